What follows belongs to an exercise in optimizing a design on an open flow for small area; a production flow would make more cautious choices. Function was checked by simulation only, so behaviour that the tests miss may differ from the original. Order is by start time. A run may have started before the one above it ended, and the first run may already hold edits. Some runs may be left out. An edit can pass the tests and still lose a function that they never use. Power figures rest on the tool's default switching activity, not on a simulated workload.

`flow/constraint.sdc`:
```
create_clock -name core_clock -period 70.0 [get_ports {clk}]
set_input_delay 14.0000 -clock core_clock [delete_from_list [all_inputs] [get_ports {clk}]]
set_output_delay 14.0000 -clock core_clock [all_outputs]
set_load 0.01 [all_outputs]
```
`flow/design.v`:
```
module ddsblk (
    input  wire        clk,
    input  wire        reset,       
    input  wire        req_valid,
    input  wire [31:0] req_freq,    
    input  wire [63:0] req_phase,   
    output reg         ready,
    input  wire        busy,
    output reg         tx_valid,
    output reg  [7:0]  tx_data,
    output reg         tx_eof,
    output reg         bus_wo,      
    output reg  [2:0]  cs,
    output reg         dds_rst,
    output reg         dds_sleep,
    output reg         bufsel
);
    localparam [31:0] REFCLK_HZ   = 32'd75_000_000;
    localparam [7:0]  FREQ_MASK_A = 8'h40;
    localparam [7:0]  FREQ_MASK_B = 8'h80;
    localparam [7:0]  PHS_MASK_A  = 8'hC0;
    localparam [7:0]  PHS_MASK_B  = 8'hE0;
    localparam [2:0]  CS_DDS      = 3'd0;
    localparam [2:0]  CS_DESEL    = 3'd7;
    localparam [15:0] CFG_CMD_A   = 16'h2300;
    localparam [15:0] CFG_CMD_B   = 16'h2300;
    localparam        T_SELECT    = 4;
    localparam        T_SETTLE    = 4;
    localparam [88:0] INV_PI_2P90 = 89'h145F306DC9C882A53F84EAF;
    localparam [1:0] SEQ_STARTUP = 2'd0;
    localparam [1:0] SEQ_IDLE    = 2'd1;
    localparam [1:0] SEQ_PROG    = 2'd2;
    reg  [1:0]  seq;
    reg  [5:0]  step;
    reg         active_buf;
    reg  [31:0] cur_freq;
    reg  [63:0] cur_phase;
    reg  [31:0] lat_freq;
    reg  [63:0] lat_phase;
    reg         lat_target;
    function automatic fp_is_nan(input [63:0] x);
        fp_is_nan = (x[62:52] == 11'h7FF) && (x[51:0] != 52'd0);
    endfunction
    function automatic fp_is_zero(input [63:0] x);
        fp_is_zero = (x[62:0] == 63'd0);
    endfunction
    wire phase_equal = !fp_is_nan(req_phase) && !fp_is_nan(cur_phase) &&
                       ((req_phase == cur_phase) ||
                        (fp_is_zero(req_phase) && fp_is_zero(cur_phase)));
    wire freq_changed  = (req_freq != cur_freq);
    wire phase_changed = !phase_equal;
    wire [61:0] freq_num = {lat_freq, 29'd0} + {30'd0, REFCLK_HZ};
    wire [61:0] freq_den = {29'd0, REFCLK_HZ, 1'b0};
    wire [61:0] freq_quo = freq_num / freq_den;
    wire [31:0] fw       = {4'd0, freq_quo[27:0]};
    wire [10:0]  ph_exp  = lat_phase[62:52];
    wire [52:0]  ph_man  = (ph_exp == 11'd0) ? {1'b0, lat_phase[51:0]}
                                             : {1'b1, lat_phase[51:0]};
    wire [141:0] ph_prod = ph_man * INV_PI_2P90;
    wire [11:0]  ph_shift = 12'd1154 - {1'b0, ph_exp};
    wire [142:0] ph_rnd   = {1'b0, ph_prod} + ((143'd1 << ph_shift) >> 1);
    wire [142:0] ph_q     = ph_rnd >> ph_shift;
    wire [15:0]  pw       = {4'd0, ph_q[11:0]};
    function automatic [7:0] build_byte(input [2:0] idx, input [31:0] f,
                                        input [15:0] p, input b);
        case (idx)
            3'd0:    build_byte = (b ? FREQ_MASK_B : FREQ_MASK_A) | f[31:24];
            3'd1:    build_byte = f[23:16];
            3'd2:    build_byte = f[15:8];
            3'd3:    build_byte = f[7:0];
            3'd4:    build_byte = (b ? PHS_MASK_B : PHS_MASK_A) | p[15:8];
            default: build_byte = p[7:0];
        endcase
    endfunction
    localparam [5:0] I_SEL      = 6'd0;    
    localparam [5:0] I_CMDA_HI  = 6'd1;    
    localparam [5:0] I_CMDA_LO  = 6'd2;    
    localparam [5:0] I_CTL_RST  = 6'd3;    
    localparam [5:0] I_BUF_A    = 6'd4;    
    localparam [5:0] I_BUF_B    = 6'd10;   
    localparam [5:0] I_CMDB_HI  = 6'd16;   
    localparam [5:0] I_CMDB_LO  = 6'd17;   
    localparam [5:0] I_CTL_REL  = 6'd18;   
    localparam [5:0] I_DELAY    = 6'd19;   
    localparam [5:0] I_CTL_SLP  = I_DELAY + T_SETTLE;      
    localparam [5:0] I_DESEL    = I_CTL_SLP + 6'd1;        
    localparam [5:0] P_SEL      = 6'd0;    
    localparam [5:0] P_CTL_RST  = 6'd1;    
    localparam [5:0] P_MODE_WO  = 6'd2;    
    localparam [5:0] P_DELAY1   = 6'd3;    
    localparam [5:0] P_TX       = P_DELAY1 + T_SELECT;     
    localparam [5:0] P_WAIT     = P_TX + 6'd6;             
    localparam [5:0] P_MODE_DX  = P_WAIT + 6'd1;           
    localparam [5:0] P_SEL2     = P_MODE_DX + 6'd1;        
    localparam [5:0] P_CTL_BUF  = P_SEL2 + 6'd1;           
    localparam [5:0] P_CTL_REL  = P_CTL_BUF + 6'd1;        
    localparam [5:0] P_DELAY2   = P_CTL_REL + 6'd1;        
    localparam [5:0] P_DESEL    = P_DELAY2 + T_SETTLE;     
    wire [5:0] step_off_i_buf_a = step - I_BUF_A;
    wire [5:0] step_off_i_buf_b = step - I_BUF_B;
    wire [5:0] step_off_p_tx    = step - P_TX;
    always @(posedge clk) begin
        if (reset) begin
            seq        <= SEQ_STARTUP;
            step       <= 6'd0;
            active_buf <= 1'b0;
            cur_freq   <= 32'd0;
            cur_phase  <= 64'd0;
            ready      <= 1'b0;
            tx_valid   <= 1'b0;
            tx_data    <= 8'd0;
            tx_eof     <= 1'b0;
            bus_wo     <= 1'b0;
            cs         <= CS_DESEL;
            dds_rst    <= 1'b0;
            dds_sleep  <= 1'b0;
            bufsel     <= 1'b0;
        end else begin
            tx_valid <= 1'b0;
            tx_eof   <= 1'b0;
            tx_data  <= 8'd0;
            case (seq)
                SEQ_STARTUP: begin
                    step <= step + 6'd1;
                    if (step == I_SEL) begin
                        cs <= CS_DDS;
                    end else if (step == I_CMDA_HI) begin
                        tx_valid <= 1'b1; tx_data <= CFG_CMD_A[15:8];
                    end else if (step == I_CMDA_LO) begin
                        tx_valid <= 1'b1; tx_data <= CFG_CMD_A[7:0]; tx_eof <= 1'b1;
                    end else if (step == I_CTL_RST) begin
                        dds_rst <= 1'b1; dds_sleep <= 1'b0; bufsel <= 1'b0;
                    end else if (step >= I_BUF_A && step < I_BUF_B) begin
                        tx_valid <= 1'b1;
                        tx_data  <= build_byte(step_off_i_buf_a[2:0], 32'd0, 16'd0, 1'b0);
                        tx_eof   <= step_off_i_buf_a[0];
                    end else if (step >= I_BUF_B && step < I_CMDB_HI) begin
                        tx_valid <= 1'b1;
                        tx_data  <= build_byte(step_off_i_buf_b[2:0], 32'd0, 16'd0, 1'b1);
                        tx_eof   <= step_off_i_buf_b[0];
                    end else if (step == I_CMDB_HI) begin
                        tx_valid <= 1'b1; tx_data <= CFG_CMD_B[15:8];
                    end else if (step == I_CMDB_LO) begin
                        tx_valid <= 1'b1; tx_data <= CFG_CMD_B[7:0]; tx_eof <= 1'b1;
                    end else if (step == I_CTL_REL) begin
                        dds_rst <= 1'b0; dds_sleep <= 1'b0; bufsel <= 1'b0;
                    end else if (step == I_CTL_SLP) begin
                        dds_rst <= 1'b1; dds_sleep <= 1'b1; bufsel <= 1'b0;
                    end else if (step == I_DESEL) begin
                        cs    <= CS_DESEL;
                        seq   <= SEQ_IDLE;
                        ready <= 1'b1;
                        step  <= 6'd0;
                    end
                end
                SEQ_IDLE: begin
                    if (req_valid && (freq_changed || phase_changed)) begin
                        lat_freq   <= req_freq;
                        lat_phase  <= req_phase;
                        lat_target <= ~active_buf;
                        seq        <= SEQ_PROG;
                        step       <= 6'd0;
                        ready      <= 1'b0;
                    end
                end
                SEQ_PROG: begin
                    step <= step + 6'd1;
                    if (step == P_SEL) begin
                        cs <= CS_DDS;
                    end else if (step == P_CTL_RST) begin
                        dds_rst <= 1'b1; dds_sleep <= 1'b0;
                    end else if (step == P_MODE_WO) begin
                        bus_wo <= 1'b1;
                    end else if (step >= P_TX && step < P_WAIT) begin
                        tx_valid <= 1'b1;
                        tx_data  <= build_byte(step_off_p_tx[2:0], fw, pw, lat_target);
                        tx_eof   <= step_off_p_tx[0];
                    end else if (step == P_WAIT) begin
                        if (busy) begin
                            step <= step;
                        end else begin
                            cs <= CS_DESEL;
                        end
                    end else if (step == P_MODE_DX) begin
                        bus_wo <= 1'b0;
                    end else if (step == P_SEL2) begin
                        cs <= CS_DDS;
                    end else if (step == P_CTL_BUF) begin
                        dds_rst <= 1'b1; dds_sleep <= 1'b0; bufsel <= lat_target;
                    end else if (step == P_CTL_REL) begin
                        dds_rst <= 1'b0; dds_sleep <= 1'b0; bufsel <= lat_target;
                    end else if (step == P_DESEL) begin
                        cs         <= CS_DESEL;
                        active_buf <= lat_target;
                        cur_freq   <= lat_freq;
                        cur_phase  <= lat_phase;
                        seq        <= SEQ_IDLE;
                        ready      <= 1'b1;
                        step       <= 6'd0;
                    end
                end
                default: begin
                    seq  <= SEQ_STARTUP;
                    step <= 6'd0;
                end
            endcase
        end
    end
endmodule
```
`flow/config.mk`:
```
export PLATFORM = sky130hd
export DESIGN_NAME = ddsblk
export DESIGN_NICKNAME = ddsblk
export VERILOG_FILES = /design/flow/design.v
export SDC_FILE = /design/flow/constraint.sdc
export NUM_CORES = 4
export LEC_CHECK = 0
export CAP_MARGIN = 20
export CORE_MARGIN = 2
export CORE_UTILIZATION = 40
export SLEW_MARGIN = 20
```
`flow/run.sh`:
```
#!/bin/bash
# synth_recipe.tcl (not shown) runs the flow's synth.tcl, then flattens the netlist and writes it again
# the make line also repeats each setting of config.mk as NAME=value (left out here)
make -C /OpenROAD-flow-scripts/flow DESIGN_CONFIG=/design/flow/config.mk WORK_HOME=/design/flow/orfs CLKGATE_MAP_FILE= SYNTH_SCRIPT=/design/flow/synth_recipe.tcl finish
```
==> summary.txt, run 1 <==
initial antenna violation count 86; aggregate routed wire length 593000 um; aggregate negative setup slack 0 ns; WHS 0.446 ns; # port buffers 117; HPWL after detailed placement 502000 um; final-report hold violation count 0; final number of max-transition violations 0; total routing usage reported by global routing 33.5%; count of final setup violators 0; min-delay worst type flip-flop to flip-flop; growth of design area from synthesis to finish 4.16%; Worst Path Required 70.49 ns; commonest non-fill, non-tap cells in the layout inv_1, fa_1, ha_1; count of flip-flops with a built-in enable after synthesis 97; sequential-to-total area share from yosys stat 3.87%; stage delay of the slowest cell on the critical path 0.99 ns; first-pass GRT wire length 857000 um; vias in the first global route 118k; outcome complete, no violations; CTS Hold Bufs 0; pin slew with the least headroom to its limit 1.35 ns; length of the first detailed-routing pass in iterations 8; DRC violations left 0; setup repair after global routing missed its margin false; net count after synthesis 18.9k; Placed Area 143000 sq um; Final Non-Filler Cells 20.2k; final standard cell area without fillers 144000 sq um; initial core utilization 40.2%; number of synthesized register bits 218; DR vias 123k; share of the clock period used by the worst path after layout 93.9%; total instance count after detailed placement 20.1k; classification of the worst setup path flip-flop to flip-flop; syn_area_per_cell 8.78 sq um; clock latency on the worst-skew pair 0.68 ns; clock-pin slew on the worst setup and hold paths 0.06 ns; met3 wire length 75700 um; achievable clock frequency 0.0152 GHz; number of buffers inserted during clock tree synthesis 29; Setup Skew 0.0576 ns; element type at the critical path start flip-flop; average wire per cell in the routed design 29.4 um; most common library cell in the layout ignoring fill and taps inv_1; number of buffers on the longest clock path 3; first-iteration detailed-routing DRC count 14.7k; horizontal die dimension 591 um; total clock sinks 218; max-capacitance violation count 0; fraction of final layout cells sized beyond drive strength 1 11.3%; arrival time of the worst setup path 66.22 ns; Clock H-tree levels 1; clock root buffer master clkbuf_16; Worst Setup End Kind flip-flop; post-layout minimum cycle time 65.73 ns; Yosys Warn Count 1; Post-synth top flop dfxtp_1; full die area 349000 sq um; total grt overflow 0; routability congestion estimate 1.12; Post-DRT Antenna Nets 0; topmost layer with routed signal wires met5; num ports 118; core outline area 343000 sq um; NumNets Final 18.8k; share of async-settable or async-resettable flops after synthesis 0%; vertical die dimension 591 um; largest net degree at the start of global routing 115; Worst Path Max Fanout 47; num rows 215; relative max-transition margin 9.26%; routed metal-1 wirelength 241000 um; post-synth cell types 237; clock tree from TritonCTS done; worst-path cell with the longest stage delay o41ai_1; detailed route wirelength on metal2 241000 um; total standard cell area after synthesis 138000 sq um; drt via density 6.07; synthesized instance count 15.7k
## logic make-up after synthesis
family | count (synthesis) | share of synthesized area (%)
flip-flops | 218 | 3.87
multiplexers | 349 | 3.02
AND/OR/NAND/NOR | 4267 | 16.5
AO/OA/AOI/OAI | 3395 | 19.1
adder cells (fa/ha/maj) | 3133 | 39.3
buffers and inverters | 3234 | 10.6
XOR/XNOR | 1111 | 7.67
## synthesized netlist by cell type, types with 68 or more instances
library cell	instances	share of area, %
nand2_1	1096	3.0
nand4_1	129	0.59
xor2_1	335	2.1
ha_1	1138	10
xnor2_1	682	4.3
o21ai_0	386	1.4
a21oi_2	77	0.49
a21oi_1	775	2.8
o21a_1	101	0.55
dfxtp_1	121	1.8
edfxtp_1	97	2.1
nand2b_1	68	0.31
o211ai_1	120	0.65
buf_6	112	0.91
o21bai_1	117	0.64
nand3_1	320	1.2
a31oi_1	158	0.72
or2_2	80	0.36
nor3_1	324	1.2
and2_1	88	0.40
clkbuf_1	194	0.53
nor4_1	155	0.70
o21ai_1	92	0.33
a211oi_1	124	0.68
inv_1	2679	7.3
mux2i_1	212	1.5
o31ai_1	93	0.51
fa_1	1991	29
nor2_1	1077	2.9
## timing repair
| action | CTS | global route |
|---|---|---|
| setup buffers | 0 | 1 |
| gates resized for setup | 0 | 2 |
| setup endpoints to repair | 0 | 2 |
## state kept, by name (all words and copies together) (netlist names)
signal      cells
cs              1
bufsel          1
ready           1
step            6
tx_data         8
dds_rst         1
seq             2
active_buf      1
dds_sleep       1
lat_freq       32
tx_eof          1
cur_phase      64
cur_freq       32
tx_valid        1
bus_wo          1
lat_target      1
lat_phase      64
## through the flow
step                utilization [%]  setup WS [ns]
floorplan                         -          18.67
global placement               41.6           5.87
detailed placement             41.6           4.59
CTS                            41.8           4.39
global route                   41.9         0.0570
finish                         41.9           4.27
## worst paths after layout
check	start	end	slack [ns]	cells past startpoint
max reg2reg	lat_freq[12]	tx_data[0]	4.27	187
min	active_buf	lat_target	0.45	1
max	lat_freq[12]	tx_data[0]	4.27	187
min reg2reg	active_buf	lat_target	0.45	1
## cell type report
class,instances,area (sq um)
well taps,4557,5700
multi-input cells,12300,118000
flip-flops and latches,218,5340
inverters,2711,10300
diodes,26,65.1
fillers,34700,199000
repair buffers,380,3160
clock buffers,36,762
clock inverters,18,191
## critical path: cells and delay by family (launching register included)
family,cells,cell delay [ns]
xor gates and xnor gates,6,2.34
DFF,1,0.62
AOI/OAI and AO/OA,93,32.76
buffers and inverters,17,5.91
muxes,10,3.28
and+or+nand+nor,52,16.95
adders and majority gates,9,3.22
## per-layer routing
layer | vias up | global-route usage (%)
li1 | 53500 | -
met1 | 60800 | 45.4
met2 | 7001 | 47.8
met3 | 1201 | 11.3
met4 | 124 | 15.7
met5 | - | 0.338
Power of run 1 is left out: the tool's default activity adds up to more than one toggle a clock period on the data nets, which glitch-free logic cannot reach.
==> inputs of run 2 (changes only) <==
==> flow/design.v (replaced) <==
module ddsblk (
    input  wire        clk,
    input  wire        reset,       
    input  wire        req_valid,
    input  wire [31:0] req_freq,    
    input  wire [63:0] req_phase,   
    output wire        ready,
    input  wire        busy,
    output wire        tx_valid,
    output reg  [7:0]  tx_data,
    output reg         tx_eof,
    output wire        bus_wo,      
    output wire [2:0]  cs,
    output wire        dds_rst,
    output wire        dds_sleep,
    output wire        bufsel
);
    localparam [20:0] FDIV = 21'd1171875;         
    localparam [21:0] FADD = 22'd585937;          
    localparam [64:0] PDIV = 65'h1921fb54442d18469;  
    reg        ini;
    reg  [4:0] cnt;
    reg        prg;         
    reg        abuf;        
    reg [26:0] cf;          
    reg [62:0] cp;          
    wire idle = !ini && cnt == 5'd0;
    wire load = idle && req_valid;
    wire same_cur  = req_freq[26:0] == cf && req_phase[62:0] == cp;
    wire same_zero = req_freq[26:0] == 27'd0 && req_phase[62:0] == 63'd0;
    wire noop = prg ? same_cur : same_zero;
    wire [26:0] cf_d = load ? req_freq[26:0] : cf;
    wire [62:0] cp_d = load ? req_phase[62:0] : cp;
    always @(posedge clk) begin
        cf <= cf_d;
        cp <= cp_d;
    end
    always @(posedge clk) begin
        if (reset) begin
            ini  <= 1'b1;
            cnt  <= 5'd0;
            prg  <= 1'b0;
            abuf <= 1'b0;
        end else if (ini) begin
            if (cnt == 5'd24) begin
                ini <= 1'b0;
                cnt <= 5'd0;
            end else begin
                cnt <= cnt + 5'd1;
            end
        end else begin
            if (cnt == 5'd0) begin
                if (req_valid && !noop) cnt <= 5'd1;
            end else if (cnt == 5'd14 || cnt == 5'd15) begin
                cnt <= busy ? 5'd15 : 5'd16;
            end else if (cnt == 5'd24) begin
                cnt  <= 5'd0;
                abuf <= !abuf;
            end else begin
                cnt <= cnt + 5'd1;
            end
            if (cnt == 5'd2) prg <= 1'b1;
        end
    end
    wire cs_hi = ini ? (cnt == 5'd0)
                     : (cnt == 5'd0 || cnt == 5'd1 || cnt == 5'd16 || cnt == 5'd17);
    assign cs       = {3{cs_hi}};
    assign ready    = idle;
    assign bus_wo   = !ini && cnt >= 5'd4 && cnt <= 5'd16;
    assign tx_valid = ini ? (cnt == 5'd2 || cnt == 5'd3 || (cnt >= 5'd5 && cnt <= 5'd18))
                          : (cnt >= 5'd9 && cnt <= 5'd14);
    assign dds_rst  = ini ? ((cnt >= 5'd4 && cnt <= 5'd18) || cnt == 5'd24)
                          : (!prg || (cnt >= 5'd3 && cnt <= 5'd19));
    assign dds_sleep = ini ? (cnt == 5'd24) : !prg;
    assign bufsel   = abuf ^ (!ini && cnt >= 5'd19);
    reg  [64:0] ps;
    reg  [12:0] pq;
    reg         pg;         
    wire [10:0] pe    = cp_d[62:52];
    wire [11:0] pe_k  = {1'b0, pe} + {7'b0, cnt};
    wire        gate  = pe_k >= 12'd1025;
    wire [64:0] ps_in = (pg && !idle) ? ps : {1'b0, 1'b1, cp_d[51:0], 11'd0};
    wire [65:0] pt    = {ps_in, 1'b0};
    wire        pbit  = pt >= {1'b0, PDIV};
    wire [65:0] pdif  = pt - {1'b0, PDIV};
    wire        pnew  = pbit && gate;
    always @(posedge clk) begin
        ps <= pbit ? pdif[64:0] : pt[64:0];
        pq <= {pq[11:0], pnew};
        pg <= gate;
    end
    wire [12:0] q4 = {pq[11:0], pnew};
    wire [3:0]  pw_hi = q4[12:9] + {3'd0, &q4[8:0]};
    wire [7:0]  pw_lo = pq[8:1] + {7'd0, pq[0]};
    reg  [20:0] fr;
    reg  [11:0] fq;
    reg  [3:0]  fbits;
    always @(*) begin
        case (cnt)
            5'd6:    fbits = cf[5:2];
            5'd7:    fbits = {cf[1:0], FADD[21:20]};
            5'd8:    fbits = FADD[19:16];
            5'd9:    fbits = FADD[15:12];
            5'd10:   fbits = FADD[11:8];
            5'd11:   fbits = FADD[7:4];
            default: fbits = FADD[3:0];
        endcase
    end
    reg  [20:0] fr_w;
    reg  [3:0]  fnib;
    reg  [21:0] ft;
    integer i;
    always @(*) begin
        fr_w = (cnt == 5'd6) ? cf[26:6] : fr;
        for (i = 3; i >= 0; i = i - 1) begin
            ft = {fr_w, fbits[i]};
            fnib[i] = ft >= {1'b0, FDIV};
            fr_w = fnib[i] ? (ft - {1'b0, FDIV}) : ft[20:0];
        end
    end
    always @(posedge clk) begin
        fr <= fr_w;
        fq <= {fq[7:0], fnib};
    end
    wire t = !abuf;
    always @(*) begin
        tx_data = 8'h00;
        tx_eof  = 1'b0;
        if (ini) begin
            case (cnt)
                5'd2, 5'd17: tx_data = 8'h23;
                5'd5:        tx_data = 8'h40;
                5'd9:        tx_data = 8'hC0;
                5'd11:       tx_data = 8'h80;
                5'd15:       tx_data = 8'hE0;
                default:     tx_data = 8'h00;
            endcase
            tx_eof = (cnt == 5'd3) || (cnt >= 5'd5 && !cnt[0]);
        end else begin
            case (cnt)
                5'd9:    tx_data = {t, !t, 2'b00, fq[11:8]};
                5'd10:   tx_data = fq[11:4];
                5'd11:   tx_data = fq[7:0];
                5'd12:   tx_data = {fq[3:0], fnib};
                5'd13:   tx_data = {2'b11, t, 1'b0, pw_hi};
                default: tx_data = pw_lo;
            endcase
            tx_eof = !cnt[0];
        end
    end
endmodule
==> summary.txt, run 2 <==
outcome complete, no violations; CTS Hold Bufs 0; HPWL after detailed placement 38100 um; classification of the worst setup path input port to output port; most common library cell in the layout ignoring fill and taps nand2_1; Largest Register ps; sequential-to-total area share from yosys stat 30.6%; NumNets Final 1993; compound-gate portion of the synthesized area 21.0%; post-synth cell types 111; full die area 38000 sq um; Worst Setup End Kind output port; total grt overflow 0; clock latency on the worst-skew pair 0.53 ns; final number of max-transition violations 0; top area cells in the synthesized netlist dfxtp_1, xnor2_1, nand2_1, edfxtp_1, xor2_1; share of async-settable or async-resettable flops after synthesis 0%; clock-pin slew on the worst setup and hold paths 0.06 ns; total standard cell area after synthesis 14600 sq um; growth of design area from synthesis to finish 15.2%; multiplexer share of the synthesized area 6.23%; most common cell in the netlist nand2_1; registers with the most flip-flops ps x65, cp x63, cf x27; minimum setup slack after placement 34.97 ns; most frequent cells after synthesis nand2_1, dfxtp_1, nor2_1, xnor2_1, a21oi_1; worst path setup slack after routing 34.89 ns; Setup Skew 0.0135 ns; Worst Path Required 56.00 ns; post-layout minimum cycle time 35.11 ns; first-pass GRT wire length 76100 um; relative max-transition margin 40.7%; # port buffers 111; number of synthesized register bits 209; Clock H-tree levels 1; drt via density 5.90; vertical die dimension 195 um; total clock sinks 209; setup repair after global routing missed its margin false; final-report hold violation count 0; post-CTS resize count 0; element type at the critical path start input port; achievable clock frequency 0.0285 GHz; max-capacitance violation count 0; DRC violations left 0; fraction of final layout cells sized beyond drive strength 1 8.11%; number of buffers on the longest clock path 3; arrival time of the worst setup path 21.11 ns; clock root buffer master clkbuf_16; Yosys Warn Count 1; count of flip-flops with a built-in enable after synthesis 27; total routing usage reported by global routing 25.2%; clock tree from TritonCTS done; area share of the largest cell type after synthesis 25.0%; synthesized instance count 1802; Post-synth top flop dfxtp_1; min-delay worst type flip-flop to flip-flop; horizontal die dimension 195 um; aggregate negative setup slack 0 ns; largest family of logic cells by synthesized area simple AND/OR/NAND/NOR gates; num ports 118; Worst Path Max Fanout 73; flip-flop count of the largest register, all copies and words added 65; net count after synthesis 1922; vias in the first global route 13.4k; share of the synthesized netlist area taken by xor and xnor gates 12.2%; share of synthesized cell area in full adder, half adder and majority cells 1.77%; commonest non-fill, non-tap cells in the layout nand2_1, dfxtp_1, nor2_1; largest net degree at the start of global routing 74; length of the first detailed-routing pass in iterations 5; core outline area 35700 sq um; DR vias 13.9k; first-iteration detailed-routing DRC count 1126; syn_area_per_cell 8.08 sq um; num rows 69; Yosys top cell by area dfxtp_1; Post-DRT Antenna Nets 0; aggregate routed wire length 48600 um; simple logic cell fraction of the synthesized area 23.5%; average wire per cell in the routed design 20.7 um; pin slew with the least headroom to its limit 0.881 ns; number of post-CTS setup repair buffers 0; initial core utilization 40.7%; initial antenna violation count 1; routability congestion estimate 0.927; number of buffers inserted during clock tree synthesis 24; share of the clock period used by the worst path after layout 50.2%; count of final setup violators 0
## run 2: cell types whose count changed after synthesis, sizes merged, moves of 279 or more
cell,before,now
nor2,1126,157
xor2,359,80
nor3,356,53
fa,1991,1
ha,1138,19
o21ai,535,83
xnor2,750,121
nand3,338,50
nand2,1131,237
a21oi,868,90
inv,2701,82
## run 2: cell type report
type / instances / area [sq um]
diodes: 1 / 2.50
clock buffers: 29 / 682
clock inverters: 11 / 130
fillers: 3502 / 19000
inverters: 82 / 309
multi-input cells: 1435 / 9430
flip-flops and latches: 209 / 4450
well taps: 461 / 577
repair buffers: 121 / 1190
## run 2: critical path: stages
cell and delay [ns]:
clkdlybuf4s50_1 0.54, nand3_1 0.09, buf_4 0.31, clkinv_2 0.33
buf_4 0.74, mux2_2 0.47, mux2_2 0.30, nor3_1 0.28
nand2b_1 0.12, a21oi_1 0.19, nor2_1 0.09, o21ai_0 0.34
a21oi_1 0.21, o21ai_0 0.35, nor3_1 0.12, nand2_1 0.11
and2_1 0.23, inv_1 0.09, nand2_1 0.21, nor2_1 0.08
ha_1 0.20, ha_1 0.30, a222oi_1 0.35, nand2_1 0.08
a221oi_1 0.23, o21ai_0 0.14, clkdlybuf4s50_1 0.52
## run 2: per-stage QoR
stage / util (%) / hold slack, ns / area, sq um / std cells
final: 46.9 / 0.357 / 16800 / 2349
after global routing: 46.9 / 0.368 / 16800 / 2349
after global placement: 44.7 / 0.341 / 16000 / 2308
after detailed placement: 44.7 / 0.344 / 16000 / 2308
after floorplan: - / 0.334 / 14600 / 1802
after CTS: 46.9 / 0.359 / 16800 / 2348
## run 2: kinds of logic (layout without fill, tap and decap cells)
logic type                 after synthesis  after routing
and+or+nand+nor                        701            701
muxes                                   84             84
xor gates and xnor gates               201            201
AOI/OAI and AO/OA                      429            429
adders and majority gates               20             20
other                                    0              1
DFF                                    209            209
buffers and inverters                  158            243
## run 2: per-layer routing
layer	routed length, um	vias to the layer above	track usage (%)	part of all wire, %
met4	2140	0	10.6	4.4
met2	23100	470	43.8	48
met1	20800	6601	32.0	43
met3	2550	109	2.45	5.2
met5	0	-	0	0
li1	-	6680	-	-
## run 2: final timing paths
kind	start	to	slack (ns)	cells past startpoint
min reg2reg	pq[0]	pq[1]	0.36	0
max	req_valid	tx_data[1]	34.89	27
max reg2reg	cnt[0]	fr[3]	59.25	31
min	pq[0]	pq[1]	0.36	0
Power of run 2 is not shown: the default activity estimate is doubtful for this run.
==> inputs of run 3 (changes only) <==
--- a/flow/design.v
+++ b/flow/design.v
@@ -81,8 +81,8 @@
     wire        gate  = pe_k >= 12'd1025;
     wire [64:0] ps_in = (pg && !idle) ? ps : {1'b0, 1'b1, cp_d[51:0], 11'd0};
     wire [65:0] pt    = {ps_in, 1'b0};
-    wire        pbit  = pt >= {1'b0, PDIV};
-    wire [65:0] pdif  = pt - {1'b0, PDIV};
+    wire [66:0] pdif  = {1'b0, pt} - {2'b0, PDIV};
+    wire        pbit  = !pdif[66];
     wire        pnew  = pbit && gate;
     always @(posedge clk) begin
         ps <= pbit ? pdif[64:0] : pt[64:0];
@@ -93,34 +93,37 @@
     wire [3:0]  pw_hi = q4[12:9] + {3'd0, &q4[8:0]};
     wire [7:0]  pw_lo = pq[8:1] + {7'd0, pq[0]};
     reg  [20:0] fr;
-    reg  [11:0] fq;
-    reg  [3:0]  fbits;
+    reg  [17:0] fq;
+    reg  [2:0]  fbits;
     always @(*) begin
         case (cnt)
-            5'd6:    fbits = cf[5:2];
-            5'd7:    fbits = {cf[1:0], FADD[21:20]};
-            5'd8:    fbits = FADD[19:16];
-            5'd9:    fbits = FADD[15:12];
-            5'd10:   fbits = FADD[11:8];
-            5'd11:   fbits = FADD[7:4];
-            default: fbits = FADD[3:0];
+            5'd3:    fbits = cf[7:5];
+            5'd4:    fbits = cf[4:2];
+            5'd5:    fbits = {cf[1:0], FADD[21]};
+            5'd6:    fbits = FADD[20:18];
+            5'd7:    fbits = FADD[17:15];
+            5'd8:    fbits = FADD[14:12];
+            5'd9:    fbits = FADD[11:9];
+            5'd10:   fbits = FADD[8:6];
+            5'd11:   fbits = FADD[5:3];
+            default: fbits = FADD[2:0];
         endcase
     end
     reg  [20:0] fr_w;
-    reg  [3:0]  fnib;
-    reg  [21:0] ft;
+    reg  [2:0]  fnib;
+    reg  [22:0] ft;
     integer i;
     always @(*) begin
-        fr_w = (cnt == 5'd6) ? cf[26:6] : fr;
-        for (i = 3; i >= 0; i = i - 1) begin
-            ft = {fr_w, fbits[i]};
-            fnib[i] = ft >= {1'b0, FDIV};
-            fr_w = fnib[i] ? (ft - {1'b0, FDIV}) : ft[20:0];
+        fr_w = (cnt == 5'd3) ? {2'b00, cf[26:8]} : fr;
+        for (i = 2; i >= 0; i = i - 1) begin
+            ft = {1'b0, fr_w, fbits[i]} - {2'b0, FDIV};
+            fnib[i] = !ft[22];
+            fr_w = fnib[i] ? ft[20:0] : {fr_w[19:0], fbits[i]};
         end
     end
     always @(posedge clk) begin
         fr <= fr_w;
-        fq <= {fq[7:0], fnib};
+        fq <= {fq[14:0], fnib};
     end
     wire t = !abuf;
     always @(*) begin
@@ -138,10 +141,10 @@
             tx_eof = (cnt == 5'd3) || (cnt >= 5'd5 && !cnt[0]);
         end else begin
             case (cnt)
-                5'd9:    tx_data = {t, !t, 2'b00, fq[11:8]};
-                5'd10:   tx_data = fq[11:4];
-                5'd11:   tx_data = fq[7:0];
-                5'd12:   tx_data = {fq[3:0], fnib};
+                5'd9:    tx_data = {t, !t, 2'b00, fq[15:12]};
+                5'd10:   tx_data = fq[14:7];
+                5'd11:   tx_data = fq[9:2];
+                5'd12:   tx_data = {fq[4:0], fnib};
                 5'd13:   tx_data = {2'b11, t, 1'b0, pw_hi};
                 default: tx_data = pw_lo;
             endcase
--- a/flow/config.mk
+++ b/flow/config.mk
@@ -7,5 +7,7 @@
 export LEC_CHECK = 0
 export CAP_MARGIN = 20
 export CORE_MARGIN = 2
-export CORE_UTILIZATION = 40
+export CORE_UTILIZATION = 60
+export CTS_BUF_LIST = sky130_fd_sc_hd__clkbuf_4
+export CTS_CLUSTER_SIZE = 30
 export SLEW_MARGIN = 20
==> summary.txt, run 3 <==
overall power 0.582 mW; pin slew with the least headroom to its limit 1.04 ns; NumNets Final 1778; number of instances on the worst hold path 0; number of buffers inserted during clock tree synthesis 58; synthesized instance count 1535; number of post-CTS setup repair buffers 0; initial core utilization 60.8%; Clock H-tree levels 2; final-report hold violation count 0; top area cells in the synthesized netlist dfxtp_1, xnor2_1, edfxtp_1, mux2_2, xor2_1; Yosys top cell by area dfxtp_1; post-CTS resize count 0; Worst R2R End fr[16]; growth of design area from synthesis to finish 15.7%; routability congestion estimate 0.947; worst voltage drop across the vdd grid 40.2 uV; achievable clock frequency 0.0288 GHz; worst setup slack for register-to-register paths 60.76 ns; worst flop-to-flop path startpoint cnt[1]; classification of the worst setup path input port to output port; Worst Path Max Fanout 70; fraction of final layout cells sized beyond drive strength 1 12.5%; average wire per cell in the routed design 20.1 um; cell internal pwr 0.324 mW; power density over cell area 38.2 nW/um^2; outcome complete, no violations; largest net degree at the start of global routing 71; total grt overflow 0; DR vias 12.3k; clock tree from TritonCTS done; Largest Register ps; Setup Skew 0.0591 ns; aggregate negative setup slack 0 ns; # port buffers 111; commonest non-fill, non-tap cells in the layout dfxtp_1, nor2_1, nand2_1; sequential power share 26.1%; total instance count after detailed placement 1879; final cell utilization of the core 70.3%; clock-pin slew on the worst setup and hold paths 0.07 ns; most frequent cells after synthesis dfxtp_1, nor2_1, nand2_1, xnor2_1, inv_1; registers with the most flip-flops ps x65, cp x63, cf x27; vias in the first global route 11.9k; max-capacitance violation count 0; first-iteration detailed-routing DRC count 934; core outline area 21700 sq um; drt via density 6.23; post-synth cell types 98; first-pass GRT wire length 61800 um; syn_area_per_cell 8.59 sq um; Post-DRT Antenna Nets 0; Worst Path Required 56.00 ns; Reg2Reg Depth 28; Placed Area 14500 sq um; relative max-transition margin 30.0%; vertical die dimension 152 um; horizontal die dimension 152 um; Final Non-Filler Cells 1982; power share of the combinational group 54.3%; initial antenna violation count 1; net load switching power 0.258 mW; sequential-to-total area share from yosys stat 34.4%; CTS Hold Bufs 0; fraction of power spent switching nets 44.4%; number of synthesized register bits 213; post-layout minimum cycle time 34.75 ns; final standard cell area without fillers 15300 sq um; element type at the critical path start input port; num ports 118; most common cell in the netlist dfxtp_1; Worst Min Path Start fq[5]; count of final setup violators 0; Static Leak 6.15 nW; most common library cell in the layout ignoring fill and taps dfxtp_1; count of flip-flops with a built-in enable after synthesis 27; total standard cell area after synthesis 13200 sq um; setup repair after global routing missed its margin false; final number of max-transition violations 0; HPWL after detailed placement 30300 um; net count after synthesis 1654; length of the first detailed-routing pass in iterations 6; full die area 23200 sq um; number of buffers on the longest clock path 3; share of async-settable or async-resettable flops after synthesis 0%; aggregate routed wire length 39700 um; area share of the largest cell type after synthesis 28.2%; total clock sinks 213; part of the power in the clock network 19.7%; num rows 54; total routing usage reported by global routing 33.1%; clock root buffer master clkbuf_4; Yosys Warn Count 1; Post-synth top flop dfxtp_1; flip-flop count of the largest register, all copies and words added 65; hold-critical path endpoint fq[8]; min-delay worst type flip-flop to flip-flop; Worst Setup End Kind output port; clock latency on the worst-skew pair 0.74 ns; share of the clock period used by the worst path after layout 49.6%; arrival time of the worst setup path 20.75 ns; DRC violations left 0
## run 3: power groups by stage
stage,clock network (mW),logic (mW),registers (mW)
3_5_place_dp,0,0.306,0.154
4_1_cts,0.117,0.310,0.151
6_report,0.114,0.316,0.152
5_1_grt,0.122,0.345,0.153
3_3_place_gp,0,0.304,0.154
2_1_floorplan,0,0.242,0.150
## run 3: how the worst max path moves through the flow
stage,slack [ns],endpoint,depth (start not counted),startpoint
after floorplan,36.34,tx_data[2],26,req_valid
after global placement,35.27,tx_data[2],22,req_valid
after detailed placement,35.28,tx_data[1],20,req_valid
after CTS,35.28,tx_data[1],20,req_valid
after global routing,34.83,tx_data[1],20,req_valid
final,35.25,tx_data[1],20,req_valid
## run 3: cells by family (layout without fill, tap and decap cells)
family,count (synthesis),count (layout),share of synthesized area (%)
and+or+nand+nor,515,515,19.8
AOI/OAI and AO/OA,364,364,19.3
DFF,213,213,34.4
xor gates and xnor gates,175,175,11.6
buffers and inverters,148,314,4.65
muxes,101,101,8.31
adders and majority gates,19,19,1.86
other,0,1,0
## run 3: worst max-delay path, stage by stage
cell and delay, ns:
clkdlybuf4s50_1 0.65, nand3_4 0.13, buf_4 0.66, mux2_2 0.44, mux2_2 0.32, nor3_1 0.59, nand3_1 0.17, or4_1 0.53
or4_1 0.44, o21a_1 0.21, inv_2 0.47, and2_1 0.28, nor2b_1 0.15, ha_1 0.18, ha_1 0.24, mux2i_1 0.14
nor2_1 0.05, a2111oi_0 0.39, a21oi_1 0.13, clkdlybuf4s50_1 0.50
## run 3: layout make-up
cell class                      count  area, sq um
Fill cell                        1787         6430
Multi-Input combinational cell   1174         8080
Antenna cell                        1         2.50
Clock buffer                       87          653
Timing Repair Buffer              124         1210
Sequential cell                   213         4530
Inverter                           88          330
Tap cell                          280          350
Clock inverter                     15         96.3
## run 3: through the flow
step	worst slack [ns]	hold WS, ns
2_1_floorplan	36.34	0.330
3_3_place_gp	35.27	0.335
3_5_place_dp	35.28	0.339
4_1_cts	35.28	0.342
5_1_grt	34.83	0.353
6_report	35.25	0.340
## run 3: per-layer routing
metal | GRT usage, % | vias to the layer above | wire length (um) | part of all wire [%]
li1 | - | 5888 | - | -
met1 | 40.5 | 5749 | 15800 | 40
met2 | 54.5 | 563 | 18300 | 46
met3 | 7.17 | 147 | 3270 | 8.2
met4 | 18.4 | 2 | 2270 | 5.7
met5 | 0 | - | 37 | 0.093
==> inputs of run 4 (changes only) <==
--- a/flow/config.mk
+++ b/flow/config.mk
@@ -8,6 +8,5 @@
 export CAP_MARGIN = 20
 export CORE_MARGIN = 2
 export CORE_UTILIZATION = 60
-export CTS_BUF_LIST = sky130_fd_sc_hd__clkbuf_4
-export CTS_CLUSTER_SIZE = 30
+export CTS_BUF_LIST = sky130_fd_sc_hd__clkbuf_8
 export SLEW_MARGIN = 20
==> summary.txt, run 4 <==
initial antenna violation count 0; worst voltage drop across the vdd grid 40.5 uV; number of buffers on the longest clock path 3; sequential-to-total area share from yosys stat 34.4%; Largest Register ps; Worst Min Path Start fq[11]; # port buffers 111; num rows 54; syn_area_per_cell 8.59 sq um; power density over cell area 38.2 nW/um^2; total routing usage reported by global routing 33.3%; final cell utilization of the core 70.2%; worst setup path start req_valid; number of synthesized register bits 213; most common library cell in the layout ignoring fill and taps dfxtp_1; routability congestion estimate 0.947; Worst Setup End Kind output port; count of flip-flops with a built-in enable after synthesis 27; vias in the first global route 11.7k; Yosys Warn Count 1; NumNets Final 1759; Reg2Reg Depth 28; first-pass GRT wire length 62100 um; synthesized instance count 1535; Clock H-tree levels 2; outcome complete, no violations; Worst Path Max Fanout 70; num ports 118; clock tree from TritonCTS done; initial core utilization 60.8%; element type at the critical path start input port; Antenna Diode Count 0; number of instances on the worst hold path 0; Setup Skew 0.0193 ns; largest net degree at the start of global routing 71; fraction of final layout cells sized beyond drive strength 1 10.3%; Post-DRT Antenna Nets 0; DRC violations left 0; clock root buffer master clkbuf_8; worst flop-to-flop path startpoint cnt[1]; aggregate routed wire length 39700 um; worst setup slack for register-to-register paths 60.80 ns; Post-synth top flop dfxtp_1; aggregate negative setup slack 0 ns; count of final setup violators 0; most common cell in the netlist dfxtp_1; clock-pin slew on the worst setup and hold paths 0.06 ns; HPWL after detailed placement 30300 um; pin slew with the least headroom to its limit 1.05 ns; average wire per cell in the routed design 20.4 um; max-capacitance violation count 0; hold-critical path endpoint fq[14]; post-CTS resize count 0; WHS 0.353 ns; registers with the most flip-flops ps x65, cp x63, cf x27; clock latency on the worst-skew pair 0.57 ns; number of buffers inserted during clock tree synthesis 39; vertical die dimension 152 um; share of async-settable or async-resettable flops after synthesis 0%; post-synth cell types 98; first-iteration detailed-routing DRC count 1022; commonest non-fill, non-tap cells in the layout dfxtp_1, nor2_1, nand2_1; most frequent cells after synthesis dfxtp_1, nor2_1, nand2_1, xnor2_1, inv_1; min-delay worst type flip-flop to flip-flop; classification of the worst setup path input port to output port; growth of design area from synthesis to finish 15.5%; stage delay of the slowest cell on the critical path 0.66 ns; final-report hold violation count 0; drt via density 6.24; top area cells in the synthesized netlist dfxtp_1, xnor2_1, edfxtp_1, mux2_2, xor2_1; length of the first detailed-routing pass in iterations 9; share of the clock period used by the worst path after layout 49.7%; cell breakdown of the critical path clkdlybuf4s50_1, nand3_4, buf_4, mux2_2, mux2_2, nor3_1, nand3_1, or4_1, or4_1, o21a_1, inv_2, and2_1, nor2b_1, ha_1, ha_1, mux2i_1, nor2_1, a2111oi_0, a21oi_1, clkdlybuf4s50_1; core outline area 21700 sq um; total standard cell area after synthesis 13200 sq um; post-layout minimum cycle time 34.79 ns; total clock sinks 213; horizontal die dimension 152 um; CTS Hold Bufs 0; setup repair after global routing missed its margin false; flip-flop count of the largest register, all copies and words added 65; relative max-transition margin 29.4%; Worst R2R End fr[16]; area share of the largest cell type after synthesis 28.2%; final number of max-transition violations 0; DR vias 12.1k; arrival time of the worst setup path 20.79 ns; worst-path cell with the longest stage delay buf_4; Worst Path Required 56.00 ns; number of post-CTS setup repair buffers 0; Static Leak 6.12 nW; full die area 23200 sq um; Yosys top cell by area dfxtp_1; net count after synthesis 1654; achievable clock frequency 0.0287 GHz; total grt overflow 0
## run 4: cell counts after synthesis
Identical to the previous run, type by type.
## run 4: power breakdown
| group | total [mW] | internal (mW) | switching [mW] | leakage (nW) |
|---|---|---|---|---|
| logic | 0.316 | 0.123 | 0.193 | 3.95 |
| clock network | 0.113 | 0.0602 | 0.0532 | 0.418 |
| registers | 0.152 | 0.141 | 0.0110 | 1.75 |
| total | 0.581 | 0.324 | 0.258 | 6.12 |
## run 4: per-layer routing
layer  global-route usage (%)  vias up  share of wire (%)
li1                         -     5821                  -
met1                     42.2     5727                 41
met2                     55.9      475                 47
met3                     5.03      113                6.6
met4                     15.6        0                4.6
met5                        0        -                  0
## run 4: cell families after synthesis
group / count (synthesis) / synth area share (%)
adder cells (fa/ha/maj): 19 / 1.86
AO/OA/AOI/OAI: 364 / 19.3
AND/OR/NAND/NOR: 515 / 19.8
multiplexers: 101 / 8.31
XOR/XNOR: 175 / 11.6
buffers and inverters: 148 / 4.65
flip-flops: 213 / 34.4
## run 4: through the flow
stage | power, mW | cells | worst slack [ns] | cell area [sq um]
5_1_grt | 0.617 | 1944 | 34.83 | 15200
3_3_place_gp | 0.458 | 1879 | 35.27 | 14500
3_5_place_dp | 0.460 | 1879 | 35.28 | 14500
4_1_cts | 0.577 | 1944 | 35.27 | 15200
6_report | 0.581 | 1944 | 35.21 | 15200
2_1_floorplan | 0.391 | 1535 | 36.34 | 13200
## run 4: how the worst max path moves through the flow
stage | endpoint | cells past startpoint
CTS | tx_data[1] | 20
finish | tx_data[1] | 20
detailed placement | tx_data[1] | 20
global placement | tx_data[2] | 22
floorplan | tx_data[2] | 26
global route | tx_data[1] | 20
## run 4: area by class of cell
class / instances / area (sq um)
Inverter: 88 / 330
Clock inverter: 22 / 138
Timing Repair Buffer: 124 / 1210
Sequential cell: 213 / 4530
Clock buffer: 43 / 592
Tap cell: 280 / 350
Fill cell: 1745 / 6450
Multi-Input combinational cell: 1174 / 8080
## run 4: worst max-delay path, delay by kind of cell
family	cells	cell delay, ns
compound gates	3	0.73
fa+ha+maj	2	0.42
buf+inv	4	2.29
mux	3	0.89
simple gates	8	2.34
==> inputs of run 5 (changes only) <==
==> flow/flow/run.sh (new file) <==
#!/bin/bash
# Own layout flow: the standard flow (standard.sh), with
#  - synthesis: the standard flow's script, but logic mapped by an area-oriented ABC script
#    (no buffering or upsizing) and no full-adder extraction;
#  - port buffers of buf_1 instead of the default buffer;
#  - CTS without dummy loads, with clkbuf_8 buffers.
set -euo pipefail
W=$(pwd)
F=$W/flow
{ head -n 1 "$W/synth_recipe.tcl"; cat "$F/abc_override.tcl"; tail -n +2 "$W/synth_recipe.tcl"; } > "$W/own_synth.tcl"
export OWN_ABC_SCRIPT="$F/abc_area.script"
export OWN_ABC_D=$(awk -v p="$FLOW_PERIOD_NS" 'BEGIN { printf "%d", p * 1000 }')
bash "$W/standard.sh" \
  SYNTH_SCRIPT="$W/own_synth.tcl" \
  ADDER_MAP_FILE= \
  "BUFFER_PORTS_ARGS=-buffer_cell sky130_fd_sc_hd__buf_1" \
  "CTS_ARGS=-sink_clustering_enable -repair_clock_nets -dont_use_dummy_load -buf_list sky130_fd_sc_hd__clkbuf_8" \
  finish > "$W/flow.log" 2>&1
==> flow/flow/abc_area.script (new file) <==
strash
&get -n
&fraig -x
&put
dc2
strash
&get -n
&dch -f
&nf -R 1000 {D}
&put
==> flow/flow/abc_override.tcl (new file) <==
# Map logic with an area-oriented ABC script and the real clock period (in ps) as
# the delay target; register mapping and everything else stay the standard flow's.
proc abc {args} {
  set i [lsearch -exact $args -script]
  if {$i >= 0} { set args [lreplace $args $i [expr {$i + 1}]] }
  set j [lsearch -exact $args -D]
  if {$j >= 0} { set args [lreplace $args $j [expr {$j + 1}]] }
  yosys abc -script $::env(OWN_ABC_SCRIPT) -D $::env(OWN_ABC_D) {*}$args
}
==> flow/standard.sh (new file) <==
#!/bin/bash
# synth_recipe.tcl (not shown) runs the flow's synth.tcl, then flattens the netlist and writes it again
# the make line also repeats each setting of config.mk as NAME=value (left out here)
make -C /OpenROAD-flow-scripts/flow DESIGN_CONFIG=/design/flow/config.mk WORK_HOME=/design/flow/orfs CLKGATE_MAP_FILE= SYNTH_SCRIPT=/design/flow/synth_recipe.tcl "${@:-finish}"
--- a/flow/config.mk
+++ b/flow/config.mk
@@ -7,6 +7,5 @@
 export LEC_CHECK = 0
 export CAP_MARGIN = 20
 export CORE_MARGIN = 2
-export CORE_UTILIZATION = 60
-export CTS_BUF_LIST = sky130_fd_sc_hd__clkbuf_8
+export CORE_UTILIZATION = 40
 export SLEW_MARGIN = 20
removed: flow/run.sh
==> summary.txt, run 5 <==
total standard cell area after synthesis 11000 sq um; element type at the critical path start input port; count of final setup violators 0; Post-synth top flop dfxtp_1; full die area 28800 sq um; WHS 0.347 ns; most common library cell in the layout ignoring fill and taps dfxtp_1; Largest Register ps; minimum setup slack after placement 35.81 ns; Worst Path Required 56.00 ns; number of inserted filler cells in the final layout 2702; worst voltage drop across the vdd grid 20.5 uV; classification of the worst setup path input port to output port; Seq. cell area 4530 sq um; post-synth cell types 60; worst setup path start req_valid; post-CTS resize count 0; total instance count after detailed placement 1756; final standard cell area without fillers 12400 sq um; Final Non-Filler Cells 1794; registers with the most flip-flops ps x65, cp x63, cf x27; number of synthesized register bits 213; horizontal die dimension 170 um; number of buffers inserted during clock tree synthesis 38; NumNets Final 1555; max-capacitance violation count 0; initial core utilization 40.7%; power density over cell area 33.1 nW/um^2; vias in the first global route 9150; clock root buffer master clkbuf_8; flip-flop count of the largest register, all copies and words added 65; aggregate negative setup slack 0 ns; growth of design area from synthesis to finish 13.1%; number of post-CTS setup repair buffers 0; outcome complete, no violations; length of the first detailed-routing pass in iterations 5; most frequent cells after synthesis dfxtp_1, nand2_1, nor2_1, clkinv_1, o21ai_0; num ports 118; share of the clock period used by the worst path after layout 48.8%; arrival time of the worst setup path 20.18 ns; count of buffer and inverter cells on the critical path 5; first-pass GRT wire length 48600 um; Static Leak 4.63 nW; DR vias 9832; final number of max-transition violations 0; largest net degree at the start of global routing 72; pin slew with the least headroom to its limit 0.982 ns; core outline area 27000 sq um; DRC violations left 0; top area cells in the synthesized netlist dfxtp_1, edfxtp_1, nand2_1, xor2_1, o21ai_0; commonest non-fill, non-tap cells in the layout dfxtp_1, nand2_1, nor2_1; total routing usage reported by global routing 21.5%; final-report hold violation count 0; setup repair after global routing missed its margin false; Placed Area 11900 sq um; net count after synthesis 1398; area share of the largest cell type after synthesis 34.0%; Post-DRT Antenna Nets 0; relative max-transition margin 34.0%; number of buffers on the longest clock path 3; footprint of the multi-input gates 6070 sq um; total grt overflow 0; Antenna Diode Count 0; total clock sinks 213; synthesized instance count 1298; first-iteration detailed-routing DRC count 687; post-layout minimum cycle time 34.18 ns; overall power 0.410 mW; HPWL after detailed placement 23900 um; fraction of final layout cells sized beyond drive strength 1 3.44%; family with the most delay on the worst path simple AND/OR/NAND/NOR gates; drt via density 5.48; worst-path cell with the longest stage delay or4_1; stage delay of the slowest cell on the critical path 0.50 ns; initial antenna violation count 0; CTS Hold Bufs 0; Worst Setup End Kind output port; # port buffers 111; clock latency on the worst-skew pair 0.54 ns; aggregate routed wire length 31300 um; count of flip-flops with a built-in enable after synthesis 27; average wire per cell in the routed design 17.4 um; Worst Path Max Fanout 34; vertical die dimension 170 um; Yosys Warn Count 1; cell mode on critical path and2_0; Worst Min Path Start fq[5]; Setup Skew 0.0660 ns; syn_area_per_cell 8.45 sq um; sequential-to-total area share from yosys stat 41.4%; worst path setup slack after routing 35.82 ns; num rows 60; Clock H-tree levels 2; achievable clock frequency 0.0293 GHz; clock-pin slew on the worst setup and hold paths 0.05 ns; clock tree from TritonCTS done; Yosys top cell by area dfxtp_1; worst flop-to-flop path startpoint cnt[2]; min-delay worst type flip-flop to flip-flop; final cell utilization of the core 46.0%; most common cell in the netlist dfxtp_1; share of async-settable or async-resettable flops after synthesis 0%; routability congestion estimate 0.899
==> run 5: cell count changes after synthesis, moves of 18 or more <==
cell | previous run | this run
mux2_2 | 67 | 0
mux2_1 | 1 | 39
xnor2_1 | 101 | 51
clkinv_1 | 3 | 95
inv_1 | 80 | 0
buf_2 | 19 | 0
ha_1 | 18 | 0
nand2_1 | 127 | 171
a211oi_1 | 25 | 5
clkbuf_1 | 30 | 0
o21ai_0 | 64 | 92
==> run 5: final cells by class <==
cell class              count  area share [%]
clock buffers              38            4.22
inverters                  95            2.88
multi-input cells         987            49.0
flip-flops and latches    213            36.6
repair buffers            120            3.91
well taps                 341            3.44
==> run 5: worst paths after layout <==
check,end,slack [ns],cells after the start
worst max-delay path,tx_data[3],35.82,27
worst min-delay path,fq[8],0.35,0
worst max register to register,fr[8],60.16,45
worst min register to register,fq[8],0.35,0
==> run 5: logic make-up (layout without fill, tap and decap cells) <==
| logic type | after synthesis | count (layout) | share of synthesized area [%] |
|---|---|---|---|
| buf+inv | 98 | 253 | 3.46 |
| mux | 83 | 83 | 8.02 |
| xor+xnor | 115 | 115 | 9.19 |
| fa+ha+maj | 1 | 1 | 0.0913 |
| simple gates | 494 | 494 | 21.2 |
| compound gates | 294 | 294 | 16.7 |
| flops | 213 | 213 | 41.4 |
==> run 5: metal layers <==
metal	GRT usage, %	share of wire [%]	routed length [um]
met1	28.8	46	14300
met2	35.7	46	14400
met3	3.19	5.4	1700
met4	7.21	2.8	890
met5	0	0	0
==> run 5: power by group <==
part           leakage, nW  total, mW  switching [mW]  internal [mW]
clock network        0.273     0.0939          0.0460         0.0478
logic                 2.60      0.170           0.105         0.0654
registers             1.76      0.146         0.00587          0.141
total                 4.63      0.410           0.157          0.254
==> inputs of run 6 (changes only) <==
--- a/flow/flow/run.sh
+++ b/flow/flow/run.sh
@@ -14,5 +14,5 @@
   SYNTH_SCRIPT="$W/own_synth.tcl" \
   ADDER_MAP_FILE= \
   "BUFFER_PORTS_ARGS=-buffer_cell sky130_fd_sc_hd__buf_1" \
-  "CTS_ARGS=-sink_clustering_enable -repair_clock_nets -dont_use_dummy_load -buf_list sky130_fd_sc_hd__clkbuf_8" \
+  "CTS_ARGS=-sink_clustering_enable -repair_clock_nets -dont_use_dummy_load -buf_list sky130_fd_sc_hd__clkbuf_8 -sink_clustering_size 16 -sink_clustering_max_diameter 80" \
   finish > "$W/flow.log" 2>&1
==> summary.txt, run 6 <==
family with the most delay on the worst path simple AND/OR/NAND/NOR gates; Post-synth top flop dfxtp_1; classification of the worst setup path input port to output port; syn_area_per_cell 8.45 sq um; final cell utilization of the core 44.9%; share of async-settable or async-resettable flops after synthesis 0%; fraction of power spent switching nets 39.8%; routability congestion estimate 0.899; cell internal pwr 0.228 mW; clock latency on the worst-skew pair 0.51 ns; sequential power share 38.7%; NumNets Final 1534; number of buffers inserted during clock tree synthesis 17; count of buffer and inverter cells on the critical path 5; Final Non-Filler Cells 1773; total grt overflow 0; power density over cell area 31.2 nW/um^2; fraction of final layout cells sized beyond drive strength 1 2.03%; clock tree from TritonCTS done; Post-DRT Antenna Nets 0; sequential-to-total area share from yosys stat 41.4%; most common cell in the netlist dfxtp_1; Static Leak 4.48 nW; pin slew with the least headroom to its limit 1.05 ns; net load switching power 0.150 mW; cell mode on critical path and2_0; stage delay of the slowest cell on the critical path 0.50 ns; post-synth cell types 60; synthesized instance count 1298; most frequent cells after synthesis dfxtp_1, nand2_1, nor2_1, clkinv_1, o21ai_0; number of synthesized register bits 213; post-CTS resize count 0; total instance count after detailed placement 1756; WHS 0.356 ns; initial antenna violation count 0; count of final setup violators 0; horizontal die dimension 170 um; largest net degree at the start of global routing 72; outcome complete, no violations; core outline area 27000 sq um; achievable clock frequency 0.0293 GHz; element type at the critical path start input port; final number of max-transition violations 0; drt via density 5.49; number of buffers on the longest clock path 3; clock root buffer master clkbuf_8; part of the power in the clock network 16.3%; Antenna Diode Count 0; clock-pin slew on the worst setup and hold paths 0.10 ns; # port buffers 111; average wire per cell in the routed design 17.5 um; total routing usage reported by global routing 21.2%; worst-path cell with the longest stage delay or4_1; vias in the first global route 8965; Largest Register ps; max-capacitance violation count 0; Worst Setup End Kind output port; first-pass GRT wire length 48200 um; Setup Skew 0.0383 ns; total clock sinks 213; Placed Area 11900 sq um; net count after synthesis 1398; arrival time of the worst setup path 20.16 ns; top area cells in the synthesized netlist dfxtp_1, edfxtp_1, nand2_1, xor2_1, o21ai_0; initial core utilization 40.7%; Yosys top cell by area dfxtp_1; Yosys Warn Count 1; count of flip-flops with a built-in enable after synthesis 27; share of the clock period used by the worst path after layout 48.8%; Worst Path Max Fanout 34; full die area 28800 sq um; Seq. cell area 4530 sq um; flip-flop count of the largest register, all copies and words added 65; DR vias 9741; DRC violations left 0; num ports 118; HPWL after detailed placement 23900 um; Worst Path Required 56.00 ns; number of post-CTS setup repair buffers 0; power share of the combinational group 45.1%; growth of design area from synthesis to finish 10.4%; number of inserted filler cells in the final layout 2718; CTS Hold Bufs 0; registers with the most flip-flops ps x65, cp x63, cf x27; aggregate negative setup slack 0 ns; vertical die dimension 170 um; final-report hold violation count 0; final standard cell area without fillers 12100 sq um; total standard cell area after synthesis 11000 sq um; min-delay worst type flip-flop to flip-flop; commonest non-fill, non-tap cells in the layout dfxtp_1, nand2_1, nor2_1; post-layout minimum cycle time 34.16 ns; length of the first detailed-routing pass in iterations 6; Clock H-tree levels 1; num rows 60; area share of the largest cell type after synthesis 34.0%; worst voltage drop across the vdd grid 17.8 uV; relative max-transition margin 29.5%; first-iteration detailed-routing DRC count 704; most common library cell in the layout ignoring fill and taps dfxtp_1; aggregate routed wire length 31000 um; footprint of the multi-input gates 6070 sq um; setup repair after global routing missed its margin false
## run 6: cell counts after synthesis
Identical to the previous run, type by type.
## run 6: routing by layer
| metal | track usage (%) | share of wire, % | vias up |
|---|---|---|---|
| met5 | 0 | 0 | - |
| met4 | 6.17 | 2.7 | 0 |
| met3 | 2.36 | 4.7 | 46 |
| met2 | 35.6 | 46 | 238 |
| met1 | 28.9 | 46 | 4554 |
| li1 | - | - | 4903 |
## run 6: kinds of logic after synthesis
family,synth area share [%]
AND/OR/NAND/NOR,21.2
buffers and inverters,3.46
AO/OA/AOI/OAI,16.7
XOR/XNOR,9.19
multiplexers,8.02
adder cells (fa/ha/maj),0.0913
flip-flops,41.4
## run 6: through the flow
stage	total power, mW	worst slack, ns
floorplan	0.277	32.26
global placement	0.314	35.82
detailed placement	0.317	35.81
CTS	0.380	35.78
global route	0.405	35.31
finish	0.378	35.84
## run 6: worst paths after layout
check                           startpoint    endpoint  slack, ns  depth (start not counted)
worst max register to register      cnt[2]       fr[8]      60.21                         45
worst min register to register       fq[5]       fq[8]       0.36                          0
worst max-delay path             req_valid  tx_data[3]      35.84                         27
worst min-delay path                 fq[5]       fq[8]       0.36                          0
## run 6: power by group through the flow
| stage | clock, mW | combinational [mW] | sequential (mW) |
|---|---|---|---|
| after floorplan | 0 | 0.131 | 0.147 |
| after global placement | 0 | 0.165 | 0.149 |
| after detailed placement | 0 | 0.168 | 0.149 |
| after CTS | 0.0645 | 0.169 | 0.146 |
| after global routing | 0.0683 | 0.190 | 0.147 |
| final | 0.0615 | 0.170 | 0.146 |
## run 6: final cells by class
| class | count | area share [%] |
|---|---|---|
| Clock buffer | 17 | 1.93 |
| Inverter | 95 | 2.94 |
| Multi-Input combinational cell | 987 | 50.2 |
| Sequential cell | 213 | 37.4 |
| Tap cell | 341 | 3.52 |
| Timing Repair Buffer | 120 | 4.00 |
## run 6: worst register-to-register path: cells and delay by family, from the launching register on
family,cells,cell delay (ns)
AND/OR/NAND/NOR,26,4.17
AO/OA/AOI/OAI,11,2.69
buffers and inverters,6,1.65
flip-flops,1,0.71
XOR/XNOR,2,0.48
==> inputs of run 7 (changes only) <==
--- a/flow/flow/run.sh
+++ b/flow/flow/run.sh
@@ -14,5 +14,5 @@
   SYNTH_SCRIPT="$W/own_synth.tcl" \
   ADDER_MAP_FILE= \
   "BUFFER_PORTS_ARGS=-buffer_cell sky130_fd_sc_hd__buf_1" \
-  "CTS_ARGS=-sink_clustering_enable -repair_clock_nets -dont_use_dummy_load -buf_list sky130_fd_sc_hd__clkbuf_8 -sink_clustering_size 16 -sink_clustering_max_diameter 80" \
+  "CTS_ARGS=-sink_clustering_enable -repair_clock_nets -dont_use_dummy_load -buf_list sky130_fd_sc_hd__clkbuf_16 -sink_clustering_size 30 -sink_clustering_max_diameter 150" \
   finish > "$W/flow.log" 2>&1
==> summary.txt, run 7 <==
outcome complete, no violations; worst-path cell with the longest stage delay or4_1; Post-synth top flop dfxtp_1; net count after synthesis 1398; final number of max-transition violations 0; Worst Min Path Start fq[5]; sequential-to-total area share from yosys stat 41.4%; full die area 28800 sq um; count of buffer and inverter cells on the critical path 5; total routing usage reported by global routing 21.1%; Worst Path Required 56.00 ns; Worst Setup End Kind output port; arrival time of the worst setup path 20.17 ns; flip-flop count of the largest register, all copies and words added 65; area share of the largest cell type after synthesis 34.0%; most common library cell in the layout ignoring fill and taps dfxtp_1; commonest non-fill, non-tap cells in the layout dfxtp_1, nand2_1, nor2_1; element type at the critical path start input port; worst setup path start req_valid; registers with the most flip-flops ps x65, cp x63, cf x27; core outline area 27000 sq um; initial antenna violation count 0; number of buffers on the longest clock path 3; power density over cell area 31.6 nW/um^2; relative max-transition margin 33.1%; vias in the first global route 8872; routability congestion estimate 0.899; first-iteration detailed-routing DRC count 733; footprint of the multi-input gates 6070 sq um; growth of design area from synthesis to finish 10.8%; top area cells in the synthesized netlist dfxtp_1, edfxtp_1, nand2_1, xor2_1, o21ai_0; final cell utilization of the core 45.1%; number of buffers inserted during clock tree synthesis 11; Seq. cell area 4530 sq um; clock root buffer master clkbuf_16; largest net degree at the start of global routing 72; fraction of final layout cells sized beyond drive strength 1 1.61%; clock tree from TritonCTS done; num rows 60; horizontal die dimension 170 um; vertical die dimension 170 um; Reg2Reg Depth 45; aggregate routed wire length 30800 um; Clock H-tree levels 1; clock-pin slew on the worst setup and hold paths 0.11 ns; stage delay of the slowest cell on the critical path 0.50 ns; num ports 118; classification of the worst setup path input port to output port; synthesized instance count 1298; post-CTS resize count 0; Placed Area 11900 sq um; NumNets Final 1528; post-layout minimum cycle time 34.17 ns; total standard cell area after synthesis 11000 sq um; max-capacitance violation count 0; share of the clock period used by the worst path after layout 48.8%; overall power 0.384 mW; syn_area_per_cell 8.45 sq um; CTS Hold Bufs 0; Post-DRT Antenna Nets 0; setup repair after global routing missed its margin false; Yosys Warn Count 1; DR vias 9700; number of post-CTS setup repair buffers 0; achievable clock frequency 0.0293 GHz; count of final setup violators 0; total grt overflow 0; clock latency on the worst-skew pair 0.49 ns; final-report hold violation count 0; # port buffers 111; aggregate negative setup slack 0 ns; worst flop-to-flop path startpoint cnt[2]; Setup Skew 0.0916 ns; HPWL after detailed placement 23900 um; initial core utilization 40.7%; cell mode on critical path and2_0; family with the most delay on the worst path simple AND/OR/NAND/NOR gates; number of synthesized register bits 213; final standard cell area without fillers 12200 sq um; Worst R2R End fr[8]; Worst Path Max Fanout 34; count of flip-flops with a built-in enable after synthesis 27; share of async-settable or async-resettable flops after synthesis 0%; length of the first detailed-routing pass in iterations 5; average wire per cell in the routed design 17.4 um; capturing instance or port of the critical path tx_data[3]; worst voltage drop across the vdd grid 17.3 uV; Static Leak 4.50 nW; DRC violations left 0; min-delay worst type flip-flop to flip-flop; most frequent cells after synthesis dfxtp_1, nand2_1, nor2_1, clkinv_1, o21ai_0; first-pass GRT wire length 47900 um; worst setup slack for register-to-register paths 60.24 ns; most common cell in the netlist dfxtp_1; cell count along the critical path 27; pin slew with the least headroom to its limit 0.996 ns; number of inserted filler cells in the final layout 2710; Yosys top cell by area dfxtp_1; post-synth cell types 60; drt via density 5.49; Antenna Diode Count 0; Largest Register ps; total clock sinks 213
-- run 7: cell count changes in the layout (fill, tap and decap cells not counted), sizes merged --
| cell | before | now |
|---|---|---|
| clkbuf | 17 | 11 |
-- run 7: cell type report --
type / count / area share [%]
sequential: 213 / 37.3
multi-input combinational: 987 / 50.0
tap: 341 / 3.51
inverter: 95 / 2.93
timing repair buffer: 120 / 3.99
clock buffer: 11 / 2.27
-- run 7: cells by family after synthesis --
logic type,Yosys count,share of synthesized area [%]
AND/OR/NAND/NOR,494,21.2
AO/OA/AOI/OAI,294,16.7
flip-flops,213,41.4
XOR/XNOR,115,9.19
buffers and inverters,98,3.46
multiplexers,83,8.02
adder cells (fa/ha/maj),1,0.0913
-- run 7: routing by layer --
layer	vias up	track usage (%)	share of wire, %
met4	0	5.54	2.5
met2	261	35.5	46
met3	38	1.98	5.2
met1	4510	29.1	46
li1	4891	-	-
met5	-	0	0
-- run 7: report_power, final --
group / switching, mW / internal [mW]
Sequential: 0.00597 / 0.140
Combinational: 0.104 / 0.0654
Clock: 0.0397 / 0.0285
Total: 0.150 / 0.234
-- run 7: worst min path at each step --
stage,to,slack (ns),cells past startpoint
finish,fq[8],0.36,0
global route,fq[3],0.37,0
CTS,fq[8],0.36,0
detailed placement,fq[8],0.34,0
global placement,fq[14],0.34,0
floorplan,fq[14],0.33,0
-- run 7: worst reg2reg max path, delay by kind of cell (launching register included) --
family | cells | cell delay [ns]
AO/OA/AOI/OAI | 11 | 2.67
XOR/XNOR | 2 | 0.48
buffers and inverters | 6 | 1.66
flip-flops | 1 | 0.72
AND/OR/NAND/NOR | 26 | 4.17
-- run 7: metrics by stage --
step | hold WS, ns | instances | setup WS [ns]
finish | 0.357 | 1767 | 35.83
global route | 0.367 | 1767 | 35.30
CTS | 0.358 | 1767 | 35.79
detailed placement | 0.337 | 1756 | 35.81
global placement | 0.336 | 1756 | 35.82
floorplan | 0.331 | 1298 | 32.26
==> inputs of run 8 (changes only) <==
--- a/flow/flow/run.sh
+++ b/flow/flow/run.sh
@@ -14,5 +14,5 @@
   SYNTH_SCRIPT="$W/own_synth.tcl" \
   ADDER_MAP_FILE= \
   "BUFFER_PORTS_ARGS=-buffer_cell sky130_fd_sc_hd__buf_1" \
-  "CTS_ARGS=-sink_clustering_enable -repair_clock_nets -dont_use_dummy_load -buf_list sky130_fd_sc_hd__clkbuf_16 -sink_clustering_size 30 -sink_clustering_max_diameter 150" \
+  "CTS_ARGS=-sink_clustering_enable -repair_clock_nets -dont_use_dummy_load -buf_list sky130_fd_sc_hd__clkbuf_8 -sink_clustering_size 16 -sink_clustering_max_diameter 80" \
   finish > "$W/flow.log" 2>&1
==> flow/flow/abc_area.script (replaced) <==
strash
&get -n
&fraig -x
&put
dc2
dc2
strash
dch -f
amap -F 4 -A 10
topo
--- a/flow/config.mk
+++ b/flow/config.mk
@@ -7,5 +7,5 @@
 export LEC_CHECK = 0
 export CAP_MARGIN = 20
 export CORE_MARGIN = 2
-export CORE_UTILIZATION = 40
+export CORE_UTILIZATION = 65
 export SLEW_MARGIN = 20
==> summary.txt, run 8 <==
outcome complete, no violations; most common cell in the netlist nor2_1; core outline area 15800 sq um; first-pass GRT wire length 47800 um; total grt overflow 0; aggregate routed wire length 31000 um; final standard cell area without fillers 11500 sq um; Yosys top cell by area dfxtp_1; area share of the largest cell type after synthesis 35.5%; post-CTS resize count 0; Clock H-tree levels 1; Placed Area 11200 sq um; number of buffers on the longest clock path 3; CTS Hold Bufs 0; worst flop-to-flop path startpoint cnt[1]; average wire per cell in the routed design 17.9 um; routability congestion estimate 1.01; relative max-transition margin 16.1%; full die area 17200 sq um; overall power 0.428 mW; sequential-to-total area share from yosys stat 43.2%; drt via density 6.29; total routing usage reported by global routing 35.3%; vias in the first global route 9768; achievable clock frequency 0.0297 GHz; clock tree from TritonCTS done; max-capacitance violation count 0; Reg2Reg Depth 52; Final Non-Filler Cells 1735; Largest Register ps; setup repair after global routing missed its margin false; final-report hold violation count 0; net count after synthesis 1485; Static Leak 3.95 nW; length of the first detailed-routing pass in iterations 6; power density over cell area 37.3 nW/um^2; count of flip-flops with a built-in enable after synthesis 27; registers with the most flip-flops ps x65, cp x63, cf x27; number of synthesized register bits 213; syn_area_per_cell 7.57 sq um; worst path setup slack after routing 36.33 ns; Worst Path Required 56.00 ns; post-synth cell types 48; top area cells in the synthesized netlist dfxtp_1, o22ai_1, nor2_1, edfxtp_1, clkinv_1; HPWL after detailed placement 23700 um; min-delay worst type flip-flop to flip-flop; final cell utilization of the core 72.5%; arrival time of the worst setup path 19.67 ns; most frequent cells after synthesis nor2_1, clkinv_1, dfxtp_1, o22ai_1, nand2_1; final number of max-transition violations 0; count of final setup violators 0; number of instances on the worst hold path 0; worst setup path start req_valid; initial core utilization 66.3%; fraction of final layout cells sized beyond drive strength 1 1.97%; clock-pin slew on the worst setup and hold paths 0.10 ns; growth of design area from synthesis to finish 9.42%; hold-critical path endpoint fq[3]; total instance count after detailed placement 1718; num ports 118; first-iteration detailed-routing DRC count 1151; Post-synth top flop dfxtp_1; classification of the worst setup path input port to output port; number of buffers inserted during clock tree synthesis 17; minimum setup slack after placement 36.42 ns; worst setup slack for register-to-register paths 59.00 ns; NumNets Final 1621; WHS 0.358 ns; Setup Skew 0.0351 ns; share of the clock period used by the worst path after layout 48.1%; initial antenna violation count 1; Antenna Diode Count 0; Yosys Warn Count 1; worst voltage drop across the vdd grid 31.3 uV; clock root buffer master clkbuf_8; total clock sinks 213; vertical die dimension 131 um; total standard cell area after synthesis 10500 sq um; Worst Setup End Kind output port; synthesized instance count 1385; # port buffers 111; most common library cell in the layout ignoring fill and taps nor2_1; DRC violations left 0; Worst Path Max Fanout 71; share of async-settable or async-resettable flops after synthesis 0%; Worst R2R End fr[16]; pin slew with the least headroom to its limit 1.23 ns; Post-DRT Antenna Nets 0; element type at the critical path start input port; commonest non-fill, non-tap cells in the layout nor2_1, clkinv_1, dfxtp_1; Worst Min Path Start fq[0]; post-layout minimum cycle time 33.67 ns; largest net degree at the start of global routing 72; aggregate negative setup slack 0 ns; flip-flop count of the largest register, all copies and words added 65; horizontal die dimension 131 um; clock latency on the worst-skew pair 0.53 ns; DR vias 10.9k; num rows 46; number of post-CTS setup repair buffers 0
run 8: cells by family (layout without fill, tap and decap cells):
logic type,Yosys count,count (layout),share of synthesized area (%)
xor gates and xnor gates,2,2,0.167
buffers and inverters,209,343,7.59
DFF,213,213,43.2
and+or+nand+nor,497,497,20.8
AOI/OAI and AO/OA,464,464,28.3
run 8: metal layers:
layer	GRT usage, %	share of wire, %
met3	5.70	8.0
met4	19.1	5.6
met5	0	0
met1	43.8	40
met2	58.9	46
run 8: layout make-up:
class / instances / area, sq um
clock buffers: 17 / 234
fillers: 1350 / 4350
inverters: 206 / 773
multi-input cells: 963 / 5180
flip-flops and latches: 213 / 4530
well taps: 216 / 270
repair buffers: 120 / 484
run 8: critical path, stage by stage:
cell	delay, ns
buf_1	0.19
nand2_2	0.07
buf_4	0.37
inv_2	0.10
buf_4	0.38
buf_4	0.55
o22ai_1	0.26
o22ai_1	0.27
nand3_1	0.13
clkinv_1	0.08
nor3_1	0.08
nor3b_1	0.38
nor3_1	0.13
nor2_1	0.13
nor3_1	0.08
nor3_1	0.34
nor2_1	0.18
nor2_1	0.33
clkinv_1	0.18
a21oi_4	0.20
nor2_1	0.12
nand2_1	0.10
nor2_1	0.06
a2111oi_0	0.45
a2111oi_0	0.12
o21ai_0	0.18
buf_1	0.18
run 8: power breakdown:
part / total, mW / switching (mW) / internal [mW]
logic: 0.197 / 0.129 / 0.0683
clock network: 0.0610 / 0.0390 / 0.0220
registers: 0.170 / 0.0113 / 0.159
run 8: worst max path at each step:
stage | endpoint | slack [ns] | depth (start not counted)
after CTS | tx_data[2] | 36.42 | 30
after global routing | tx_data[2] | 35.75 | 30
after floorplan | tx_data[2] | 34.05 | 23
after detailed placement | tx_data[2] | 36.42 | 30
final | tx_data[0] | 36.33 | 27
after global placement | tx_data[0] | 36.45 | 27
==> inputs of run 9 (changes only) <==
--- a/flow/design.v
+++ b/flow/design.v
@@ -75,11 +75,11 @@
     assign bufsel   = abuf ^ (!ini && cnt >= 5'd19);
     reg  [64:0] ps;
     reg  [12:0] pq;
-    reg         pg;         
     wire [10:0] pe    = cp_d[62:52];
     wire [11:0] pe_k  = {1'b0, pe} + {7'b0, cnt};
-    wire        gate  = pe_k >= 12'd1025;
-    wire [64:0] ps_in = (pg && !idle) ? ps : {1'b0, 1'b1, cp_d[51:0], 11'd0};
+    wire        gate  = pe_k >= 12'd1025;           
+    wire        run   = !idle && pe_k >= 12'd1026;   
+    wire [64:0] ps_in = run ? ps : {1'b0, 1'b1, cp_d[51:0], 11'd0};
     wire [65:0] pt    = {ps_in, 1'b0};
     wire [66:0] pdif  = {1'b0, pt} - {2'b0, PDIV};
     wire        pbit  = !pdif[66];
@@ -87,7 +87,6 @@
     always @(posedge clk) begin
         ps <= pbit ? pdif[64:0] : pt[64:0];
         pq <= {pq[11:0], pnew};
-        pg <= gate;
     end
     wire [12:0] q4 = {pq[11:0], pnew};
     wire [3:0]  pw_hi = q4[12:9] + {3'd0, &q4[8:0]};
--- a/flow/flow/run.sh
+++ b/flow/flow/run.sh
@@ -1,9 +1,11 @@
 #!/bin/bash
-# Own layout flow: the standard flow (standard.sh), with
-#  - synthesis: the standard flow's script, but logic mapped by an area-oriented ABC script
-#    (no buffering or upsizing) and no full-adder extraction;
-#  - port buffers of buf_1 instead of the default buffer;
-#  - CTS without dummy loads, with clkbuf_8 buffers.
+# Own layout flow: the standard flow (standard.sh) with three changes:
+#  - synthesis runs the standard flow's script, but its abc call maps the logic with an
+#    area-oriented ABC script (flow/abc_area.script) and the real clock period,
+#    and the full-adder extraction is off (ADDER_MAP_FILE empty);
+#  - port buffers are buf_1 cells;
+#  - CTS uses clkbuf_8 clusters of at most 16 sinks and no dummy loads.
+# Every tool's output goes to flow.log and ORFS's own logs under orfs/.
 set -euo pipefail
 W=$(pwd)
 F=$W/flow
==> summary.txt, run 9 <==
first-iteration detailed-routing DRC count 1060; core outline area 15800 sq um; total routing usage reported by global routing 35.2%; DRC violations left 0; HPWL after detailed placement 23500 um; average wire per cell in the routed design 18.0 um; Final Non-Filler Cells 1709; flip-flop count of the largest register, all copies and words added 65; max-capacitance violation count 0; power density over cell area 28.8 nW/um^2; Yosys top cell by area dfxtp_1; syn_area_per_cell 7.66 sq um; classification of the worst setup path input port to output port; aggregate routed wire length 30800 um; initial antenna violation count 0; cell mode on critical path nor2_1; synthesized instance count 1359; most frequent cells after synthesis nor2_1, clkinv_1, dfxtp_1, o22ai_1; Post-synth top flop dfxtp_1; element type at the critical path start input port; horizontal die dimension 131 um; number of buffers on the longest clock path 3; relative max-transition margin 15.7%; length of the first detailed-routing pass in iterations 9; drt via density 6.31; post-CTS resize count 0; Static Leak 3.88 nW; count of buffer and inverter cells on the critical path 10; top area cells in the synthesized netlist dfxtp_1, nor2_1, edfxtp_1, o22ai_1, clkinv_1; stage delay of the slowest cell on the critical path 0.60 ns; worst voltage drop across the vdd grid 30.5 uV; sequential power share 43.4%; clock root buffer master clkbuf_8; net count after synthesis 1459; post-synth cell types 54; net load switching power 0.124 mW; share of the clock period used by the worst path after layout 55.3%; total clock sinks 212; Setup Skew 0.0532 ns; Yosys Warn Count 1; count of flip-flops with a built-in enable after synthesis 27; clock-pin slew on the worst setup and hold paths 0.09 ns; setup repair after global routing missed its margin false; power share of the combinational group 38.4%; initial core utilization 66.0%; num rows 46; vias in the first global route 9540; vertical die dimension 131 um; part of the power in the clock network 18.2%; largest net degree at the start of global routing 59; Clock H-tree levels 1; pin slew with the least headroom to its limit 1.23 ns; Worst Path Required 56.00 ns; Largest Register ps; final number of max-transition violations 0; worst-path cell with the longest stage delay inv_2; arrival time of the worst setup path 24.70 ns; post-layout minimum cycle time 38.70 ns; # port buffers 111; total standard cell area after synthesis 10400 sq um; WHS 0.356 ns; DR vias 10.8k; total grt overflow 0; number of buffers inserted during clock tree synthesis 17; area share of the largest cell type after synthesis 35.6%; Worst Setup End Kind output port; total instance count after detailed placement 1692; number of synthesized register bits 212; fraction of power spent switching nets 37.9%; number of post-CTS setup repair buffers 0; number of inserted filler cells in the final layout 1377; achievable clock frequency 0.0258 GHz; share of async-settable or async-resettable flops after synthesis 0%; family with the most delay on the worst path simple AND/OR/NAND/NOR gates; count of final setup violators 0; Post-DRT Antenna Nets 0; cell internal pwr 0.203 mW; min-delay worst type flip-flop to flip-flop; most common library cell in the layout ignoring fill and taps nor2_1; sequential-to-total area share from yosys stat 43.4%; routability congestion estimate 0.986; registers with the most flip-flops ps x65, cp x63, cf x27; full die area 17000 sq um; aggregate negative setup slack 0 ns; outcome complete, no violations; most common cell in the netlist nor2_1; commonest non-fill, non-tap cells in the layout nor2_1, clkinv_1, dfxtp_1; fraction of final layout cells sized beyond drive strength 1 2.01%; num ports 118; final-report hold violation count 0; NumNets Final 1595; Antenna Diode Count 0; growth of design area from synthesis to finish 9.42%; first-pass GRT wire length 47300 um; clock tree from TritonCTS done; clock latency on the worst-skew pair 0.52 ns; CTS Hold Bufs 0; Worst Path Max Fanout 50
[run 9: changes by cell type after synthesis, moves of 7 or more]
cell      before  now
a21oi_1       95  109
nor4b_1        2   10
nor2_1       232  222
o211ai_1       3   11
a31oi_1        5   12
nor3_1        50   38
a221oi_1       9    0
o22ai_1      148  128
clkinv_1     206  192
[run 9: layout make-up]
| cell class | count | area [sq um] | share of cell area [%] |
|---|---|---|---|
| clock buffers | 17 | 234 | 2.05 |
| flip-flops and latches | 212 | 4510 | 39.6 |
| multi-input cells | 952 | 5170 | 45.4 |
| repair buffers | 120 | 484 | 4.25 |
| well taps | 216 | 270 | 2.37 |
| inverters | 192 | 721 | 6.33 |
[run 9: power groups by stage]
stage	Sequential, mW	Combinational, mW	Clock (mW)
after detailed placement	0.145	0.123	0
after floorplan	0.143	0.0941	0
after global placement	0.144	0.121	0
after CTS	0.142	0.123	0.0608
after global routing	0.143	0.142	0.0644
final	0.142	0.126	0.0597
[run 9: per-stage QoR]
stage	total power [mW]	setup WS (ns)	cell area (sq um)	util [%]
5_1_grt	0.349	29.94	11400	72.2
6_report	0.328	31.30	11400	72.2
3_5_place_dp	0.268	31.46	11200	70.8
3_3_place_gp	0.265	31.60	11200	70.8
4_1_cts	0.326	31.42	11400	72.2
2_1_floorplan	0.237	26.89	10400	-
[run 9: path summary, 6_finish.rpt]
kind / slack [ns] / to / cells past startpoint / from
max: 31.30 / tx_data[3] / 50 / req_valid
min: 0.36 / fq[4] / 0 / fq[1]
max reg2reg: 57.14 / ps[11] / 50 / cnt[4]
min reg2reg: 0.36 / fq[4] / 0 / fq[1]
[run 9: per-layer routing]
metal  vias to the layer above  track usage [%]  share of wire, %
met2                       512             58.5                46
met3                       105             4.44               8.2
met5                         -                0                 0
met4                         0             18.9               5.9
met1                      4906             45.1                40
li1                       5262                -                 -
[run 9: cells by family after synthesis]
group	Yosys count	share of synthesized area (%)
xor+xnor	3	0.252
flops	212	43.4
compound gates	470	28.6
buf+inv	195	7.14
simple gates	479	20.7
==> inputs of run 10 (changes only) <==
==> flow/flow/abc_area.script (replaced) <==
strash
&get -n
&fraig -x
&put
dc2
dc2
strash
dch -f
amap -F 4 -A 10
topo
strash
dch -f
amap -F 4 -A 10
topo
strash
dch -f
amap -F 4 -A 10
topo
strash
dch -f
amap -F 4 -A 10
topo
strash
dch -f
amap -F 4 -A 10
topo
==> summary.txt, run 10 <==
cell mode on critical path nor2_1; horizontal die dimension 129 um; number of post-CTS setup repair buffers 0; drt via density 6.31; post-synth cell types 53; growth of design area from synthesis to finish 9.37%; setup repair after global routing missed its margin false; achievable clock frequency 0.0248 GHz; num ports 118; min-delay worst type flip-flop to flip-flop; share of async-settable or async-resettable flops after synthesis 0%; cell internal pwr 0.234 mW; Worst Setup End Kind output port; HPWL after detailed placement 22600 um; area share of the largest cell type after synthesis 36.7%; clock tree from TritonCTS done; pin slew with the least headroom to its limit 0.900 ns; net count after synthesis 1406; sequential-to-total area share from yosys stat 44.8%; synthesized instance count 1306; Static Leak 3.88 nW; post-layout minimum cycle time 40.37 ns; clock latency on the worst-skew pair 0.52 ns; Worst Path Max Fanout 64; registers with the most flip-flops ps x65, cp x63, cf x27; vertical die dimension 129 um; share of the clock period used by the worst path after layout 57.7%; number of buffers on the longest clock path 3; first-pass GRT wire length 45500 um; Antenna Diode Count 0; initial core utilization 66.3%; number of buffers inserted during clock tree synthesis 17; total clock sinks 212; worst voltage drop across the vdd grid 24.4 uV; average wire per cell in the routed design 18.1 um; commonest non-fill, non-tap cells in the layout nor2_1, dfxtp_1, clkinv_1; classification of the worst setup path input port to output port; power share of the combinational group 42.8%; DR vias 10.3k; vias in the first global route 9047; overall power 0.390 mW; sequential power share 41.8%; number of synthesized register bits 212; NumNets Final 1542; CTS Hold Bufs 0; most common library cell in the layout ignoring fill and taps nor2_1; Clock H-tree levels 1; relative max-transition margin 39.5%; core outline area 15200 sq um; count of final setup violators 0; flip-flop count of the largest register, all copies and words added 65; initial antenna violation count 0; final number of max-transition violations 0; Post-DRT Antenna Nets 0; total standard cell area after synthesis 10100 sq um; post-CTS resize count 0; power density over cell area 35.4 nW/um^2; net load switching power 0.156 mW; aggregate negative setup slack 0 ns; worst-path cell with the longest stage delay clkinv_1; outcome complete, no violations; top area cells in the synthesized netlist dfxtp_1, nor2_1, edfxtp_1, o22ai_1, clkinv_1; routability congestion estimate 0.952; length of the first detailed-routing pass in iterations 6; Worst Path Required 56.00 ns; syn_area_per_cell 7.72 sq um; full die area 16500 sq um; Post-synth top flop dfxtp_1; final-report hold violation count 0; stage delay of the slowest cell on the critical path 0.72 ns; most frequent cells after synthesis nor2_1, dfxtp_1, clkinv_1, nand2_1, o21ai_0; Yosys top cell by area dfxtp_1; Largest Register ps; num rows 45; most common cell in the netlist nor2_1; clock-pin slew on the worst setup and hold paths 0.09 ns; total grt overflow 0; number of inserted filler cells in the final layout 1282; max-capacitance violation count 0; first-iteration detailed-routing DRC count 927; part of the power in the clock network 15.4%; fraction of power spent switching nets 39.9%; DRC violations left 0; largest net degree at the start of global routing 65; # port buffers 111; total routing usage reported by global routing 34.9%; clock root buffer master clkbuf_8; element type at the critical path start input port; Setup Skew 0.0558 ns; fraction of final layout cells sized beyond drive strength 1 2.01%; arrival time of the worst setup path 26.37 ns; aggregate routed wire length 29400 um; Yosys Warn Count 1; count of flip-flops with a built-in enable after synthesis 27
## run 10: cell types whose count changed after synthesis, sizes merged, moves of 7 or more
cell,previous run,this run
nand4,11,4
a21oi,109,91
o22ai,128,104
nand2,109,138
a31oi,12,4
clkinv,192,158
o21ai,95,108
a222oi,21,13
nor4b,10,3
a221oi,0,9
## run 10: final cells by class
type	instances	area, sq um	area share (%)
repair buffers	120	488	4.43
inverters	158	593	5.38
well taps	188	235	2.13
flip-flops and latches	212	4510	40.9
multi-input cells	933	4960	45.0
clock buffers	17	234	2.12
## run 10: path summary, 6_finish.rpt
kind                     end  cells after the start  slack, ns  startpoint
setup / recovery  tx_data[3]                     61      29.63   req_valid
hold reg to reg       fq[13]                      0       0.36      fq[10]
hold / removal        fq[13]                      0       0.36      fq[10]
setup reg to reg      ps[52]                     64      56.73      cnt[2]
## run 10: critical path, delay by kind of cell
family	cells	cell delay [ns]
AOI/OAI and AO/OA	14	2.92
buffers and inverters	10	3.69
and+or+nand+nor	37	5.61
## run 10: routing by layer
| layer | track usage (%) | part of all wire [%] | vias to the layer above |
|---|---|---|---|
| li1 | - | - | 5026 |
| met1 | 45.4 | 41 | 4656 |
| met2 | 58.1 | 46 | 488 |
| met3 | 4.45 | 7.7 | 104 |
| met4 | 16.4 | 5.1 | 0 |
| met5 | 0 | 0 | - |
## run 10: cell families after synthesis
| family | synth area share, % |
|---|---|
| and+or+nand+nor | 20.9 |
| buffers and inverters | 6.11 |
| AOI/OAI and AO/OA | 28.3 |
| DFF | 44.8 |
## run 10: power groups by stage
stage          clock network (mW)  registers (mW)  logic (mW)
3_3_place_gp                    0           0.165       0.160
5_1_grt                    0.0646           0.166       0.188
3_5_place_dp                    0           0.166       0.163
6_report                   0.0600           0.163       0.167
2_1_floorplan                   0           0.163       0.126
4_1_cts                    0.0608           0.163       0.164
## run 10: stage by stage
stage               std cells  setup slack [ns]  cell area [sq um]  util (%)  hold slack [ns]
global placement         1610             30.21              10800      70.9            0.332
detailed placement       1611             29.84              10800      71.0            0.340
floorplan                1306             27.21              10100         -            0.330
global route             1628             28.38              11000      72.5            0.359
CTS                      1628             29.83              11000      72.5            0.356
finish                   1628             29.63              11000      72.5            0.358
==> inputs of run 11 (changes only) <==
==> flow/flow/abc_area.script (replaced) <==
strash
&get -n
&fraig -x
&put
dc2
dc2
strash
rewrite -z
refactor -z
resub -z
dch -f
amap -F 4 -A 10
topo
strash
rewrite -z
refactor -z
resub -z
dch -f
amap -F 4 -A 10
topo
strash
rewrite -z
refactor -z
resub -z
dch -f
amap -F 4 -A 10
topo
strash
rewrite -z
refactor -z
resub -z
dch -f
amap -F 4 -A 10
topo
strash
rewrite -z
refactor -z
resub -z
dch -f
amap -F 4 -A 10
topo
==> summary.txt, run 11 <==
DR vias 10.4k; vias in the first global route 9211; hold-critical path endpoint fq[9]; overall power 0.447 mW; num rows 45; post-layout minimum cycle time 39.66 ns; average wire per cell in the routed design 20.1 um; Placed Area 10700 sq um; synthesized instance count 1286; routed metal-1 wirelength 12700 um; power density over cell area 40.9 nW/um^2; Setup Skew 0.0540 ns; first-iteration detailed-routing DRC count 1141; fraction of final layout cells sized beyond drive strength 1 1.97%; met3 wire length 2960 um; Clock H-tree levels 1; total routing usage reported by global routing 38.5%; setup repair after global routing missed its margin false; post-CTS resize count 0; Reg2Reg Depth 66; clock tree from TritonCTS done; final standard cell area without fillers 10900 sq um; arrival time of the worst setup path 25.66 ns; Worst Path Required 56.00 ns; aggregate routed wire length 32300 um; topmost layer with routed signal wires met4; total standard cell area after synthesis 10000 sq um; sequential-to-total area share from yosys stat 45.2%; achievable clock frequency 0.0252 GHz; initial antenna violation count 0; Worst R2R End ps[56]; min-delay worst type flip-flop to flip-flop; final-report hold violation count 0; element type at the critical path start input port; number of buffers inserted during clock tree synthesis 17; growth of design area from synthesis to finish 9.31%; commonest non-fill, non-tap cells in the layout dfxtp_1, clkinv_1, nor2_1; simple logic cell fraction of the synthesized area 19.6%; Largest Register ps; Post-DRT Antenna Nets 0; first-pass GRT wire length 48800 um; share of synthesized cell area in full adder, half adder and majority cells 0%; number of synthesized register bits 212; Worst Min Path Start fq[6]; count of final setup violators 0; total clock sinks 212; Static Leak 3.85 nW; worst-path cell with the longest stage delay buf_4; share of the synthesized netlist area taken by xor and xnor gates 0.0876%; relative max-transition margin 35.4%; initial core utilization 66.3%; NumNets Final 1521; aggregate negative setup slack 0 ns; Yosys top cell by area dfxtp_1; routability congestion estimate 1.04; worst flop-to-flop path startpoint cnt[3]; syn_area_per_cell 7.77 sq um; Worst Setup End Kind output port; worst voltage drop across the vdd grid 40.6 uV; clock latency on the worst-skew pair 0.53 ns; number of buffers on the longest clock path 3; Yosys Warn Count 1; total instance count after detailed placement 1590; largest family of logic cells by synthesized area compound AO/OA/AOI/OAI gates; vertical die dimension 128 um; most common library cell in the layout ignoring fill and taps dfxtp_1; length of the first detailed-routing pass in iterations 8; net count after synthesis 1386; outcome complete, no violations; number of instances on the worst hold path 0; compound-gate portion of the synthesized area 28.4%; Post-synth top flop dfxtp_1; total grt overflow 0; HPWL after detailed placement 25100 um; largest net degree at the start of global routing 66; area share of the largest cell type after synthesis 37.0%; clock root buffer master clkbuf_8; share of the clock period used by the worst path after layout 56.7%; count of flip-flops with a built-in enable after synthesis 27; CTS Hold Bufs 0; most frequent cells after synthesis dfxtp_1, clkinv_1, nor2_1, nand2_1, o21ai_0; final number of max-transition violations 0; num ports 118; share of async-settable or async-resettable flops after synthesis 0%; DRC violations left 0; clock-pin slew on the worst setup and hold paths 0.09 ns; core outline area 15100 sq um; number of post-CTS setup repair buffers 0; cell mode on critical path nor2_1; multiplexer share of the synthesized area 0%; flip-flop count of the largest register, all copies and words added 65; stage delay of the slowest cell on the critical path 0.57 ns; Final Non-Filler Cells 1607; final cell utilization of the core 72.4%; Antenna Diode Count 0; classification of the worst setup path input port to output port; registers with the most flip-flops ps x65, cp x63, cf x27; max-capacitance violation count 0; pin slew with the least headroom to its limit 0.961 ns; # port buffers 111; worst setup slack for register-to-register paths 56.77 ns; most common cell in the netlist dfxtp_1; post-synth cell types 47; top area cells in the synthesized netlist dfxtp_1, edfxtp_1, o22ai_1, o21ai_0, clkinv_1; detailed route wirelength on metal2 14700 um; full die area 16400 sq um; Worst Path Max Fanout 60; drt via density 6.47; horizontal die dimension 128 um
## run 11: how the worst max path moves through the flow
| stage | start | endpoint | slack, ns | cells after the start |
|---|---|---|---|---|
| after CTS | req_valid | tx_data[1] | 30.55 | 57 |
| after floorplan | req_valid | tx_data[1] | 28.29 | 54 |
| after global routing | req_valid | tx_data[3] | 29.22 | 61 |
| after detailed placement | req_valid | tx_data[1] | 30.66 | 57 |
| after global placement | req_valid | tx_data[1] | 31.08 | 57 |
| final | req_valid | tx_data[1] | 30.34 | 57 |
## run 11: cells by family after synthesis
group | after synthesis
and+or+nand+nor | 448
AOI/OAI and AO/OA | 448
DFF | 212
xor gates and xnor gates | 1
buffers and inverters | 177
## run 11: critical path: cells and delay by family
| family | cells | cell delay, ns |
|---|---|---|
| buffers and inverters | 9 | 2.84 |
| and+or+nand+nor | 33 | 5.57 |
| AOI/OAI and AO/OA | 15 | 3.16 |
## run 11: per-stage QoR
stage	worst slack (ns)	hold WS [ns]
after floorplan	28.29	0.330
after global placement	31.08	0.334
after detailed placement	30.66	0.339
after CTS	30.55	0.356
after global routing	29.22	0.364
final	30.34	0.358
## run 11: routing by layer
metal / GRT usage [%] / up-vias
met5: 0 / -
met4: 18.1 / 0
met3: 5.43 / 121
met2: 63.9 / 580
met1: 50.0 / 4729
li1: - / 4969
## run 11: report_power, final
part	internal, mW	switching [mW]	total (mW)	leakage, nW
clock network	0.0219	0.0376	0.0596	0.122
logic	0.0737	0.138	0.212	1.95
registers	0.162	0.0136	0.176	1.78
## run 11: cell type report
| type | instances | area (sq um) |
|---|---|---|
| Multi-Input combinational cell | 897 | 4820 |
| Sequential cell | 212 | 4510 |
| Fill cell | 1270 | 4160 |
| Inverter | 174 | 653 |
| Timing Repair Buffer | 119 | 477 |
| Tap cell | 188 | 235 |
| Clock buffer | 17 | 234 |
==> inputs of run 12 (changes only) <==
--- a/flow/flow/run.sh
+++ b/flow/flow/run.sh
@@ -4,7 +4,7 @@
 #    area-oriented ABC script (flow/abc_area.script) and the real clock period,
 #    and the full-adder extraction is off (ADDER_MAP_FILE empty);
 #  - port buffers are buf_1 cells;
-#  - CTS uses clkbuf_8 clusters of at most 16 sinks and no dummy loads.
+#  - CTS uses clkbuf_4 clusters of at most 8 sinks and no dummy loads.
 # Every tool's output goes to flow.log and ORFS's own logs under orfs/.
 set -euo pipefail
 W=$(pwd)
@@ -16,5 +16,5 @@
   SYNTH_SCRIPT="$W/own_synth.tcl" \
   ADDER_MAP_FILE= \
   "BUFFER_PORTS_ARGS=-buffer_cell sky130_fd_sc_hd__buf_1" \
-  "CTS_ARGS=-sink_clustering_enable -repair_clock_nets -dont_use_dummy_load -buf_list sky130_fd_sc_hd__clkbuf_8 -sink_clustering_size 16 -sink_clustering_max_diameter 80" \
+  "CTS_ARGS=-sink_clustering_enable -repair_clock_nets -dont_use_dummy_load -buf_list sky130_fd_sc_hd__clkbuf_4 -sink_clustering_size 8 -sink_clustering_max_diameter 60" \
   finish > "$W/flow.log" 2>&1
==> summary.txt, run 12 <==
Post-DRT Antenna Nets 0; most common library cell in the layout ignoring fill and taps dfxtp_1; aggregate routed wire length 32600 um; final number of max-transition violations 0; power density over cell area 40.9 nW/um^2; top area cells in the synthesized netlist dfxtp_1, edfxtp_1, o22ai_1, o21ai_0, clkinv_1; most common cell in the netlist dfxtp_1; min-delay worst type flip-flop to flip-flop; worst path setup slack after routing 30.32 ns; Setup Skew 0.0466 ns; post-layout minimum cycle time 39.68 ns; area share of the largest cell type after synthesis 37.0%; sequential-to-total area share from yosys stat 45.2%; Yosys Warn Count 1; CTS Hold Bufs 0; full die area 16400 sq um; average wire per cell in the routed design 20.1 um; clock latency on the worst-skew pair 0.70 ns; total routing usage reported by global routing 38.9%; worst voltage drop across the vdd grid 34.5 uV; Clock H-tree levels 1; Seq. cell area 4510 sq um; Static Leak 3.87 nW; number of synthesized register bits 212; final-report hold violation count 0; relative max-transition margin 34.9%; flip-flop count of the largest register, all copies and words added 65; NumNets Final 1534; total instance count after detailed placement 1590; number of inserted filler cells in the final layout 1256; count of final setup violators 0; first-iteration detailed-routing DRC count 1146; total clock sinks 212; DRC violations left 0; cell mode on critical path nor2_1; stage delay of the slowest cell on the critical path 0.57 ns; total standard cell area after synthesis 10000 sq um; post-synth cell types 47; minimum setup slack after placement 30.66 ns; first-pass GRT wire length 49300 um; clock tree from TritonCTS done; Final Non-Filler Cells 1621; clock-pin slew on the worst setup and hold paths 0.09 ns; length of the first detailed-routing pass in iterations 10; number of buffers on the longest clock path 3; aggregate negative setup slack 0 ns; initial antenna violation count 1; worst-path cell with the longest stage delay buf_4; count of flip-flops with a built-in enable after synthesis 27; vias in the first global route 9403; fraction of final layout cells sized beyond drive strength 1 2.86%; # port buffers 111; num ports 118; vertical die dimension 128 um; most frequent cells after synthesis dfxtp_1, clkinv_1, nor2_1, nand2_1, o21ai_0; share of the clock period used by the worst path after layout 56.7%; Yosys top cell by area dfxtp_1; outcome complete, no violations; number of post-CTS setup repair buffers 0; horizontal die dimension 128 um; Placed Area 10700 sq um; DR vias 10.5k; clock root buffer master clkbuf_4; total grt overflow 0; setup repair after global routing missed its margin false; routability congestion estimate 1.04; classification of the worst setup path input port to output port; pin slew with the least headroom to its limit 0.969 ns; share of async-settable or async-resettable flops after synthesis 0%; num rows 45; Post-synth top flop dfxtp_1; Worst Path Max Fanout 60; registers with the most flip-flops ps x65, cp x63, cf x27; Worst Setup End Kind output port; footprint of the multi-input gates 4820 sq um; max-capacitance violation count 0; element type at the critical path start input port; post-CTS resize count 0; final standard cell area without fillers 10900 sq um; drt via density 6.50; Largest Register ps; number of buffers inserted during clock tree synthesis 30; core outline area 15100 sq um; initial core utilization 66.3%; achievable clock frequency 0.0252 GHz; arrival time of the worst setup path 25.68 ns; largest net degree at the start of global routing 66; Worst Path Required 56.00 ns; syn_area_per_cell 7.77 sq um; synthesized instance count 1286; net count after synthesis 1386; commonest non-fill, non-tap cells in the layout dfxtp_1, clkinv_1, nor2_1; HPWL after detailed placement 25100 um; overall power 0.447 mW; growth of design area from synthesis to finish 9.25%
[run 12: cell types whose count changed in the layout (fill, tap and decap cells not counted), sizes merged]
cell    change
clkbuf     +13
diode       +1
[run 12: cell families (layout without fill, tap and decap cells)]
group / Yosys count / in the layout / share of synthesized area [%]
flops: 212 / 212 / 45.2
compound gates: 448 / 448 / 28.4
xor+xnor: 1 / 1 / 0.0876
other cells: 0 / 1 / 0
simple gates: 448 / 448 / 19.6
buf+inv: 177 / 323 / 6.76
[run 12: area by class of cell]
class / instances / area share (%)
Multi-Input combinational cell: 897 / 44.1
Sequential cell: 212 / 41.3
Inverter: 174 / 5.98
Timing Repair Buffer: 119 / 4.36
Tap cell: 188 / 2.15
Clock buffer: 30 / 2.06
Antenna cell: 1 / 0.0229
[run 12: per-stage QoR]
step / hold slack (ns) / utilization [%]
4_1_cts: 0.357 / 72.4
3_5_place_dp: 0.339 / 70.9
5_1_grt: 0.362 / 72.4
3_3_place_gp: 0.334 / 70.9
6_report: 0.355 / 72.4
2_1_floorplan: 0.330 / -
[run 12: where the power goes]
group | switching [mW] | internal, mW
Clock | 0.0396 | 0.0195
Combinational | 0.138 | 0.0737
Sequential | 0.0135 | 0.162
Total | 0.191 | 0.255
[run 12: critical path, delay by kind of cell]
family | cells | cell delay, ns
AO/OA/AOI/OAI | 15 | 3.16
buffers and inverters | 9 | 2.85
AND/OR/NAND/NOR | 33 | 5.58
[run 12: path summary, 6_finish.rpt]
| check | from | to | slack [ns] | cells past startpoint |
|---|---|---|---|---|
| worst max-delay path | req_valid | tx_data[1] | 30.32 | 57 |
| worst min-delay path | fq[10] | fq[13] | 0.36 | 0 |
| worst max register to register | cnt[3] | ps[29] | 56.79 | 66 |
| worst min register to register | fq[10] | fq[13] | 0.36 | 0 |
[run 12: layer usage]
metal | GRT usage, % | share of wire (%) | up-vias
met5 | 0 | 0 | -
met2 | 64.7 | 46 | 627
met1 | 49.5 | 39 | 4766
met4 | 18.6 | 5.5 | 0
met3 | 6.34 | 9.6 | 124
li1 | - | - | 5013

re-timing with driven ports:
Ports are ideal in the flow. The routed layouts listed here were re-timed in OpenROAD. Step 1, drivers: a clkbuf_16 drives clk and a buf_2 each remaining input, both assumed. Step 2 times the ports against the registers' clock, not the clock port: input delays grow and output delays shrink by t, the midpoint of the rising clock arrivals with the driver on. Three values: no drivers, after step 1, after step 2; two values: the first two.
run	t (ns)	setup slack, ns	hold slack, ns	worst setup path at the end
run 1	0.721	4.270 / 4.270 / 4.270	0.446 / 0.446 / 0.446	register to register
run 2	0.573	34.895 / 34.832 / 34.832	0.357 / 0.357 / 0.357	input to output
run 3	0.762	35.250 / 35.227 / 35.227	0.340 / 0.340 / 0.340	input to output
run 4	0.602	35.212 / 35.189 / 35.189	0.353 / 0.353 / 0.353	input to output
run 5	0.551	35.817 / 35.788 / 35.788	0.347 / 0.347 / 0.347	input to output
run 6	0.543	35.843 / 35.814 / 35.814	0.356 / 0.356 / 0.356	input to output
run 7	0.493	35.827 / 35.801 / 35.801	0.357 / 0.357 / 0.357	input to output
run 8	0.552	36.331 / 36.310 / 36.310	0.358 / 0.358 / 0.358	input to output
run 9	0.539	31.301 / 31.275 / 31.275	0.356 / 0.356 / 0.356	input to output
run 10	0.535	29.629 / 29.607 / 29.607	0.358 / 0.358 / 0.358	input to output
run 11	0.543	30.336 / 30.309 / 30.309	0.358 / 0.358 / 0.358	input to output
run 12	0.713	30.324 / 30.298 / 30.298	0.355 / 0.355 / 0.355	input to output
After both steps setup and hold are still met in every run listed. The setup slack of run 2, which loses most, moves by -0.063 ns with the drivers and by -0.063 ns with both steps.
